This design comes from an exercise in tuning for small area on the open sky130 flow, not from production work. At most, simulation tests tie the RTL to the original design; equivalence was not proved. Order is by start time. A run may have started before the one above it ended, and the first run may already hold edits. Not every run is shown, and edits may drop behaviour that the tests do not exercise. Only the layout flow was run in runs 3 and 4; the RTL was not checked for function there. No activity file was given, so power comes from the tool's default toggle rates.

==> flow/design.v <==
module flk_filter (
    input  wire [7:0] a_ops,
    input  wire [2:0] a_cin,
    input  wire [5:0] b_ops,
    input  wire [2:0] b_cin,
    output wire [3:0] a_sum,
    output wire [3:0] b_sum
);
    assign a_sum = a_ops[0] + a_ops[1] + a_ops[2] + a_ops[3] + a_ops[4] + a_ops[5] +
                   a_ops[6] + a_ops[7] + a_cin;
    assign b_sum = b_ops[0] + b_ops[1] + b_ops[2] + b_ops[3] + b_ops[4] + b_ops[5] + b_cin;
endmodule
module flk_map (
    input  wire signed [9:0] s,
    output wire              neg,     
    output wire              over     
);
    assign neg  = (s < -10'sd171);
    assign over = (s >   10'sd84);
endmodule
module flicker_core (
    input  wire        clk,
    input  wire        rst,           
    input  wire        test_mode,     
    input  wire        ovf,           
    input  wire [31:0] seed_rdata,
    output reg         seed_we,
    output wire [31:0] seed_wdata,
    input  wire        bus_req,
    input  wire        bus_we,
    input  wire [5:0]  bus_addr,
    input  wire [1:0]  bus_size,      
    input  wire [31:0] bus_wdata,
    output reg         bus_ack,
    output reg         bus_err,
    output reg  [31:0] bus_rdata,
    output wire [7:0]  duty,
    output reg         duty_we
);
    localparam [31:0] POLY = 32'hA3AC183C;
    localparam [3:0] S_IDLE = 4'd0, S_INIT = 4'd1, S_READ = 4'd2, S_ARGW = 4'd3,
                     S_STEP = 4'd4, S_RESW = 4'd5, S_FB   = 4'd6, S_FC   = 4'd7,
                     S_MAP  = 4'd8, S_COPY = 4'd9;
    localparam [3:0] O_NONE = 4'd0, O_DRAW = 4'd1, O_NORMAL = 4'd2, O_FILTER = 4'd3,
                     O_UPDATE = 4'd4, O_RUN = 4'd5, O_MAP = 4'd6, O_TAKE = 4'd7;
    reg  [4:0]  ph;
    reg         boot;
    reg         mode_test;
    reg  [3:0]  slot;
    reg  [3:0]  opc;
    reg  [31:0] lfsr;
    reg  [31:0] arg, res, z1, z2, seedw;
    reg  [7:0]  duty_q;
    reg         tick;
    reg  [3:0]  cnt;           
    reg         err;
    reg  [2:0]  cause;
    reg  [7:0]  ac;            
    reg  [3:0]  kc;            
    reg         xcy, xsgn;     
    reg  [2:0]  ycy;           
    reg  [2:0]  acy, bcy;      
    reg         ysgn, z2sgn, y23;
    reg  [2:0]  yd;            
    reg         tcy, negf, overf;
    assign duty = duty_q;
    wire last = (ph == 5'd31);
    wire idle = (slot == S_IDLE) && !boot;
    wire [31:0] seed_inc = seed_rdata + 32'd1;
    wire [31:0] s0 = {seed_inc[31:1], seed_inc[0] | (seed_inc == 32'd0)};
    assign seed_wdata = lfsr;    
    wire       bus_legal = (bus_size == 2'd2) && (bus_addr[1:0] == 2'b00);
    wire [3:0] word      = bus_addr[5:2];
    wire [3:0] cmd_op    = bus_wdata[15:12];
    wire [3:0] cmd_n     = bus_wdata[11:8];
    wire [7:0] cmd_imm   = bus_wdata[7:0];
    reg  [2:0] cmd_cause;
    always @(*) begin
        if (!mode_test)                                cmd_cause = 3'd1;
        else if (bus_wdata[31:16] != 16'd0)            cmd_cause = 3'd2;
        else if (cmd_op >= 4'h9)                       cmd_cause = 3'd3;
        else if (cmd_op == 4'h2 && cmd_n > 4'd8)       cmd_cause = 3'd4;
        else if (cmd_op != 4'h2 && cmd_n != 4'd0)      cmd_cause = 3'd5;
        else if (cmd_op != 4'h4 && cmd_imm != 8'd0)    cmd_cause = 3'd5;
        else                                           cmd_cause = 3'd0;
    end
    wire is_cmd   = bus_we && word == 4'h0;
    wire cmd_ok   = is_cmd && cmd_cause == 3'd0;
    wire cmd_slot = cmd_ok && cmd_op != 4'h0 && cmd_op != 4'h7;
    wire acc_slot_kind = bus_legal && (!bus_we || word == 4'h1 || cmd_slot);
    wire can_acc  = idle && !bus_ack && bus_req;
    wire acc_imm  = can_acc && !acc_slot_kind;
    wire acc_slot = can_acc && acc_slot_kind && last;
    wire run_go   = idle && !mode_test && tick && last && !acc_slot;
    wire ovf_ev  = (!mode_test && !boot && ovf) ||
                   (acc_imm && bus_legal && cmd_ok && cmd_op == 4'h7);
    wire expire  = (cnt == 4'd1);
    wire take_clr = (slot == S_RESW) && (opc == O_TAKE) && (ph == 5'd0);
    wire [3:0] draw_n   = bus_wdata[12] ? 4'd1 : cmd_n;    
    wire [4:0] nsteps   = (opc == O_DRAW) ? {1'b0, draw_n} : 5'd24;
    wire       stepping = (slot == S_STEP) && (ph < nsteps);
    wire       rotating = (slot == S_READ) || (slot == S_INIT);
    wire       b        = lfsr[0];
    wire [31:0] lfsr_sh = {lfsr[0], lfsr[31:1]} ^
                          ({32{stepping & b}} & {1'b0, POLY[30:0]});
    wire [7:0] ka    = {kc, ac[7:4]};
    wire       xo1   = ka[ph[2:0]];
    wire       xo2   = !ph[2] && !ac[ph[1:0]];
    wire       xcin  = (ph == 5'd0) ? 1'b1 : xcy;
    wire [1:0] xsum  = xo1 + xo2 + xcin;
    wire       xcalc = (ph < 5'd8) ? xsum[0] : xsgn;
    wire [2:0] wsel  = (ph < 5'd8) ? ph[2:0] : 3'd7;
    wire       wbit  = bus_wdata[ph];
    wire       imm_b = cmd_imm[wsel];
    wire       xbit  = (opc == O_FILTER) ? imm_b : xcalc;
    wire in_fb = (slot == S_FB);
    wire in_fc = (slot == S_FC);
    wire [3:0] ysum = z1[0] + (res[28] & (ph >= 5'd4)) + (res[27] & (ph >= 5'd5)) +
                      (res[24] & (ph >= 5'd8)) + (res[20] & (ph >= 5'd12)) +
                      ((ph == 5'd0) ? 3'd0 : ycy);
    wire ybit = ysum[0];
    wire a0, a4, a6, a8, a10, a13, a15, az;
    wire b0, b3, b5, b7, b10, b13;
    wire [2:0] acin = (in_fb && ph == 5'd18) ? 3'd4 : acy;
    wire [2:0] bcin = (in_fb && ph == 5'd22) ? 3'd4 : bcy;
    assign a0  = in_fb ? z1[14]                   : ((ph <= 5'd17) ? z1[14] : ysgn);
    assign a4  = in_fb ? (z1[10] & (ph >= 5'd22)) : ((ph <= 5'd21) ? z1[10] : ysgn);
    assign a6  = in_fb ? (z1[8]  & (ph >= 5'd24)) : ((ph <= 5'd23) ? z1[8]  : ysgn);
    assign a8  = in_fb ? (z1[6]  & (ph >= 5'd26)) : ((ph <= 5'd25) ? z1[6]  : ysgn);
    assign a10 = in_fb ? (z1[4]  & (ph >= 5'd28)) : ((ph <= 5'd27) ? z1[4]  : ysgn);
    assign a13 = in_fb ? (z1[1]  & (ph >= 5'd31)) : ((ph <= 5'd30) ? z1[1]  : ysgn);
    assign a15 = in_fb ? 1'b0                     : (yd[0] & (ph >= 5'd1));
    assign az  = in_fb ? 1'b0                     : ((ph <= 5'd27) ? z2[4]  : z2sgn);
    assign b0  = in_fb ? z1[10]                   : ((ph <= 5'd21) ? z1[10] : ysgn);
    assign b3  = in_fb ? (z1[7]  & (ph >= 5'd25)) : ((ph <= 5'd24) ? z1[7]  : ysgn);
    assign b5  = in_fb ? (z1[5]  & (ph >= 5'd27)) : ((ph <= 5'd26) ? z1[5]  : ysgn);
    assign b7  = in_fb ? (z1[3]  & (ph >= 5'd29)) : ((ph <= 5'd28) ? z1[3]  : ysgn);
    assign b10 = in_fb ? 1'b0                     : z1[0];
    assign b13 = in_fb ? 1'b0                     : (yd[2] & (ph >= 5'd3));
    wire [3:0] asum, bsum;
    flk_filter u_filter (
        .a_ops({a0, a4, !a6, !a8, !a10, !a13, a15, az}), .a_cin(acin),
        .b_ops({!b0, !b3, b5, b7, !b10, !b13}),           .b_cin(bcin),
        .a_sum(asum), .b_sum(bsum)
    );
    wire y16b = (ph <= 5'd15) ? z1[8] : y23;
    wire neg_c, over_c;
    flk_map u_map (.s(res[15:6]), .neg(neg_c), .over(over_c));
    wire       neg   = (ph == 5'd0) ? neg_c  : negf;
    wire       over  = (ph == 5'd0) ? over_c : overf;
    wire [7:0] K171  = 8'd171;
    wire [1:0] tsum  = res[6] + K171[ph[2:0]] + ((ph == 5'd0) ? 1'b0 : tcy);
    wire       dbit  = (ph < 5'd8) && !neg && (over || tsum[0]);
    reg rbit;
    always @(*) begin
        case (word)
            4'h1:    rbit = arg[0];
            4'h2:    rbit = res[0] & mode_test;
            4'h4:    rbit = lfsr[0];
            4'h5:    rbit = z1[0];
            4'h6:    rbit = z2[0];
            4'h9:    rbit = seedw[0];
            4'hA:    rbit = (ph == 5'd4) || (ph == 5'd18) || (ph == 5'd20) || (ph == 5'd22);
            4'hB:    rbit = (ph == 5'd6);
            default: rbit = 1'b0;
        endcase
    end
    reg [7:0] small_v;
    always @(*) begin
        case (word)
            4'h3:    small_v = {1'b0, cause, err, 1'b0, tick, mode_test};
            4'h7:    small_v = {3'd0, cnt == 4'd0, cnt};
            4'h8:    small_v = duty_q;
            default: small_v = 8'd0;
        endcase
    end
    wire rd_last = (slot == S_READ) && last;
    reg resw_b;
    always @(*) begin
        case (opc)
            O_NORMAL: resw_b = xcalc;
            O_TAKE:   resw_b = (ph == 5'd0) && tick;
            default:  resw_b = (ph < 5'd8) && ac[ph[2:0]];
        endcase
    end
    reg z1_in, z2_in, arg_in, res_in, seed_in;
    always @(*) begin
        z1_in   = z1[0];
        z2_in   = z2[0];
        arg_in  = arg[0];
        res_in  = res[0];
        seed_in = seedw[0];
        case (slot)
            S_INIT: begin
                z1_in = 1'b0; z2_in = 1'b0; arg_in = 1'b0; res_in = 1'b0;
                seed_in = lfsr[0];
            end
            S_ARGW: arg_in = wbit;
            S_RESW: res_in = resw_b;
            S_FB:   begin z1_in = ybit; res_in = xbit; end
            S_FC:   begin z1_in = asum[0]; z2_in = bsum[0]; res_in = y16b; end
            S_MAP:  res_in = dbit;
            S_COPY: res_in = arg[0];
            default: ;
        endcase
    end
    always @(posedge clk) begin
        z1        <= {z1_in,   z1[31:1]};
        z2        <= {z2_in,   z2[31:1]};
        arg       <= {arg_in,  arg[31:1]};
        res       <= {res_in,  res[31:1]};
        seedw     <= {seed_in, seedw[31:1]};
        bus_rdata <= {rbit, bus_rdata[31:1]} | (rd_last ? {24'd0, small_v} : 32'd0);
        xcy   <= xsum[1];
        if (ph == 5'd7) xsgn <= xsum[0];
        ycy   <= ysum[3:1];
        acy   <= asum[3:1];
        bcy   <= bsum[3:1];
        if (in_fb && last) ysgn <= ybit;
        if (ph == 5'd0) z2sgn <= z2[31];
        if (ph == 5'd15) y23 <= z1[8];
        yd    <= {yd[1:0], z1[0]};
        tcy   <= tsum[1];
        if (ph == 5'd0) begin negf <= neg_c; overf <= over_c; end
    end
    always @(posedge clk) begin
        if (rst) begin
            ph        <= 5'd31;
            boot      <= 1'b1;
            mode_test <= test_mode;
            slot      <= S_IDLE;
            opc       <= O_NONE;
            tick      <= 1'b0;
            cnt       <= 4'd0;
            err       <= 1'b0;
            cause     <= 3'd0;
            bus_ack   <= 1'b0;
            bus_err   <= 1'b0;
            duty_we   <= 1'b0;
            seed_we   <= 1'b0;
        end else begin
            seed_we <= boot;
            ph      <= ph + 5'd1;
            bus_ack <= 1'b0;
            bus_err <= 1'b0;
            duty_we <= 1'b0;
            if (boot) begin
                boot <= 1'b0;
                slot <= S_INIT;      
            end
            if (ovf_ev)
                cnt <= cnt - 4'd1;
            if (ovf_ev && expire)
                tick <= 1'b1;
            else if (run_go || take_clr)
                tick <= 1'b0;
            if (acc_imm) begin
                bus_ack <= 1'b1;
                if (!bus_legal)
                    bus_err <= 1'b1;
                else if (is_cmd && cmd_cause != 3'd0) begin
                    err   <= 1'b1;
                    cause <= cmd_cause;
                end else if (bus_we && word == 4'h3 && bus_wdata[3]) begin
                    err   <= 1'b0;
                    cause <= 3'd0;
                end
            end
            if (acc_slot) begin
                ac <= 8'd0;
                kc <= 4'd7;
                if (!bus_we) begin
                    slot <= S_READ; opc <= O_NONE;
                end else if (word == 4'h1) begin
                    slot <= S_ARGW; opc <= O_NONE;
                end else begin
                    case (cmd_op)
                        4'h1, 4'h2: begin slot <= S_STEP; opc <= O_DRAW;   end
                        4'h3:       begin slot <= S_STEP; opc <= O_NORMAL; end
                        4'h4:       begin slot <= S_FB;   opc <= O_FILTER; end
                        4'h5:       begin slot <= S_COPY; opc <= O_MAP;    end
                        4'h6:       begin slot <= S_STEP; opc <= O_UPDATE; end
                        default:    begin slot <= S_RESW; opc <= O_TAKE;   end
                    endcase
                end
            end else if (run_go) begin
                ac   <= 8'd0;
                kc   <= 4'd7;
                slot <= S_STEP;
                opc  <= O_RUN;
            end else if (last) begin
                case (slot)
                    S_INIT: slot <= S_IDLE;
                    S_READ, S_ARGW, S_RESW: begin
                        slot    <= S_IDLE;
                        bus_ack <= 1'b1;
                    end
                    S_STEP: slot <= (opc == O_DRAW || opc == O_NORMAL) ? S_RESW : S_FB;
                    S_FB:   slot <= S_FC;
                    S_FC: begin
                        if (opc == O_FILTER) begin
                            slot    <= S_IDLE;
                            bus_ack <= 1'b1;
                        end else
                            slot <= S_MAP;
                    end
                    S_COPY: slot <= S_MAP;
                    S_MAP: begin
                        slot <= S_IDLE;
                        if (opc != O_RUN) bus_ack <= 1'b1;
                        if (opc != O_MAP) begin
                            duty_q  <= res[8:1];
                            duty_we <= 1'b1;
                        end
                    end
                    default: ;
                endcase
            end
            if (stepping) begin
                if (opc == O_DRAW || ph >= 5'd16)
                    ac <= {ac[6:0], b};
                else if (b)
                    kc <= kc + 4'd1;
            end
        end
    end
    always @(posedge clk) begin
        if (!rst && boot)
            lfsr <= s0;
        else if (!rst && (stepping || rotating))
            lfsr <= lfsr_sh;
    end
endmodule
==> flow/run.sh <==
#!/bin/bash
# synth_recipe.tcl (not shown) runs the flow's synth.tcl, then flattens the netlist and writes it again
# the make line also repeats each setting of config.mk as NAME=value (left out here)
make -C /OpenROAD-flow-scripts/flow DESIGN_CONFIG=/design/flow/config.mk WORK_HOME=/design/flow/orfs CLKGATE_MAP_FILE= SYNTH_SCRIPT=/design/flow/synth_recipe.tcl finish
==> flow/config.mk <==
export PLATFORM = sky130hd
export DESIGN_NAME = flicker_core
export DESIGN_NICKNAME = flicker_core
export VERILOG_FILES = /design/flow/design.v
export SDC_FILE = /design/flow/constraint.sdc
export NUM_CORES = 4
export LEC_CHECK = 0
export CAP_MARGIN = 20
export CORE_MARGIN = 2
export CORE_UTILIZATION = 40
export SLEW_MARGIN = 20
==> flow/constraint.sdc <==
create_clock -name core_clock -period 20.0 [get_ports {clk}]
set_input_delay 4.0000 -clock core_clock [delete_from_list [all_inputs] [get_ports {clk}]]
set_output_delay 4.0000 -clock core_clock [all_outputs]
set_load 0.01 [all_outputs]
==> impl_metrics.yaml, run 1 <==
global_route:
  grt_first_pass_wirelength_um: 43500
  grt-ovfl-total: 0
  grt_usage_pct: 17.8
  grt_pass1_vias: 7995
  met2_usage_pct: 28.5
  globalRouteMet3Util_pct: 2.81
  top_usage_layer: "met2"
  antenna_found_initial: 1
  grt_max_degree: 35
  use_met1_pct: 25.0
setup_path:
  critPathTopFamily: "buffers and inverters"
  crit_buf_inv: 3
  cp-end-kind: "register"
  slowest_stage: "clkdlybuf4s50_1"
  crit_fanout: 34
  cp.arrival_ns: 7.74
  cp_slowest_stage_delay_ns: 1.06
  startpoint_type: "input pin"
  worstPathRequired_ns: 20.28
  cp_cell_sequence: "clkdlybuf4s50_1 > clkinv_1 > nand2_2 > inv_1 > o21ai_0 > o21ai_1"
  path_class: "in2reg"
floorplanning:
  core_sq_um: 27900
  initial_core_util_pct: 40.9
  io_pins: 154
  die_area_sq_um: 30000
  die_w_um: 173
  dieHeight_um: 173
  rows: 61
placed_design:
  dpl-instance-area_sq_um: 13300
  dpl.hpwl_um: 19700
  dp_cells: 1560
  port_buffers: 153
  gp_congestion: 0.892
  pre_cts_ws_ns: 11.44
clocking:
  htree_levels: 1
  cts_sinks: 291
  clk_path_buf_depth: 3
  clkLatencyLatePin_ns: 0.55
  ctsResizeCount: 0
  clock_tree.root_cell: "clkbuf_16"
  hold_buffers: 0
  clk_pin_slew_worst_paths_ns: 0.06
  cts_inserted_buffers: 30
  cts_setup_buffers: 0
  cts_tree: "done"
route:
  vias: 8383
  wire_per_inst_um: 16.9
  antenna_left: 0
  viasPerCell: 5.19
  dr.pass1.iters: 5
  drc: 0
  drtIter0Drc: 594
  wl_um: 27300
yosys:
  synth_cell_types: 72
  synth_ff_type: "dfxtp_1"
  synth-async-reset-ratio_pct: 0
  mappedNetlistArea_sq_um: 11400
  yosys-top-cells-area: "dfxtp_1 (41%), edfxtp_1 (15%), ha_1 (3.7%)"
  synth_enable_flop_cells: 57
  syn_nets: 1191
  ys_ff_latch: 291
  synth.top_cell.area_share_pct: 41.0
  synthesis.instances: 1066
  ys_seq_area_share_pct: 55.9
  synthTopCellsByCount: "dfxtp_1 (234), nand2_1 (98), nor2_1 (76), o21ai_0 (64), edfxtp_1 (57)"
  yosys.area.top_type: "dfxtp_1"
  syn-mean-instance-area_sq_um: 10.7
  yosysWarnings: 1
  synth.most_common_cell: "dfxtp_1"
cells_and_area:
  drive_gt1_share_pct: 7.92
  fin_area_sq_um: 14400
  fin_nets: 1340
  area_growth_pct: 26.1
  n_antenna_cell: 0
  finish.utilization_pct: 51.6
  final_cells: 1615
  num-fill-cells: 2486
sta:
  skew_ns: 0.0234
  rsz0062_at_grt: "false"
  final_max_slew_viol_count: 0
  fin_ws_ns: 12.54
  hold_viol: 0
  tightest_slew_ns: 0.992
  min_period_ns: 7.46
  post-route-period-util_pct: 37.3
  setup_viol: 0
  holdWs_ns: 0.311
  relSlewSlack_pct: 33.3
  timing.setup.tns_ns: 0
  clock.fmax_ghz: 0.134
power_and_ir_drop:
  p_per_area_nw_per_um2: 106
  clkPwrFrac_pct: 37.7
  switchingPower_mw: 0.397
  max-vdd-ir-drop_mv: 0.0677
  p_int_mw: 1.12
  combinationalPowerShare_pct: 18.2
  seqPwrFrac_pct: 44.1
  power_mw: 1.52
  switching_share_pct: 26.1
  leakagePower_nw: 5.49
min_path:
  min_path_type: "reg2reg"
outcome:
  status: "no timing/DRC/antenna violations"
run:
  drv_cap: 0
## cells by family after synthesis
family / count (synthesis) / share of synthesized area [%]
compound gates: 202 / 11.5
xor+xnor: 60 / 4.60
fa+ha+maj: 48 / 6.08
buf+inv: 89 / 3.08
flops: 291 / 55.9
mux: 28 / 3.38
simple gates: 348 / 15.5
## power by group through the flow
stage	clock network (mW)	registers, mW	logic, mW
after floorplan	0	0.679	0.181
after global placement	0	0.682	0.270
after detailed placement	0	0.683	0.276
after CTS	0.587	0.671	0.279
after global routing	0.610	0.675	0.316
final	0.574	0.670	0.277
## cell usage in the layout, fill, tap and decap left out, types with 27 or more instances in the layout
| master | synthesis | routed |
|---|---|---|
| clkbuf_16 | 0 | 32 |
| clkdlybuf4s50_1 | 0 | 153 |
| a21oi_1 | 37 | 36 |
| nand3_1 | 28 | 28 |
| xnor2_1 | 31 | 31 |
| nor3_1 | 27 | 27 |
| nand2_1 | 98 | 97 |
| ha_1 | 34 | 34 |
| nor2_1 | 76 | 76 |
| o21ai_0 | 64 | 64 |
| dfxtp_1 | 234 | 234 |
| inv_1 | 40 | 40 |
| xor2_1 | 29 | 29 |
| edfxtp_1 | 57 | 57 |
## state kept, by name (all words and copies together), names as in the netlist, 32 cells and up
register / flops
bus_rdata: 32
arg: 32
res: 32
lfsr: 32
seedw: 32
z1: 32
z2: 32
## worst paths after layout
path	from	cells after the start	end	slack, ns
worst max register to register	ph[0]	14	z1[31]	15.05
worst max-delay path	rst	6	lfsr[0]	12.54
worst min register to register	z2[11]	0	z2[10]	0.31
worst min-delay path	z2[11]	0	z2[10]	0.31
## cell type report
type	count	area, sq um	area share, %
clock buffer	42	918	6.37
clock inverter	12	136	0.946
inverter	42	158	1.09
multi-input combinational	686	4700	32.6
sequential	291	6400	44.4
tap	378	473	3.28
timing repair buffer	164	1630	11.3
## routing by layer
metal  wire length, um  vias to the layer above
met4               673                        0
met5                 0                        -
met3              1730                       47
li1                  -                     4083
met1             12700                     3969
met2             12200                      284
==> run 2: changes to the inputs <==
--- a/flow/config.mk
+++ b/flow/config.mk
@@ -6,4 +6,5 @@
 export NUM_CORES = 4
 export LEC_CHECK = 0
+export ABC_AREA = 1
 export CAP_MARGIN = 20
 export CORE_MARGIN = 2
==> run 2 against run 1 <==
Against the previous run:
- still clean
- flip-flop and latch count unchanged
- combinational power down 9.4%
- via count rose by 8.1%
- critical path depth is 6 higher
- clock power is 1% lower
- synthesized cell count up 19%
- total power fell by 2.8%
- sequential share of layout area decreased by 0.48 points
- wire length increased by 7.1%
- count of clock-buffer cells in the layout unchanged
- non-clock buffer count is 4 lower
- largest power group unchanged
==> impl_metrics.yaml, run 2 <==
cells_and_area:
  fin_area_sq_um: 14600
  drive_gt1_share_pct: 6.24
  seq_area_sq_um: 6400
  fin_nets: 1564
  layout_common_cells: "nand2_1 (247), dfxtp_1 (234), nor2_1 (161)"
  num-fill-cells: 2714
  final_common_cell: "nand2_1"
  final_cells: 1846
  area_growth_pct: 26.6
  finish.utilization_pct: 51.0
  multi_input_area_sq_um: 4510
placed_design:
  gp_congestion: 0.889
  dpl.hpwl_um: 22300
  port_buffers: 153
  dp_cells: 1792
  pre_cts_ws_ns: 13.05
  dpl-instance-area_sq_um: 13500
yosys:
  synthMuxAreaShare_pct: 0.261
  yosys.area_share.simple_pct: 19.8
  synth_cell_types: 54
  synth_xor_area_share_pct: 3.73
  yosys-top-cells-area: "dfxtp_1 (41%), edfxtp_1 (15%), nand2_1 (8.1%)"
  synth.most_common_cell: "nand2_1"
  synthesis.instances: 1270
  ys_ff_latch: 291
  yosysWarnings: 1
  synth_comb_area_leader: "simple AND/OR/NAND/NOR gates"
  synth_ff_type: "dfxtp_1"
  mappedNetlistArea_sq_um: 11500
  syn-mean-instance-area_sq_um: 9.06
  syn_nets: 1395
  ys_seq_area_share_pct: 55.6
  synthAdderAreaFrac_pct: 5.96
  synth-compound-area-share_pct: 9.14
  synth_enable_flop_cells: 57
  synth-async-reset-ratio_pct: 0
  yosys.area.top_type: "dfxtp_1"
  synth.top_cell.area_share_pct: 40.7
  synthTopCellsByCount: "nand2_1 (247), dfxtp_1 (234), nor2_1 (162), inv_1 (138), o21ai_0 (68)"
sta:
  setup_viol: 0
  skew_ns: 0.0241
  timing.setup.tns_ns: 0
  clock.fmax_ghz: 0.156
  hold_viol: 0
  final_max_slew_viol_count: 0
  holdWs_ns: 0.319
  tightest_slew_ns: 0.897
  min_period_ns: 6.40
  post-route-period-util_pct: 32.0
  rsz0062_at_grt: "false"
  relSlewSlack_pct: 39.7
  fin_ws_ns: 13.60
clocking:
  clk_pin_slew_worst_paths_ns: 0.06
  ctsResizeCount: 0
  cts_sinks: 291
  cts_tree: "done"
  htree_levels: 1
  clock_tree.root_cell: "clkbuf_16"
  cts_setup_buffers: 0
  clk_path_buf_depth: 3
  hold_buffers: 0
  clkLatencyLatePin_ns: 0.57
  cts_inserted_buffers: 29
setup_path:
  cp-end-kind: "register"
  cp.arrival_ns: 6.72
  startpoint_type: "input pin"
  critPathTopFamily: "simple AND/OR/NAND/NOR gates"
  cp_slowest_stage_delay_ns: 0.51
  worstPathRequired_ns: 20.32
  path_class: "in2reg"
  crit_fanout: 15
  slowest_stage: "clkdlybuf4s50_1"
  cp_cell_sequence: "clkdlybuf4s50_1 > inv_2 > nand3_1 > ha_1 > a21oi_1 > o21ai_0 > a21oi_1 > nand3_2 > nor2_1 > inv_1 > o22ai_1 > inv_1"
  crit_buf_inv: 4
global_route:
  antenna_found_initial: 4
  grt-ovfl-total: 0
  grt_max_degree: 46
  grt_usage_pct: 19.2
  grt_first_pass_wirelength_um: 46900
  grt_pass1_vias: 8956
power_and_ir_drop:
  p_int_mw: 1.09
  seqPwrFrac_pct: 44.8
  power_mw: 1.48
  switching_share_pct: 26.2
  max-vdd-ir-drop_mv: 0.0703
  leakagePower_nw: 5.92
  switchingPower_mw: 0.388
  p_per_area_nw_per_um2: 102
  clkPwrFrac_pct: 38.2
  combinationalPowerShare_pct: 17.0
route:
  wl_um: 29200
  wire_per_inst_um: 15.8
  viasPerCell: 4.91
  antenna_left: 0
  vias: 9058
  drtIter0Drc: 647
  dr.pass1.iters: 5
  drc: 0
floorplanning:
  rows: 62
  die_area_sq_um: 30200
  core_sq_um: 28500
  io_pins: 154
  dieHeight_um: 174
  initial_core_util_pct: 40.3
  die_w_um: 174
outcome:
  status: "no timing/DRC/antenna violations"
run:
  drv_cap: 0
min_path:
  min_path_type: "reg2reg"
run 2: changes by cell type after synthesis, sizes merged, moves of 15 or more:
cell    before  now
xnor2       31   16
inv         40  142
nand2       98  249
nand3       28   55
nor2        77  170
clkbuf      37   17
nor2b       15    0
run 2: worst paths after layout:
check | startpoint | cells past startpoint | slack, ns | to
max reg2reg | ph[1] | 19 | 14.81 | acy[1]
min reg2reg | z1[13] | 0 | 0.32 | z1[12]
max | bus_wdata[12] | 12 | 13.60 | kc[1]
min | z1[13] | 0 | 0.32 | z1[12]
run 2: cell families after synthesis:
kind of cell | after synthesis
AND/OR/NAND/NOR | 537
buffers and inverters | 167
AO/OA/AOI/OAI | 176
multiplexers | 3
flip-flops | 291
XOR/XNOR | 49
adder cells (fa/ha/maj) | 47
run 2: area by class of cell:
type	count	share of cell area, %
diodes	3	0.0515
clock inverters	9	0.687
inverters	145	3.73
repair buffers	160	11.0
well taps	384	3.30
flip-flops and latches	291	43.9
clock buffers	42	6.40
multi-input cells	812	30.9
run 2: metal layers:
| layer | up-vias | part of all wire, % | global-route usage, % |
|---|---|---|---|
| met5 | - | 0.038 | 0 |
| met4 | 2 | 3.1 | 6.55 |
| met3 | 59 | 6.2 | 3.84 |
| met2 | 275 | 46 | 32.1 |
| met1 | 4215 | 45 | 25.0 |
| li1 | 4507 | - | - |
run 2: power groups by stage:
| stage | clock network [mW] | registers [mW] | logic [mW] |
|---|---|---|---|
| finish | 0.566 | 0.662 | 0.251 |
| global route | 0.605 | 0.666 | 0.288 |
| CTS | 0.580 | 0.663 | 0.255 |
| detailed placement | 0 | 0.675 | 0.253 |
| global placement | 0 | 0.675 | 0.243 |
| floorplan | 0 | 0.670 | 0.163 |
run 2: worst reg2reg max path, stage by stage, from the launching register on:
cell,delay (ns)
dfxtp_1,0.71
inv_1,0.33
nor2_1,0.29
inv_1,0.09
nor2_1,0.35
inv_1,0.11
nand2_1,0.12
a21oi_1,0.11
o21ai_0,0.18
a21oi_1,0.06
ha_1,0.28
inv_1,0.05
fa_1,0.50
fa_1,0.54
inv_1,0.05
fa_1,0.54
ha_1,0.19
inv_1,0.07
fa_1,0.37
xnor2_1,0.13
==> run 3: changes to the inputs <==
--- a/flow/design.v
+++ b/flow/design.v
@@ -67,6 +67,11 @@
     wire last = (ph == 5'd31);
     wire idle = (slot == S_IDLE) && !boot;
-    wire [31:0] seed_inc = seed_rdata + 32'd1;
-    wire [31:0] s0 = {seed_inc[31:1], seed_inc[0] | (seed_inc == 32'd0)};
+    wire [32:0] sc;
+    assign sc[0] = 1'b1;
+    genvar gi;
+    generate for (gi = 0; gi < 32; gi = gi + 1) begin : g_inc
+        assign sc[gi+1] = sc[gi] & seed_rdata[gi];
+    end endgenerate
+    wire [31:0] s0 = (seed_rdata ^ sc[31:0]) | {31'd0, sc[32]};
     assign seed_wdata = lfsr;    
     wire       bus_legal = (bus_size == 2'd2) && (bus_addr[1:0] == 2'b00);
==> flow/flow/run.sh (new file) <==
#!/bin/bash
# Standard ORFS layout, with single-drive port buffers and a clock tree of
# small buffers without dummy loads. Each tool's output goes to a log here.
set -uo pipefail
export BUFFER_PORTS_ARGS="-buffer_cell sky130_fd_sc_hd__buf_1"
export CTS_ARGS="-sink_clustering_enable -repair_clock_nets -dont_use_dummy_load -buf_list sky130_fd_sc_hd__clkbuf_4"
bash standard.sh > standard_flow.log 2>&1
status=$?
cp -r orfs/logs orfs_logs 2>/dev/null || true
exit $status
==> flow/standard.sh (new file) <==
#!/bin/bash
# synth_recipe.tcl (not shown) runs the flow's synth.tcl, then flattens the netlist and writes it again
# the make line also repeats each setting of config.mk as NAME=value (left out here)
make -C /OpenROAD-flow-scripts/flow DESIGN_CONFIG=/design/flow/config.mk WORK_HOME=/design/flow/orfs CLKGATE_MAP_FILE= SYNTH_SCRIPT=/design/flow/synth_recipe.tcl "${@:-finish}"
--- a/flow/config.mk
+++ b/flow/config.mk
@@ -6,5 +6,4 @@
 export NUM_CORES = 4
 export LEC_CHECK = 0
-export ABC_AREA = 1
 export CAP_MARGIN = 20
 export CORE_MARGIN = 2
removed: flow/run.sh
==> run 3 against run 2 <==
Against the previous run:
- flip-flop and latch count unchanged
- register-to-register slack better by 0.53 ns
- area after synthesis down 2.9%
- die area shrank 2.8%
- non-clock buffer count rose by 1
- clock skew is 0.081 ns higher
- largest power group unchanged
==> impl_metrics.yaml, run 3 <==
yosys:
  ys_ff_latch: 291
  synth.most_common_cell: "dfxtp_1"
  synthAdderAreaFrac_pct: 9.49
  yosysWarnings: 1
  synth-async-reset-ratio_pct: 0
  synthMuxAreaShare_pct: 6.22
  syn-mean-instance-area_sq_um: 11.6
  synthesis.instances: 968
  yosys-top-cells-area: "dfxtp_1 (42%), edfxtp_1 (15%), ha_1 (7.2%)"
  synth_comb_area_leader: "simple AND/OR/NAND/NOR gates"
  synth.top_cell.area_share_pct: 41.9
  syn_nets: 1123
  synth-compound-area-share_pct: 9.99
  synth_xor_area_share_pct: 2.04
  ys_seq_area_share_pct: 57.2
  yosys.area.top_type: "dfxtp_1"
  synthTopCellsByCount: "dfxtp_1 (234), nand2_1 (91), ha_1 (64), edfxtp_1 (57), nor2_1 (52)"
  synth_cell_types: 69
  yosys.area_share.simple_pct: 12.0
  synth_ff_type: "dfxtp_1"
  synth_enable_flop_cells: 57
  mappedNetlistArea_sq_um: 11200
sta:
  clock.fmax_ghz: 0.103
  post-route-period-util_pct: 48.6
  final_max_slew_viol_count: 0
  skew_ns: 0.105
  tightest_slew_ns: 1.00
  min_period_ns: 9.72
  relSlewSlack_pct: 33.1
  hold_viol: 0
  timing.setup.tns_ns: 0
  rsz0062_at_grt: "false"
  holdWs_ns: 0.275
  fin_ws_ns: 10.28
  setup_viol: 0
setup_path:
  r2r_end: "z1[31]"
  crit_fanout: 2
  cp_slowest_stage_delay_ns: 0.27
  crit_path_frequent_cell: "ha_1"
  reg2reg_depth: 12
  path_class: "in2reg"
  cp-end-kind: "register"
  reg2reg_from: "slot[1]"
  startpoint_type: "input pin"
  slowest_stage: "ha_1"
  worstPathRequired_ns: 20.41
  setup.worst_path.start: "seed_rdata[0]"
  reg2reg_setup_slack_ns: 15.34
  cp.arrival_ns: 10.12
global_route:
  grt_first_pass_wirelength_um: 39600
  grt_pass1_vias: 7706
  grt_max_degree: 48
  grt_usage_pct: 17.4
  antenna_found_initial: 1
  grt-ovfl-total: 0
clocking:
  clk_path_buf_depth: 3
  cts_sinks: 291
  clkLatencyLatePin_ns: 0.70
  htree_levels: 3
  clock_tree.root_cell: "clkbuf_4"
  clk_pin_slew_worst_paths_ns: 0.06
  hold_buffers: 0
  cts_inserted_buffers: 75
  cts_tree: "done"
  cts_setup_buffers: 0
  ctsResizeCount: 0
route:
  viasPerCell: 5.13
  wire_per_inst_um: 16.3
  antenna_left: 0
  vias: 7908
  drc: 0
  dr.pass1.iters: 7
  drtIter0Drc: 418
  wl_um: 25100
floorplanning:
  initial_core_util_pct: 40.5
  io_pins: 154
  rows: 61
  die_w_um: 171
  dieHeight_um: 171
  die_area_sq_um: 29300
  core_sq_um: 27600
min_path:
  worstHoldStart: "res[16]"
  hold_end: "res[15]"
  min_path_type: "reg2reg"
  worstHoldPathCells: 0
cells_and_area:
  area_growth_pct: 13.7
  fin_area_sq_um: 12700
  final_common_cell: "dfxtp_1"
  layout_common_cells: "dfxtp_1 (234), buf_1 (153), nand2_1 (91)"
  final_cells: 1541
  finish.utilization_pct: 46.0
  drive_gt1_share_pct: 12.1
  fin_nets: 1318
placed_design:
  dpl-instance-area_sq_um: 12100
  dpl.hpwl_um: 17900
  pre_cts_ws_ns: 9.62
  port_buffers: 153
  dp_cells: 1463
  gp_congestion: 0.892
power_and_ir_drop:
  leakagePower_nw: 5.00
  max-vdd-ir-drop_mv: 0.0456
  p_per_area_nw_per_um2: 104
  power_mw: 1.32
outcome:
  status: "no timing/DRC/antenna violations"
run:
  drv_cap: 0
-- run 3: cell types whose count changed after synthesis, moves of 11 or more --
cell      change
mux4_2       +14
mux2_2       +24
nor2_1      -110
clkbuf_1     +12
a21o_1       +11
inv_1        -97
nor3_1       -11
nand3_1      -33
ha_1         +30
nand2_1     -156
o21ai_0      -22
xor2_1       -16
and2_1       +12
-- run 3: report_power, final --
part | total (mW) | internal (mW) | switching (mW)
combinational | 0.271 | 0.121 | 0.150
clock | 0.372 | 0.170 | 0.202
sequential | 0.674 | 0.649 | 0.0253
-- run 3: worst max-delay path, delay by kind of cell --
family                   cells  cell delay [ns]
multiplexers                 1             0.27
buffers and inverters        1             0.09
adder cells (fa/ha/maj)     31             5.75
-- run 3: worst max-delay path by stage --
stage                           to  slack [ns]
after floorplan           lfsr[31]       10.10
after global placement    lfsr[31]        9.71
after detailed placement  lfsr[31]        9.62
after CTS                 lfsr[31]       10.32
after global routing      lfsr[31]       10.04
final                     lfsr[31]       10.28
-- run 3: cell families after synthesis --
kind of cell | count (synthesis)
fa+ha+maj | 77
flops | 291
buf+inv | 85
mux | 49
compound gates | 174
simple gates | 266
xor+xnor | 26
-- run 3: cell type report --
type / count / area [sq um]
clock buffers: 75 / 563
well taps: 378 / 473
multi-input cells: 592 / 4460
flip-flops and latches: 291 / 6400
fillers: 2658 / 14900
inverters: 42 / 158
repair buffers: 161 / 654
diodes: 2 / 5.00
-- run 3: routing by layer --
metal  track usage (%)  wire length [um]
met1              22.5             11200
met2              26.7             11400
met3              4.67              1600
met4              9.06               933
met5                 0                 0
==> run 4: changes to the inputs <==
--- a/flow/flow/run.sh
+++ b/flow/flow/run.sh
@@ -4,5 +4,5 @@
 set -uo pipefail
 export BUFFER_PORTS_ARGS="-buffer_cell sky130_fd_sc_hd__buf_1"
-export CTS_ARGS="-sink_clustering_enable -repair_clock_nets -dont_use_dummy_load -buf_list sky130_fd_sc_hd__clkbuf_4"
+export CTS_ARGS="-sink_clustering_enable -repair_clock_nets -dont_use_dummy_load -buf_list sky130_fd_sc_hd__clkbuf_2"
 bash standard.sh > standard_flow.log 2>&1
 status=$?
==> run 4 against run 3 <==
Against the previous run:
- still clean
- area after synthesis stayed put
- worst setup slack better by 0.13 ns
- count of clock-buffer cells in the layout stayed put
==> impl_metrics.yaml, run 4 <==
global_route:
  grt_pass1_vias: 7730
  grt_usage_pct: 17.4
  grt_first_pass_wirelength_um: 39700
  antenna_found_initial: 1
  grt-ovfl-total: 0
  grt_max_degree: 48
sta:
  final_max_slew_viol_count: 0
  hold_viol: 0
  fin_ws_ns: 10.41
  min_period_ns: 9.59
  relSlewSlack_pct: 33.6
  timing.setup.tns_ns: 0
  tightest_slew_ns: 0.994
  setup_viol: 0
  skew_ns: 0.155
  rsz0062_at_grt: "false"
  post-route-period-util_pct: 48.0
  clock.fmax_ghz: 0.104
floorplanning:
  io_pins: 154
  rows: 61
  initial_core_util_pct: 40.5
  die_area_sq_um: 29300
  dieHeight_um: 171
  core_sq_um: 27600
  die_w_um: 171
setup_path:
  cp_slowest_stage_delay_ns: 0.27
  startpoint_type: "input pin"
  setup.worst_path.start: "seed_rdata[0]"
  reg2reg_from: "slot[1]"
  cp-end-kind: "register"
  r2r_end: "z1[31]"
  cp.arrival_ns: 10.13
  reg2reg_depth: 12
  endpoint: "lfsr[31]"
  worstPathRequired_ns: 20.54
  path_class: "in2reg"
  slowest_stage: "ha_1"
  crit_path_frequent_cell: "ha_1"
  reg2reg_setup_slack_ns: 15.32
  crit_fanout: 2
yosys:
  synth.top_cell.area_share_pct: 41.9
  synthTopCellsByCount: "dfxtp_1 (234), nand2_1 (91), ha_1 (64), edfxtp_1 (57), nor2_1 (52)"
  synth_xor_area_share_pct: 2.04
  synth_comb_area_leader: "simple AND/OR/NAND/NOR gates"
  synthMuxAreaShare_pct: 6.22
  synth_enable_flop_cells: 57
  synthAdderAreaFrac_pct: 9.49
  syn_nets: 1123
  yosysWarnings: 1
  synth-async-reset-ratio_pct: 0
  ys_seq_area_share_pct: 57.2
  yosys.area_share.simple_pct: 12.0
  synth_ff_type: "dfxtp_1"
  ys_ff_latch: 291
  synthesis.instances: 968
  yosys.area.top_type: "dfxtp_1"
  synth_cell_types: 69
  syn-mean-instance-area_sq_um: 11.6
  mappedNetlistArea_sq_um: 11200
  synth.most_common_cell: "dfxtp_1"
  synth-compound-area-share_pct: 9.99
  yosys-top-cells-area: "dfxtp_1 (42%), edfxtp_1 (15%), ha_1 (7.2%)"
clocking:
  clock_tree.root_cell: "clkbuf_2"
  cts_sinks: 291
  cts_tree: "done"
  ctsResizeCount: 0
  clk_path_buf_depth: 3
  htree_levels: 3
  clkLatencyLatePin_ns: 0.87
  cts_inserted_buffers: 75
  clk_pin_slew_worst_paths_ns: 0.09
  cts_setup_buffers: 0
  hold_buffers: 0
power_and_ir_drop:
  p_per_area_nw_per_um2: 99.2
  max-vdd-ir-drop_mv: 0.0410
  leakagePower_nw: 4.97
run:
  drv_cap: 0
placed_design:
  dpl.hpwl_um: 17900
  port_buffers: 153
  pre_cts_ws_ns: 9.62
  gp_congestion: 0.892
route:
  drtIter0Drc: 448
  vias: 7885
  viasPerCell: 5.12
  dr.pass1.iters: 5
  drc: 0
  wire_per_inst_um: 16.3
  wl_um: 25100
  antenna_left: 0
cells_and_area:
  fin_nets: 1318
  area_growth_pct: 12.0
  layout_common_cells: "dfxtp_1 (234), buf_1 (153), nand2_1 (91)"
  num-fill-cells: 2690
  final_common_cell: "dfxtp_1"
  drive_gt1_share_pct: 12.1
  seq_area_sq_um: 6400
  multi_input_area_sq_um: 4460
outcome:
  status: "no timing/DRC/antenna violations"
min_path:
  min_path_type: "reg2reg"
-- run 4: metrics by stage --
stage	total power, mW	instance area, sq um	utilization [%]	hold slack [ns]	cells
after global placement	0.947	12100	43.8	0.310	1463
after detailed placement	0.957	12100	43.8	0.312	1463
after global routing	1.34	12500	45.3	0.212	1540
after floorplan	0.877	11200	-	0.310	968
final	1.24	12500	45.3	0.228	1540
after CTS	1.27	12500	45.2	0.229	1538
-- run 4: routing by layer --
metal	track usage (%)	vias to the layer above	part of all wire [%]
met5	0	-	0
li1	-	3811	-
met1	22.4	3764	45
met3	5.29	69	6.5
met4	8.40	0	3.6
met2	26.5	241	45
-- run 4: layout make-up --
| class | count | share of cell area, % |
|---|---|---|
| diodes | 1 | 0.0200 |
| clock buffers | 75 | 3.00 |
| inverters | 42 | 1.26 |
| multi-input cells | 592 | 35.6 |
| flip-flops and latches | 291 | 51.1 |
| well taps | 378 | 3.78 |
| repair buffers | 161 | 5.23 |
-- run 4: critical path: cells and delay by family --
kind,cells,cell delay (ns)
buf+inv,1,0.09
fa+ha+maj,31,5.75
mux,1,0.27
-- run 4: cells by family (layout without fill, tap and decap cells) --
logic type | Yosys count | after routing
buffers and inverters | 85 | 278
multiplexers | 49 | 49
adder cells (fa/ha/maj) | 77 | 77
AND/OR/NAND/NOR | 266 | 266
AO/OA/AOI/OAI | 174 | 174
flip-flops | 291 | 291
XOR/XNOR | 26 | 26
other | 0 | 1
-- run 4: worst min-delay path by stage --
stage / startpoint / to / slack, ns / cells past startpoint
3_5_place_dp: arg[10] / arg[9] / 0.31 / 0
2_1_floorplan: arg[1] / arg[0] / 0.31 / 0
6_report: res[16] / res[15] / 0.23 / 0
3_3_place_gp: z1[11] / z1[10] / 0.31 / 0
5_1_grt: res[16] / res[15] / 0.21 / 0
4_1_cts: res[16] / res[15] / 0.23 / 0
-- run 4: power breakdown --
part / total, mW / switching [mW] / internal (mW) / leakage, nW
clock: 0.299 / 0.201 / 0.0974 / 0.312
combinational: 0.270 / 0.150 / 0.121 / 2.20
sequential: 0.673 / 0.0252 / 0.648 / 2.46
==> run 5: changes to the inputs <==
--- a/flow/design.v
+++ b/flow/design.v
@@ -34,12 +34,12 @@
     output reg         bus_ack,
     output reg         bus_err,
-    output reg  [31:0] bus_rdata,
+    output wire [31:0] bus_rdata,
     output wire [7:0]  duty,
     output reg         duty_we
 );
     localparam [31:0] POLY = 32'hA3AC183C;
-    localparam [3:0] S_IDLE = 4'd0, S_INIT = 4'd1, S_READ = 4'd2, S_ARGW = 4'd3,
+    localparam [3:0] S_IDLE = 4'd0, S_INIT = 4'd1, S_SWAP = 4'd2, S_ARGW = 4'd3,
                      S_STEP = 4'd4, S_RESW = 4'd5, S_FB   = 4'd6, S_FC   = 4'd7,
-                     S_MAP  = 4'd8, S_COPY = 4'd9;
+                     S_MAP  = 4'd8, S_COPY = 4'd9, S_SWB  = 4'd10;
     localparam [3:0] O_NONE = 4'd0, O_DRAW = 4'd1, O_NORMAL = 4'd2, O_FILTER = 4'd3,
                      O_UPDATE = 4'd4, O_RUN = 4'd5, O_MAP = 4'd6, O_TAKE = 4'd7;
@@ -93,9 +93,11 @@
     wire cmd_ok   = is_cmd && cmd_cause == 3'd0;
     wire cmd_slot = cmd_ok && cmd_op != 4'h0 && cmd_op != 4'h7;
-    wire acc_slot_kind = bus_legal && (!bus_we || word == 4'h1 || cmd_slot);
+    wire rd_swap  = !bus_we && (word == 4'h1 || word == 4'h4 || word == 4'h5 ||
+                                word == 4'h6 || word == 4'h9 || (word == 4'h2 && mode_test));
+    wire acc_slot_kind = bus_legal && (rd_swap || (bus_we && word == 4'h1) || cmd_slot);
     wire can_acc  = idle && !bus_ack && bus_req;
     wire acc_imm  = can_acc && !acc_slot_kind;
     wire acc_slot = can_acc && acc_slot_kind && last;
-    wire run_go   = idle && !mode_test && tick && last && !acc_slot;
+    wire run_go   = idle && !mode_test && tick && last && !can_acc;
     wire ovf_ev  = (!mode_test && !boot && ovf) ||
                    (acc_imm && bus_legal && cmd_ok && cmd_op == 4'h7);
@@ -105,7 +107,9 @@
     wire [4:0] nsteps   = (opc == O_DRAW) ? {1'b0, draw_n} : 5'd24;
     wire       stepping = (slot == S_STEP) && (ph < nsteps);
-    wire       rotating = (slot == S_READ) || (slot == S_INIT);
+    wire       swapping = (slot == S_SWAP) || (slot == S_SWB);
+    wire       rotating = swapping || (slot == S_INIT);
     wire       b        = lfsr[0];
-    wire [31:0] lfsr_sh = {lfsr[0], lfsr[31:1]} ^
+    wire        lfsr_in = (swapping && opc == 4'h4) ? seedw[0] : lfsr[0];
+    wire [31:0] lfsr_sh = {lfsr_in, lfsr[31:1]} ^
                           ({32{stepping & b}} & {1'b0, POLY[30:0]});
     wire [7:0] ka    = {kc, ac[7:4]};
@@ -159,14 +163,11 @@
     reg rbit;
     always @(*) begin
-        case (word)
+        case (opc)
             4'h1:    rbit = arg[0];
-            4'h2:    rbit = res[0] & mode_test;
+            4'h2:    rbit = res[0];
             4'h4:    rbit = lfsr[0];
             4'h5:    rbit = z1[0];
             4'h6:    rbit = z2[0];
-            4'h9:    rbit = seedw[0];
-            4'hA:    rbit = (ph == 5'd4) || (ph == 5'd18) || (ph == 5'd20) || (ph == 5'd22);
-            4'hB:    rbit = (ph == 5'd6);
-            default: rbit = 1'b0;
+            default: rbit = seedw[0];
         endcase
     end
@@ -177,8 +178,13 @@
             4'h7:    small_v = {3'd0, cnt == 4'd0, cnt};
             4'h8:    small_v = duty_q;
+            4'hA:    small_v = 8'h10;
+            4'hB:    small_v = 8'h40;
             default: small_v = 8'd0;
         endcase
     end
-    wire rd_last = (slot == S_READ) && last;
+    wire cfg0 = (word == 4'hA);
+    wire show = (slot == S_SWB);
+    assign bus_rdata = show ? seedw :
+                       {9'd0, cfg0, 1'b0, cfg0, 1'b0, cfg0, 10'd0, small_v};
     reg resw_b;
     always @(*) begin
@@ -202,4 +208,14 @@
             end
             S_ARGW: arg_in = wbit;
+            S_SWAP, S_SWB: begin
+                seed_in = rbit;
+                case (opc)
+                    4'h1: arg_in = seedw[0];
+                    4'h2: res_in = seedw[0];
+                    4'h5: z1_in  = seedw[0];
+                    4'h6: z2_in  = seedw[0];
+                    default: ;
+                endcase
+            end
             S_RESW: res_in = resw_b;
             S_FB:   begin z1_in = ybit; res_in = xbit; end
@@ -216,5 +232,4 @@
         res       <= {res_in,  res[31:1]};
         seedw     <= {seed_in, seedw[31:1]};
-        bus_rdata <= {rbit, bus_rdata[31:1]} | (rd_last ? {24'd0, small_v} : 32'd0);
         xcy   <= xsum[1];
         if (ph == 5'd7) xsgn <= xsum[0];
@@ -276,5 +291,5 @@
                 kc <= 4'd7;
                 if (!bus_we) begin
-                    slot <= S_READ; opc <= O_NONE;
+                    slot <= S_SWAP; opc <= word;
                 end else if (word == 4'h1) begin
                     slot <= S_ARGW; opc <= O_NONE;
@@ -297,5 +312,10 @@
                 case (slot)
                     S_INIT: slot <= S_IDLE;
-                    S_READ, S_ARGW, S_RESW: begin
+                    S_SWAP: begin
+                        slot    <= S_SWB;
+                        bus_ack <= 1'b1;
+                    end
+                    S_SWB:  slot <= S_IDLE;
+                    S_ARGW, S_RESW: begin
                         slot    <= S_IDLE;
                         bus_ack <= 1'b1;
==> flow/flow/run.sh (replaced) <==
#!/bin/bash
# ORFS layout with three changes, each tool's output in a log here:
#  - synthesis maps logic with an area-oriented ABC script (flow/abc_area.script);
#    the registers are those of the standard synthesis (dfflibmap runs before ABC);
#  - every port still gets a buffer, of the smallest drive (buf_1);
#  - the clock tree uses small clock buffers and no dummy loads.
set -uo pipefail
HERE=$(pwd)
rm -rf scripts_mod
cp -r "$FLOW_HOME/scripts" scripts_mod
cp flow/abc_area.script scripts_mod/abc_area.script
export BUFFER_PORTS_ARGS="-buffer_cell sky130_fd_sc_hd__buf_1"
export CTS_ARGS="-sink_clustering_enable -repair_clock_nets -dont_use_dummy_load -buf_list sky130_fd_sc_hd__clkbuf_2"
bash standard.sh SCRIPTS_DIR="$HERE/scripts_mod" ABC_AREA=1 finish > standard_flow.log 2>&1
status=$?
rm -rf scripts_mod
exit $status
==> flow/flow/abc_area.script (new file) <==
strash
&get -n
&deepsyn -T 60
&put
&get -n
&dch -f
&nf -R 1000 -p -a
&put
==> run 5 against run 4 <==
Against the previous run:
- still clean
- final area decreased by 9.3%
- worst setup slack got worse by 0.072 ns
- cell count decreased by 4.4%
- sequential power decreased by 12%
- sequential share of layout area decreased by 0.23 points
- largest cell class unchanged
- flip-flop and latch count decreased by 31
- highest routed layer unchanged
- non-clock buffer count increased by 1
- via count decreased by 3.2%
- clock power decreased by 9.0%
- area after synthesis decreased by 11%
- clock skew decreased by 0.042 ns
- utilization increased by 1.4 points
==> impl_metrics.yaml, run 5 <==
clocking:
  cts_inserted_buffers: 69
  cts_sinks: 260
  clkLatencyLatePin_ns: 0.81
  cts_tree: "done"
  hold_buffers: 0
  cts_setup_buffers: 0
  ctsResizeCount: 0
  clock_tree.root_cell: "clkbuf_2"
  htree_levels: 3
  clk_path_buf_depth: 3
  clk_pin_slew_worst_paths_ns: 0.09
route:
  dr.pass1.iters: 5
  drc: 0
  vias: 7633
  wl_um: 23900
  antenna_left: 0
  drtIter0Drc: 529
  wire_per_inst_um: 16.2
  viasPerCell: 5.18
power_and_ir_drop:
  leakagePower_nw: 4.55
  switching_share_pct: 30.2
  switchingPower_mw: 0.330
  seqPwrFrac_pct: 54.1
  max-vdd-ir-drop_mv: 0.0496
  p_int_mw: 0.764
  clkPwrFrac_pct: 24.8
  combinationalPowerShare_pct: 21.0
  p_per_area_nw_per_um2: 96.3
sta:
  hold_viol: 0
  skew_ns: 0.113
  final_max_slew_viol_count: 0
  clock.fmax_ghz: 0.103
  tightest_slew_ns: 1.03
  setup_viol: 0
  post-route-period-util_pct: 48.3
  relSlewSlack_pct: 31.1
  timing.setup.tns_ns: 0
  min_period_ns: 9.66
  rsz0062_at_grt: "false"
global_route:
  antenna_found_initial: 1
  grt_pass1_vias: 7506
  grt_first_pass_wirelength_um: 38400
  grt_usage_pct: 18.5
  grt_max_degree: 35
  grt-ovfl-total: 0
floorplanning:
  initial_core_util_pct: 40.7
  io_pins: 154
  core_sq_um: 24300
  rows: 57
  die_area_sq_um: 26000
  die_w_um: 161
  dieHeight_um: 161
yosys:
  ys_ff_latch: 260
  synth_xor_area_share_pct: 0.530
  yosys.area.top_type: "dfxtp_1"
  syn-mean-instance-area_sq_um: 10.8
  synth-async-reset-ratio_pct: 0
  synthTopCellsByCount: "dfxtp_1 (203), nor2_1 (116), nand2_1 (82), ha_1 (64), o21ai_0 (63)"
  synth.most_common_cell: "dfxtp_1"
  synthMuxAreaShare_pct: 0.530
  synthAdderAreaFrac_pct: 10.7
  synth_ff_type: "dfxtp_1"
  yosysWarnings: 1
  yosys-top-cells-area: "dfxtp_1 (41%), edfxtp_1 (17%), ha_1 (8.1%)"
  mappedNetlistArea_sq_um: 9910
  synth.top_cell.area_share_pct: 41.0
  synthesis.instances: 918
  yosys.area_share.simple_pct: 16.1
  synth_enable_flop_cells: 57
  syn_nets: 1073
  synth_comb_area_leader: "simple AND/OR/NAND/NOR gates"
  synth_cell_types: 51
  ys_seq_area_share_pct: 58.3
  synth-compound-area-share_pct: 12.2
run:
  drv_cap: 0
setup_path:
  setup.worst_path.start: "bus_addr[3]"
  startpoint_type: "input pin"
  reg2reg_setup_slack_ns: 15.19
  crit_fanout: 7
  reg2reg_from: "slot[3]"
  worstPathRequired_ns: 16.00
  endpoint: "bus_rdata[4]"
  cp.arrival_ns: 5.66
  path_class: "in2out"
  r2r_end: "z1[31]"
  cp-end-kind: "output port"
  reg2reg_depth: 17
placed_design:
  port_buffers: 153
  dpl.hpwl_um: 16900
  dpl-instance-area_sq_um: 11000
  gp_congestion: 0.892
cells_and_area:
  layout_common_cells: "dfxtp_1 (203), buf_1 (153), nor2_1 (115)"
  drive_gt1_share_pct: 6.97
  fin_area_sq_um: 11400
  final_common_cell: "dfxtp_1"
  area_growth_pct: 14.6
  fin_nets: 1305
  finish.utilization_pct: 46.7
outcome:
  status: "no timing/DRC/antenna violations"
min_path:
  min_path_type: "reg2reg"
## run 5: power by group through the flow
stage                     Clock, mW  Sequential, mW  Combinational [mW]
after floorplan                   0           0.602               0.163
after global placement            0           0.604               0.222
after detailed placement          0           0.604               0.233
after CTS                     0.287           0.592               0.235
after global routing          0.313           0.596               0.268
final                         0.272           0.592               0.230
## run 5: how the worst min path moves through the flow
| stage | startpoint | endpoint | slack, ns | cells after the start |
|---|---|---|---|---|
| final | res[23] | res[22] | 0.26 | 0 |
| after global routing | res[23] | res[22] | 0.29 | 0 |
| after CTS | z2[14] | z2[13] | 0.26 | 0 |
| after detailed placement | arg[21] | arg[20] | 0.31 | 0 |
| after global placement | yd[1] | yd[2] | 0.31 | 0 |
| after floorplan | arg[1] | arg[0] | 0.31 | 0 |
## run 5: logic make-up after synthesis
kind of cell | count (synthesis)
adders and majority gates | 77
muxes | 5
DFF | 260
AOI/OAI and AO/OA | 187
and+or+nand+nor | 341
xor gates and xnor gates | 6
buffers and inverters | 42
## run 5: worst max-delay path, stage by stage
cell	delay (ns)
buf_1	0.24
nand2_1	0.16
nor4b_1	0.75
a32oi_1	0.22
nand3_1	0.13
buf_1	0.16
## run 5: cell type report
type / instances / area, sq um
timing repair buffer: 162 / 682
sequential: 260 / 5780
clock buffer: 69 / 345
multi-input combinational: 616 / 3990
inverter: 41 / 154
antenna: 1 / 2.50
fill: 2352 / 13000
tap: 324 / 405
## run 5: metrics by stage
stage,instances,setup WS (ns),power (mW),hold slack (ns)
final,1473,10.34,1.09,0.264
after global routing,1473,10.14,1.18,0.290
after CTS,1471,10.39,1.11,0.264
after detailed placement,1402,9.67,0.837,0.312
after global placement,1401,9.75,0.826,0.311
after floorplan,918,10.18,0.765,0.310
## run 5: routing by layer
metal  part of all wire (%)  up-vias  track usage, %  wire length [um]
met1                     48     3539            26.2             11400
met4                    2.3        0            7.31               554
met5                      0        -               0                 0
li1                       -     3772               -                 -
met2                     43      275            27.2             10200
met3                    7.1       47            4.75              1700
==> run 6: changes to the inputs <==
--- a/flow/design.v
+++ b/flow/design.v
@@ -42,13 +42,14 @@
                      S_STEP = 4'd4, S_RESW = 4'd5, S_FB   = 4'd6, S_FC   = 4'd7,
                      S_MAP  = 4'd8, S_COPY = 4'd9, S_SWB  = 4'd10;
-    localparam [3:0] O_NONE = 4'd0, O_DRAW = 4'd1, O_NORMAL = 4'd2, O_FILTER = 4'd3,
-                     O_UPDATE = 4'd4, O_RUN = 4'd5, O_MAP = 4'd6, O_TAKE = 4'd7;
+    localparam [2:0] O_NONE = 3'd0, O_DRAW = 3'd1, O_NORMAL = 3'd2, O_FILTER = 3'd3,
+                     O_UPDATE = 3'd4, O_RUN = 3'd5, O_MAP = 3'd6, O_TAKE = 3'd7;
     reg  [4:0]  ph;
     reg         boot;
     reg         mode_test;
     reg  [3:0]  slot;
-    reg  [3:0]  opc;
+    reg  [2:0]  opc;           
     reg  [31:0] lfsr;
-    reg  [31:0] arg, res, z1, z2, seedw;
+    reg  [31:0] arg, z1, z2, seedw;
+    reg  [15:0] res;           
     reg  [7:0]  duty_q;
     reg         tick;
@@ -58,10 +59,11 @@
     reg  [7:0]  ac;            
     reg  [3:0]  kc;            
-    reg         xcy, xsgn;     
+    reg         cy1;           
+    reg         sg1;           
     reg  [2:0]  ycy;           
     reg  [2:0]  acy, bcy;      
-    reg         ysgn, z2sgn, y23;
+    reg         ysgn;          
+    reg         z2sgn;         
     reg  [2:0]  yd;            
-    reg         tcy, negf, overf;
     assign duty = duty_q;
     wire last = (ph == 5'd31);
@@ -110,5 +112,5 @@
     wire       rotating = swapping || (slot == S_INIT);
     wire       b        = lfsr[0];
-    wire        lfsr_in = (swapping && opc == 4'h4) ? seedw[0] : lfsr[0];
+    wire        lfsr_in = (swapping && opc == 3'd4) ? seedw[0] : lfsr[0];
     wire [31:0] lfsr_sh = {lfsr_in, lfsr[31:1]} ^
                           ({32{stepping & b}} & {1'b0, POLY[30:0]});
@@ -116,15 +118,14 @@
     wire       xo1   = ka[ph[2:0]];
     wire       xo2   = !ph[2] && !ac[ph[1:0]];
-    wire       xcin  = (ph == 5'd0) ? 1'b1 : xcy;
+    wire       xcin  = (ph == 5'd0) ? 1'b1 : cy1;
     wire [1:0] xsum  = xo1 + xo2 + xcin;
-    wire       xcalc = (ph < 5'd8) ? xsum[0] : xsgn;
-    wire [2:0] wsel  = (ph < 5'd8) ? ph[2:0] : 3'd7;
-    wire       wbit  = bus_wdata[ph];
-    wire       imm_b = cmd_imm[wsel];
-    wire       xbit  = (opc == O_FILTER) ? imm_b : xcalc;
+    wire       xcalc = (ph < 5'd8) ? xsum[0] : sg1;
+    wire [4:0] wsel  = (opc == O_FILTER && ph >= 5'd8) ? 5'd7 : ph;
+    wire       wbit  = bus_wdata[wsel];
+    wire       xbit  = (opc == O_FILTER) ? wbit : xcalc;
     wire in_fb = (slot == S_FB);
     wire in_fc = (slot == S_FC);
-    wire [3:0] ysum = z1[0] + (res[28] & (ph >= 5'd4)) + (res[27] & (ph >= 5'd5)) +
-                      (res[24] & (ph >= 5'd8)) + (res[20] & (ph >= 5'd12)) +
+    wire [3:0] ysum = z1[0] + (res[12] & (ph >= 5'd4)) + (res[11] & (ph >= 5'd5)) +
+                      (res[8] & (ph >= 5'd8)) + (res[4] & (ph >= 5'd12)) +
                       ((ph == 5'd0) ? 3'd0 : ycy);
     wire ybit = ysum[0];
@@ -153,20 +154,19 @@
         .a_sum(asum), .b_sum(bsum)
     );
-    wire y16b = (ph <= 5'd15) ? z1[8] : y23;
+    wire y16b = (ph <= 5'd15) ? z1[8] : sg1;
     wire neg_c, over_c;
     flk_map u_map (.s(res[15:6]), .neg(neg_c), .over(over_c));
-    wire       neg   = (ph == 5'd0) ? neg_c  : negf;
-    wire       over  = (ph == 5'd0) ? over_c : overf;
+    wire       neg   = (ph == 5'd0) ? neg_c  : ysgn;
+    wire       over  = (ph == 5'd0) ? over_c : z2sgn;
     wire [7:0] K171  = 8'd171;
-    wire [1:0] tsum  = res[6] + K171[ph[2:0]] + ((ph == 5'd0) ? 1'b0 : tcy);
+    wire [1:0] tsum  = res[6] + K171[ph[2:0]] + ((ph == 5'd0) ? 1'b0 : cy1);
     wire       dbit  = (ph < 5'd8) && !neg && (over || tsum[0]);
     reg rbit;
     always @(*) begin
         case (opc)
-            4'h1:    rbit = arg[0];
-            4'h2:    rbit = res[0];
-            4'h4:    rbit = lfsr[0];
-            4'h5:    rbit = z1[0];
-            4'h6:    rbit = z2[0];
+            3'd1:    rbit = arg[0];
+            3'd4:    rbit = lfsr[0];
+            3'd5:    rbit = z1[0];
+            3'd6:    rbit = z2[0];
             default: rbit = seedw[0];
         endcase
@@ -185,5 +185,7 @@
     wire cfg0 = (word == 4'hA);
     wire show = (slot == S_SWB);
-    assign bus_rdata = show ? seedw :
+    wire show_res = show && (opc == 3'd2);
+    assign bus_rdata = show_res ? {{16{res[15]}}, res} :
+                       show ? seedw :
                        {9'd0, cfg0, 1'b0, cfg0, 1'b0, cfg0, 10'd0, small_v};
     reg resw_b;
@@ -211,8 +213,7 @@
                 seed_in = rbit;
                 case (opc)
-                    4'h1: arg_in = seedw[0];
-                    4'h2: res_in = seedw[0];
-                    4'h5: z1_in  = seedw[0];
-                    4'h6: z2_in  = seedw[0];
+                    3'd1: arg_in = seedw[0];
+                    3'd5: z1_in  = seedw[0];
+                    3'd6: z2_in  = seedw[0];
                     default: ;
                 endcase
@@ -230,17 +231,16 @@
         z2        <= {z2_in,   z2[31:1]};
         arg       <= {arg_in,  arg[31:1]};
-        res       <= {res_in,  res[31:1]};
+        res       <= {(ph[4] && slot != S_FB) ? res[0] : res_in, res[15:1]};
         seedw     <= {seed_in, seedw[31:1]};
-        xcy   <= xsum[1];
-        if (ph == 5'd7) xsgn <= xsum[0];
+        cy1   <= (slot == S_MAP) ? tsum[1] : xsum[1];
+        if (slot == S_FC ? (ph == 5'd15) : (ph == 5'd7))
+            sg1 <= (slot == S_FC) ? z1[8] : xsum[0];
         ycy   <= ysum[3:1];
         acy   <= asum[3:1];
         bcy   <= bsum[3:1];
         if (in_fb && last) ysgn <= ybit;
-        if (ph == 5'd0) z2sgn <= z2[31];
-        if (ph == 5'd15) y23 <= z1[8];
+        else if (slot == S_MAP && ph == 5'd0) ysgn <= neg_c;
+        if (ph == 5'd0) z2sgn <= (slot == S_MAP) ? over_c : z2[31];
         yd    <= {yd[1:0], z1[0]};
-        tcy   <= tsum[1];
-        if (ph == 5'd0) begin negf <= neg_c; overf <= over_c; end
     end
     always @(posedge clk) begin
@@ -291,5 +291,5 @@
                 kc <= 4'd7;
                 if (!bus_we) begin
-                    slot <= S_SWAP; opc <= word;
+                    slot <= S_SWAP; opc <= word[3] ? 3'd0 : word[2:0];
                 end else if (word == 4'h1) begin
                     slot <= S_ARGW; opc <= O_NONE;
==> run 6 against run 5 <==
Against the previous run:
- via count grew 1.6%
- total power shrank 5.3%
- utilization is essentially flat
- non-clock buffer count is 3 higher
- still clean
- flip-flop and latch count down 21
- register-to-register slack got worse by 0.45 ns
- largest cell class unchanged
- largest power group unchanged
- area after synthesis fell by 3.5%
- sequential power decreased by 5.2%
- synthesized cell count is 2.4% lower
==> impl_metrics.yaml, run 6 <==
cells_and_area:
  final_common_cell: "dfxtp_1"
  drive_gt1_share_pct: 6.69
  num-fill-cells: 2257
  multi_input_area_sq_um: 4080
  layout_common_cells: "dfxtp_1 (183), buf_1 (153), nor2_1 (115)"
  seq_area_sq_um: 5350
  fin_nets: 1278
  area_growth_pct: 14.6
  fin_area_sq_um: 11000
global_route:
  antenna_found_initial: 2
  grt_max_degree: 34
  grt_first_pass_wirelength_um: 37300
  grt-ovfl-total: 0
  grt_pass1_vias: 7176
  grt_usage_pct: 18.9
clocking:
  cts_tree: "done"
  clkLatencyLatePin_ns: 0.89
  cts_sinks: 239
  htree_levels: 2
  clk_pin_slew_worst_paths_ns: 0.07
  cts_setup_buffers: 0
  ctsResizeCount: 0
  clk_path_buf_depth: 3
  cts_inserted_buffers: 61
  clock_tree.root_cell: "clkbuf_2"
  hold_buffers: 0
route:
  antenna_left: 0
  drtIter0Drc: 632
  wl_met1_um: 11300
  wl_um: 24000
  top_layer: "met4"
  route.met2.wl_um: 10000
  dr.pass1.iters: 5
  drc: 0
  vias: 7756
  viasPerCell: 5.38
  met3_length_um: 2190
  wire_per_inst_um: 16.6
floorplanning:
  dieHeight_um: 159
  initial_core_util_pct: 40.7
  die_area_sq_um: 25100
  rows: 56
  io_pins: 154
  die_w_um: 159
  core_sq_um: 23500
setup_path:
  cp.arrival_ns: 5.86
  path_class: "in2out"
  reg2reg_from: "slot[3]"
  cp-end-kind: "output port"
  endpoint: "bus_rdata[4]"
  reg2reg_depth: 16
  startpoint_type: "input pin"
  crit_fanout: 10
  cp_cell_sequence: "buf_1 > nand2_1 > nor4bb_1 > a32o_1 > a221oi_1 > nand2_1 > buf_1"
  path_depth: 7
  r2r_end: "acy[0]"
  reg2reg_setup_slack_ns: 14.74
  cp_slowest_stage_delay_ns: 0.76
  critPathTopFamily: "simple AND/OR/NAND/NOR gates"
  slowest_stage: "nor4bb_1"
  setup.worst_path.start: "bus_addr[2]"
  worstPathRequired_ns: 16.00
  crit_buf_inv: 2
power_and_ir_drop:
  clkPwrFrac_pct: 23.7
  max-vdd-ir-drop_mv: 0.0511
  switching_share_pct: 31.2
  combinationalPowerShare_pct: 22.2
  leakagePower_nw: 4.43
  p_int_mw: 0.712
  switchingPower_mw: 0.323
  p_per_area_nw_per_um2: 94.5
  seqPwrFrac_pct: 54.1
placed_design:
  dpl.hpwl_um: 17400
  gp_congestion: 0.969
  dpl-instance-area_sq_um: 10600
  port_buffers: 153
sta:
  clock.fmax_ghz: 0.101
  post-route-period-util_pct: 49.3
  final_max_slew_viol_count: 0
  hold_viol: 0
  relSlewSlack_pct: 33.1
  rsz0062_at_grt: "false"
  min_period_ns: 9.86
  skew_ns: 0.218
  setup_viol: 0
  tightest_slew_ns: 0.995
  timing.setup.tns_ns: 0
outcome:
  status: "no timing/DRC/antenna violations"
yosys:
  synth_enable_flop_cells: 56
  synth-async-reset-ratio_pct: 0
  ys_ff_latch: 239
  syn-mean-instance-area_sq_um: 10.7
  synth.top_cell.area_share_pct: 38.3
  yosys.area.top_type: "dfxtp_1"
  syn_nets: 1051
  yosysWarnings: 1
  synth_cell_types: 55
  synthTopCellsByCount: "dfxtp_1 (183), nor2_1 (116), nand2_1 (82), ha_1 (64), edfxtp_1 (56)"
  ys_seq_area_share_pct: 55.9
  synthesis.instances: 896
  yosys-top-cells-area: "dfxtp_1 (38%), edfxtp_1 (18%), ha_1 (8.4%)"
  synth.most_common_cell: "dfxtp_1"
  mappedNetlistArea_sq_um: 9560
  synth_ff_type: "dfxtp_1"
run:
  drv_cap: 0
min_path:
  min_path_type: "reg2reg"
## run 6: cell count changes after synthesis, sizes merged, moves of 7 or more
cell and change:
a21oi +11, a22o +7, dfxtp -20, o22ai +8
o21ai -21, a22oi -9, and3 -18, a21o +19
## run 6: worst register-to-register path, cell delays in order, from the launching register on
cell	delay (ns)
dfxtp_1	0.50
nor2_1	0.12
nand3_1	0.49
and2_0	0.40
o21ai_0	0.20
a21oi_1	0.32
o21ai_0	0.16
ha_1	0.33
fa_1	0.51
fa_1	0.55
clkinv_1	0.08
fa_1	0.49
clkinv_1	0.06
ha_1	0.16
clkinv_1	0.08
fa_1	0.49
clkinv_1	0.05
## run 6: kinds of logic after synthesis
kind of cell	synth area share, %
AND/OR/NAND/NOR	14.9
buffers and inverters	1.57
XOR/XNOR	0.733
adder cells (fa/ha/maj)	11.1
flip-flops	55.9
AO/OA/AOI/OAI	15.2
multiplexers	0.563
## run 6: through the flow
| stage | cells | hold WS, ns | worst slack (ns) | util, % | power [mW] |
|---|---|---|---|---|---|
| 3_3_place_gp | 1378 | 0.310 | 9.89 | 45.2 | 0.796 |
| 4_1_cts | 1439 | 0.135 | 10.16 | 46.5 | 1.05 |
| 6_report | 1442 | 0.160 | 10.14 | 46.7 | 1.04 |
| 5_1_grt | 1441 | 0.186 | 10.02 | 46.7 | 1.11 |
| 3_5_place_dp | 1378 | 0.312 | 9.79 | 45.2 | 0.802 |
| 2_1_floorplan | 896 | 0.310 | 10.21 | - | 0.730 |
## run 6: how the worst min path moves through the flow
stage                        from       to  slack, ns  depth (start not counted)
after global routing       z1[26]   z1[25]       0.19                          0
final                      z1[26]   z1[25]       0.16                          0
after CTS                  z1[26]   z1[25]       0.14                          0
after global placement      z1[9]    z1[8]       0.31                          0
after floorplan            arg[1]   arg[0]       0.31                          0
after detailed placement  arg[24]  arg[23]       0.31                          0
## run 6: power groups by stage
stage / combinational [mW] / clock, mW / sequential (mW)
floorplan: 0.164 / 0 / 0.566
global placement: 0.225 / 0 / 0.571
detailed placement: 0.230 / 0 / 0.572
CTS: 0.232 / 0.259 / 0.561
global route: 0.266 / 0.281 / 0.566
finish: 0.230 / 0.245 / 0.561
## run 6: cell type report
cell class              instances  area share (%)
diodes                          2          0.0457
clock buffers                  61            2.79
inverters                      38            1.30
multi-input cells             618            37.2
flip-flops and latches        239            48.8
well taps                     319            3.64
repair buffers                165            6.25
## run 6: layer usage
layer | global-route usage, % | vias up
li1 | - | 3728
met1 | 28.3 | 3668
met2 | 26.7 | 322
met3 | 4.60 | 38
met4 | 6.05 | 0
met5 | 0 | -
==> run 7: changes to the inputs <==
==> flow/flow/run.sh (replaced) <==
#!/bin/bash
# ORFS layout with three changes, each tool's output in a log here:
#  - synthesis maps all logic, adders included, with an area-oriented ABC
#    script (flow/abc_area.script) instead of pre-mapping adder cells;
#    the registers are those of the standard synthesis (dfflibmap runs before ABC);
#  - every port still gets a buffer, of the smallest drive (buf_1);
#  - the clock tree uses small clock buffers and no dummy loads.
set -uo pipefail
HERE=$(pwd)
rm -rf scripts_mod
cp -r "$FLOW_HOME/scripts" scripts_mod
cp flow/abc_area.script scripts_mod/abc_area.script
export BUFFER_PORTS_ARGS="-buffer_cell sky130_fd_sc_hd__buf_1"
export CTS_ARGS="-sink_clustering_enable -repair_clock_nets -dont_use_dummy_load -buf_list sky130_fd_sc_hd__clkbuf_2"
bash standard.sh SCRIPTS_DIR="$HERE/scripts_mod" ABC_AREA=1 ADDER_MAP_FILE= finish > standard_flow.log 2>&1
status=$?
rm -rf scripts_mod
exit $status
==> flow/flow/abc_area.script (replaced) <==
strash
&get -n
&deepsyn -I 3 -T 150
&put
&get -n
&dch -f
&nf -R 1000 -p -a
&put
==> run 7 against run 6 <==
Against the previous run:
- register-to-register slack better by 1.3 ns
- hold slack better by 0.15 ns
- count of clock-buffer cells in the layout is 3 lower
- still clean
- wire length rose by 1.4%
- final area is 4.8% lower
- sequential share of layout area grew 2.5 points
- die area shrank 4.4%
- global-route usage is 1.0 points higher
==> impl_metrics.yaml, run 7 <==
outcome:
  status: "no timing/DRC/antenna violations"
setup_path:
  worstPathRequired_ns: 16.00
  startpoint_type: "input pin"
  cp-end-kind: "output port"
  crit_fanout: 8
  path_class: "in2out"
  cp.arrival_ns: 5.47
global_route:
  met2_usage_pct: 30.4
  top_usage_layer: "met2"
  grt_pass1_vias: 7252
  grt_max_degree: 43
  grt_first_pass_wirelength_um: 38000
  antenna_found_initial: 1
  grt-ovfl-total: 0
  globalRouteMet3Util_pct: 5.01
  grt_usage_pct: 19.9
  use_met1_pct: 27.8
clocking:
  cts_setup_buffers: 0
  clock_tree.root_cell: "clkbuf_2"
  hold_buffers: 0
  clkLatencyLatePin_ns: 0.80
  htree_levels: 2
  clk_pin_slew_worst_paths_ns: 0.10
  cts_tree: "done"
  ctsResizeCount: 0
  cts_inserted_buffers: 58
  clk_path_buf_depth: 3
  cts_sinks: 239
yosys:
  yosysWarnings: 1
  ys_seq_area_share_pct: 58.6
  synth.top_cell.area_share_pct: 40.1
  synth_ff_type: "dfxtp_1"
  ys_ff_latch: 239
  syn-mean-instance-area_sq_um: 10.2
  mappedNetlistArea_sq_um: 9130
  syn_nets: 973
  yosys.area.top_type: "dfxtp_1"
  synthTopCellsByCount: "dfxtp_1 (183), nand2_1 (93), nor2_1 (83), a21oi_1 (76), o21ai_0 (57)"
  synth_enable_flop_cells: 56
  synth_cell_types: 52
  synth-async-reset-ratio_pct: 0
  synth.most_common_cell: "dfxtp_1"
  yosys-top-cells-area: "dfxtp_1 (40%), edfxtp_1 (18%), a21oi_1 (4.2%)"
  synthesis.instances: 895
cells_and_area:
  seq_area_sq_um: 5350
  final_common_cell: "dfxtp_1"
  multi_input_area_sq_um: 3720
  drive_gt1_share_pct: 5.94
  layout_common_cells: "dfxtp_1 (183), buf_1 (153), nand2_1 (93)"
  fin_nets: 1192
  finish.utilization_pct: 46.4
  num-fill-cells: 2186
  area_growth_pct: 14.3
sta:
  skew_ns: 0.108
  rsz0062_at_grt: "false"
  tightest_slew_ns: 0.893
  setup_viol: 0
  hold_viol: 0
  post-route-period-util_pct: 47.4
  relSlewSlack_pct: 40.5
  final_max_slew_viol_count: 0
  timing.setup.tns_ns: 0
  clock.fmax_ghz: 0.106
  min_period_ns: 9.47
route:
  wl_um: 24300
  vias: 7649
  wire_per_inst_um: 17.4
  drtIter0Drc: 522
  viasPerCell: 5.47
  antenna_left: 0
  drc: 0
  dr.pass1.iters: 6
floorplanning:
  die_area_sq_um: 24000
  die_w_um: 155
  io_pins: 154
  dieHeight_um: 155
  core_sq_um: 22500
  initial_core_util_pct: 40.6
  rows: 55
placed_design:
  port_buffers: 153
  gp_congestion: 0.871
  dpl.hpwl_um: 17600
power_and_ir_drop:
  p_per_area_nw_per_um2: 92.1
  leakagePower_nw: 3.99
  max-vdd-ir-drop_mv: 0.0429
  power_mw: 0.961
min_path:
  min_path_type: "reg2reg"
run:
  drv_cap: 0
-- run 7: changes by cell type after synthesis, sizes merged, moves of 9 or more --
cell / previous run / this run
nor2: 116 / 83
xnor2: 5 / 22
o22ai: 21 / 11
a21oi: 41 / 76
xor2: 3 / 13
o21ai: 42 / 57
o31ai: 2 / 16
clkinv: 38 / 17
nand2b: 6 / 15
nand2: 82 / 93
ha: 64 / 0
fa: 13 / 0
-- run 7: path summary, 6_finish.rpt --
kind / start / end / slack, ns / cells after the start
max: bus_addr[2] / bus_rdata[6] / 10.53 / 7
min: arg[26] / arg[25] / 0.31 / 0
max reg2reg: slot[2] / acy[1] / 16.00 / 14
min reg2reg: arg[26] / arg[25] / 0.31 / 0
-- run 7: logic make-up after synthesis --
group / share of synthesized area (%)
AND/OR/NAND/NOR: 16.6
AO/OA/AOI/OAI: 20.0
flip-flops: 58.6
XOR/XNOR: 3.36
buffers and inverters: 0.782
multiplexers: 0.658
-- run 7: worst max-delay path, stage by stage --
cell	delay, ns
buf_1	0.17
nor2_1	0.22
nand3_1	0.13
nor2_1	0.46
a222oi_1	0.17
o31ai_1	0.13
buf_1	0.18
-- run 7: cell type report --
class,count,area share (%)
inverter,17,0.612
clock buffer,58,2.78
antenna,1,0.0240
sequential,239,51.2
multi-input combinational,638,35.7
timing repair buffer,160,6.27
tap,285,3.42
-- run 7: layer usage --
layer | up-vias | part of all wire [%] | routed length, um
li1 | 3780 | - | -
met1 | 3574 | 48 | 11600
met2 | 257 | 44 | 10700
met3 | 38 | 6.6 | 1610
met4 | 0 | 1.8 | 440
met5 | - | 0 | 0
-- run 7: power by group --
part           switching, mW  total, mW  internal, mW
clock                  0.165      0.240        0.0751
sequential            0.0268      0.555         0.528
combinational         0.0982      0.167        0.0687
total                  0.290      0.961         0.672
-- run 7: through the flow --
stage / setup slack [ns] / instance area [sq um] / cells / hold WS [ns]
finish: 10.53 / 10400 / 1398 / 0.311
floorplan: 11.20 / 9130 / 895 / 0.310
global route: 10.39 / 10400 / 1398 / 0.281
global placement: 10.58 / 10100 / 1337 / 0.310
detailed placement: 10.56 / 10100 / 1338 / 0.312
CTS: 10.55 / 10400 / 1396 / 0.276
==> run 8: changes to the inputs <==
--- a/flow/design.v
+++ b/flow/design.v
@@ -25,5 +25,5 @@
     input  wire        ovf,           
     input  wire [31:0] seed_rdata,
-    output reg         seed_we,
+    output wire        seed_we,
     output wire [31:0] seed_wdata,
     input  wire        bus_req,
@@ -33,5 +33,5 @@
     input  wire [31:0] bus_wdata,
     output reg         bus_ack,
-    output reg         bus_err,
+    output wire        bus_err,
     output wire [31:0] bus_rdata,
     output wire [7:0]  duty,
@@ -41,9 +41,8 @@
     localparam [3:0] S_IDLE = 4'd0, S_INIT = 4'd1, S_SWAP = 4'd2, S_ARGW = 4'd3,
                      S_STEP = 4'd4, S_RESW = 4'd5, S_FB   = 4'd6, S_FC   = 4'd7,
-                     S_MAP  = 4'd8, S_COPY = 4'd9, S_SWB  = 4'd10;
+                     S_MAP  = 4'd8, S_COPY = 4'd9, S_SWB  = 4'd10, S_BOOT = 4'd11;
     localparam [2:0] O_NONE = 3'd0, O_DRAW = 3'd1, O_NORMAL = 3'd2, O_FILTER = 3'd3,
                      O_UPDATE = 3'd4, O_RUN = 3'd5, O_MAP = 3'd6, O_TAKE = 3'd7;
     reg  [4:0]  ph;
-    reg         boot;
     reg         mode_test;
     reg  [3:0]  slot;
@@ -68,5 +67,6 @@
     assign duty = duty_q;
     wire last = (ph == 5'd31);
-    wire idle = (slot == S_IDLE) && !boot;
+    wire idle = (slot == S_IDLE);
+    wire boot = (slot == S_BOOT);    
     wire [32:0] sc;
     assign sc[0] = 1'b1;
@@ -77,4 +77,5 @@
     wire [31:0] s0 = (seed_rdata ^ sc[31:0]) | {31'd0, sc[32]};
     assign seed_wdata = lfsr;    
+    assign seed_we    = (slot == S_INIT) && (ph == 5'd0);
     wire       bus_legal = (bus_size == 2'd2) && (bus_addr[1:0] == 2'b00);
     wire [3:0] word      = bus_addr[5:2];
@@ -185,7 +186,9 @@
     wire cfg0 = (word == 4'hA);
     wire show = (slot == S_SWB);
+    assign bus_err = bus_ack && !bus_legal;
     wire show_res = show && (opc == 3'd2);
-    assign bus_rdata = show_res ? {{16{res[15]}}, res} :
-                       show ? seedw :
+    wire show_sw  = show && (opc != 3'd2);
+    assign bus_rdata = ({32{show_sw}} & seedw) |
+                       ({32{show_res}} & {{16{res[15]}}, res}) |
                        {9'd0, cfg0, 1'b0, cfg0, 1'b0, cfg0, 10'd0, small_v};
     reg resw_b;
@@ -247,7 +250,6 @@
         if (rst) begin
             ph        <= 5'd31;
-            boot      <= 1'b1;
             mode_test <= test_mode;
-            slot      <= S_IDLE;
+            slot      <= S_BOOT;
             opc       <= O_NONE;
             tick      <= 1'b0;
@@ -256,17 +258,11 @@
             cause     <= 3'd0;
             bus_ack   <= 1'b0;
-            bus_err   <= 1'b0;
             duty_we   <= 1'b0;
-            seed_we   <= 1'b0;
         end else begin
-            seed_we <= boot;
             ph      <= ph + 5'd1;
             bus_ack <= 1'b0;
-            bus_err <= 1'b0;
             duty_we <= 1'b0;
-            if (boot) begin
-                boot <= 1'b0;
+            if (boot)
                 slot <= S_INIT;      
-            end
             if (ovf_ev)
                 cnt <= cnt - 4'd1;
@@ -278,5 +274,5 @@
                 bus_ack <= 1'b1;
                 if (!bus_legal)
-                    bus_err <= 1'b1;
+                    ;    
                 else if (is_cmd && cmd_cause != 3'd0) begin
                     err   <= 1'b1;
==> run 8 against run 7 <==
Against the previous run:
- critical path depth is 1 lower
- hold slack worse by 0.040 ns
- via count shrank 0.48%
- cell count grew 0.72%
- utilization decreased by 0.089 points
- synthesized cell count rose by 1.1%
- non-clock buffer count did not move
- critical endpoint is now bus_rdata[3]
==> impl_metrics.yaml, run 8 <==
route:
  drc: 0
  viasPerCell: 5.41
  wire_per_inst_um: 16.9
  vias: 7612
  drtIter0Drc: 525
  dr.pass1.iters: 9
  wl_um: 23800
  antenna_left: 0
setup_path:
  reg2reg_from: "slot[0]"
  setup.worst_path.start: "bus_addr[5]"
  path_class: "in2out"
  startpoint_type: "input pin"
  worstPathRequired_ns: 16.00
  cp.arrival_ns: 5.60
  crit_fanout: 7
  cp-end-kind: "output port"
power_and_ir_drop:
  power_mw: 1.05
  leakagePower_nw: 3.87
  max-vdd-ir-drop_mv: 0.0493
  p_per_area_nw_per_um2: 101
cells_and_area:
  fin_nets: 1202
  layout_common_cells: "dfxtp_1 (180), buf_1 (153), nand2_1 (97)"
  area_growth_pct: 14.4
  num-fill-cells: 2221
  finish.utilization_pct: 46.3
  drive_gt1_share_pct: 6.15
  final_common_cell: "dfxtp_1"
yosys:
  synthesis.instances: 905
  yosys.area_share.simple_pct: 16.5
  yosys.area.top_type: "dfxtp_1"
  synth_comb_area_leader: "compound AO/OA/AOI/OAI gates"
  ys_seq_area_share_pct: 58.1
  synth_cell_types: 58
  synthTopCellsByCount: "dfxtp_1 (180), nand2_1 (97), nor2_1 (87), o21ai_0 (84), a21oi_1 (72)"
  yosys-top-cells-area: "dfxtp_1 (40%), edfxtp_1 (18%), o21ai_0 (4.6%)"
  synth.most_common_cell: "dfxtp_1"
  yosysWarnings: 1
  synth.top_cell.area_share_pct: 39.6
  synthMuxAreaShare_pct: 0.605
  syn-mean-instance-area_sq_um: 10.1
  ys_ff_latch: 236
  synth-compound-area-share_pct: 19.8
  synth_xor_area_share_pct: 3.94
  synth_ff_type: "dfxtp_1"
  syn_nets: 983
  synthAdderAreaFrac_pct: 0.220
  mappedNetlistArea_sq_um: 9100
  synth-async-reset-ratio_pct: 0
  synth_enable_flop_cells: 56
placed_design:
  pre_cts_ws_ns: 10.45
  port_buffers: 153
  dpl.hpwl_um: 17000
  gp_congestion: 0.884
clocking:
  clk_path_buf_depth: 3
  cts_sinks: 236
  clk_pin_slew_worst_paths_ns: 0.10
  cts_setup_buffers: 0
  htree_levels: 2
  clkLatencyLatePin_ns: 0.80
  hold_buffers: 0
  clock_tree.root_cell: "clkbuf_2"
  ctsResizeCount: 0
  cts_tree: "done"
  cts_inserted_buffers: 58
floorplanning:
  rows: 55
  dieHeight_um: 155
  die_w_um: 155
  io_pins: 154
  die_area_sq_um: 24000
  initial_core_util_pct: 40.5
  core_sq_um: 22500
global_route:
  grt_first_pass_wirelength_um: 37100
  antenna_found_initial: 1
  grt_pass1_vias: 7135
  grt_usage_pct: 19.5
  grt_max_degree: 36
  grt-ovfl-total: 0
min_path:
  worstHoldStart: "z1[31]"
  min_path_type: "reg2reg"
sta:
  skew_ns: 0.117
  rsz0062_at_grt: "false"
  post-route-period-util_pct: 48.0
  clock.fmax_ghz: 0.104
  final_max_slew_viol_count: 0
  timing.setup.tns_ns: 0
  fin_ws_ns: 10.40
  setup_viol: 0
  tightest_slew_ns: 0.898
  hold_viol: 0
  min_period_ns: 9.60
  relSlewSlack_pct: 40.1
run:
  drv_cap: 0
outcome:
  status: "no timing/DRC/antenna violations"
## run 8: worst max-delay path: stages
cell	delay [ns]
buf_1	0.25
nor3b_1	0.36
nor2b_1	0.49
a22o_1	0.22
a221o_1	0.11
buf_1	0.17
## run 8: kinds of logic after synthesis
group / count (synthesis)
buffers and inverters: 20
AO/OA/AOI/OAI: 282
flip-flops: 236
multiplexers: 5
AND/OR/NAND/NOR: 319
XOR/XNOR: 41
adder cells (fa/ha/maj): 2
## run 8: power by group
group / leakage (nW) / switching, mW / internal [mW] / total [mW]
logic: 1.63 / 0.133 / 0.0874 / 0.221
clock network: 0.241 / 0.161 / 0.0751 / 0.236
registers: 2.00 / 0.0388 / 0.552 / 0.590
total: 3.87 / 0.333 / 0.714 / 1.05
## run 8: per-stage QoR
stage	area (sq um)	cells	hold slack (ns)
3_5_place_dp	10100	1348	0.312
3_3_place_gp	10100	1347	0.311
5_1_grt	10400	1408	0.228
4_1_cts	10400	1406	0.229
6_report	10400	1408	0.270
2_1_floorplan	9100	905	0.310
## run 8: layout make-up
| cell class | instances | area (sq um) | share of cell area, % |
|---|---|---|---|
| tap | 285 | 357 | 3.42 |
| sequential | 236 | 5290 | 50.8 |
| antenna | 1 | 2.50 | 0.0240 |
| multi-input combinational | 649 | 3760 | 36.1 |
| inverter | 19 | 71.3 | 0.685 |
| clock buffer | 58 | 290 | 2.79 |
| timing repair buffer | 160 | 651 | 6.25 |
## run 8: final timing paths
path	slack, ns	cells past startpoint	end
min	0.27	0	z1[30]
min reg2reg	0.27	0	z1[30]
max	10.40	6	bus_rdata[3]
max reg2reg	16.02	16	acy[1]
## run 8: routing by layer
layer / routed length, um / track usage, % / vias up
met3: 1440 / 4.29 / 42
met2: 10800 / 30.8 / 280
met1: 11100 / 26.6 / 3513
met4: 493 / 6.61 / 0
met5: 0 / 0 / -
li1: - / - / 3777
==> run 9: changes to the inputs <==
--- a/flow/design.v
+++ b/flow/design.v
@@ -49,5 +49,5 @@
     reg  [2:0]  opc;           
     reg  [31:0] lfsr;
-    reg  [31:0] arg, z1, z2, seedw;
+    reg  [31:0] arg, z1, z2;
     reg  [15:0] res;           
     reg  [7:0]  duty_q;
@@ -97,5 +97,5 @@
     wire cmd_slot = cmd_ok && cmd_op != 4'h0 && cmd_op != 4'h7;
     wire rd_swap  = !bus_we && (word == 4'h1 || word == 4'h4 || word == 4'h5 ||
-                                word == 4'h6 || word == 4'h9 || (word == 4'h2 && mode_test));
+                                word == 4'h6 || (word == 4'h2 && mode_test));
     wire acc_slot_kind = bus_legal && (rd_swap || (bus_we && word == 4'h1) || cmd_slot);
     wire can_acc  = idle && !bus_ack && bus_req;
@@ -111,7 +111,7 @@
     wire       stepping = (slot == S_STEP) && (ph < nsteps);
     wire       swapping = (slot == S_SWAP) || (slot == S_SWB);
-    wire       rotating = swapping || (slot == S_INIT);
+    wire       rotating = swapping;
     wire       b        = lfsr[0];
-    wire        lfsr_in = (swapping && opc == 3'd4) ? seedw[0] : lfsr[0];
+    wire        lfsr_in = (swapping && opc == 3'd4) ? arg[0] : lfsr[0];
     wire [31:0] lfsr_sh = {lfsr_in, lfsr[31:1]} ^
                           ({32{stepping & b}} & {1'b0, POLY[30:0]});
@@ -166,9 +166,8 @@
     always @(*) begin
         case (opc)
-            3'd1:    rbit = arg[0];
             3'd4:    rbit = lfsr[0];
             3'd5:    rbit = z1[0];
             3'd6:    rbit = z2[0];
-            default: rbit = seedw[0];
+            default: rbit = arg[0];
         endcase
     end
@@ -189,6 +188,8 @@
     wire show_res = show && (opc == 3'd2);
     wire show_sw  = show && (opc != 3'd2);
-    assign bus_rdata = ({32{show_sw}} & seedw) |
+    wire show_sd  = (word == 4'h9);
+    assign bus_rdata = ({32{show_sw}} & arg) |
                        ({32{show_res}} & {{16{res[15]}}, res}) |
+                       ({32{show_sd}} & seed_rdata) |
                        {9'd0, cfg0, 1'b0, cfg0, 1'b0, cfg0, 10'd0, small_v};
     reg resw_b;
@@ -200,5 +201,5 @@
         endcase
     end
-    reg z1_in, z2_in, arg_in, res_in, seed_in;
+    reg z1_in, z2_in, arg_in, res_in;
     always @(*) begin
         z1_in   = z1[0];
@@ -206,17 +207,14 @@
         arg_in  = arg[0];
         res_in  = res[0];
-        seed_in = seedw[0];
         case (slot)
             S_INIT: begin
                 z1_in = 1'b0; z2_in = 1'b0; arg_in = 1'b0; res_in = 1'b0;
-                seed_in = lfsr[0];
             end
             S_ARGW: arg_in = wbit;
             S_SWAP, S_SWB: begin
-                seed_in = rbit;
+                arg_in = rbit;
                 case (opc)
-                    3'd1: arg_in = seedw[0];
-                    3'd5: z1_in  = seedw[0];
-                    3'd6: z2_in  = seedw[0];
+                    3'd5: z1_in  = arg[0];
+                    3'd6: z2_in  = arg[0];
                     default: ;
                 endcase
@@ -235,5 +233,4 @@
         arg       <= {arg_in,  arg[31:1]};
         res       <= {(ph[4] && slot != S_FB) ? res[0] : res_in, res[15:1]};
-        seedw     <= {seed_in, seedw[31:1]};
         cy1   <= (slot == S_MAP) ? tsum[1] : xsum[1];
         if (slot == S_FC ? (ph == 5'd15) : (ph == 5'd7))
@@ -287,5 +284,5 @@
                 kc <= 4'd7;
                 if (!bus_we) begin
-                    slot <= S_SWAP; opc <= word[3] ? 3'd0 : word[2:0];
+                    slot <= S_SWAP; opc <= word[2:0];
                 end else if (word == 4'h1) begin
                     slot <= S_ARGW; opc <= O_NONE;
==> run 9 against run 8 <==
Against the previous run:
- still clean
- fmax decreased by 0.37%
- wire length rose by 3.8%
- synthesized cell count is 1.4% lower
- register-to-register slack got worse by 0.02 ns
- flip-flop and latch count shrank 32
==> impl_metrics.yaml, run 9 <==
min_path:
  min_path_type: "reg2reg"
clocking:
  clkLatencyLatePin_ns: 0.83
  htree_levels: 2
  cts_sinks: 204
  clk_pin_slew_worst_paths_ns: 0.09
  cts_tree: "done"
  cts_inserted_buffers: 51
  cts_setup_buffers: 0
  clk_path_buf_depth: 3
  clock_tree.root_cell: "clkbuf_2"
  hold_buffers: 0
  ctsResizeCount: 0
route:
  drc: 0
  drtIter0Drc: 634
  wire_per_inst_um: 17.9
  viasPerCell: 5.66
  wl_um: 24700
  vias: 7802
  antenna_left: 0
  dr.pass1.iters: 6
sta:
  skew_ns: 0.103
  tightest_slew_ns: 1.10
  post-route-period-util_pct: 48.2
  hold_viol: 0
  relSlewSlack_pct: 26.8
  clock.fmax_ghz: 0.104
  setup_viol: 0
  final_max_slew_viol_count: 0
  rsz0062_at_grt: "false"
  timing.setup.tns_ns: 0
  min_period_ns: 9.63
floorplanning:
  die_area_sq_um: 22700
  dieHeight_um: 151
  core_sq_um: 21000
  rows: 53
  initial_core_util_pct: 40.9
  io_pins: 154
  die_w_um: 151
setup_path:
  crit_buf_inv: 2
  cp.arrival_ns: 5.63
  cp_cell_sequence: "buf_1 > nand2_1 > nor3b_1 > a32oi_1 > nand4_1 > buf_1"
  cp_slowest_stage_delay_ns: 0.54
  path_class: "in2out"
  crit_fanout: 11
  slowest_stage: "nor3b_1"
  startpoint_type: "input pin"
  worstPathRequired_ns: 16.00
  cp-end-kind: "output port"
  crit_path_frequent_cell: "buf_1"
  critPathTopFamily: "simple AND/OR/NAND/NOR gates"
yosys:
  yosysWarnings: 1
  synthTopCellsByCount: "dfxtp_1 (148), nand2_1 (122), nor2_1 (88), a21oi_1 (68), o21ai_0 (58)"
  syn-mean-instance-area_sq_um: 9.63
  synthesis.instances: 892
  synth_cell_types: 53
  synth_enable_flop_cells: 56
  synth_ff_type: "dfxtp_1"
  ys_ff_latch: 204
  syn_nets: 970
  mappedNetlistArea_sq_um: 8590
  synth-async-reset-ratio_pct: 0
  yosys.area.top_type: "dfxtp_1"
  synth.most_common_cell: "dfxtp_1"
  yosys-top-cells-area: "dfxtp_1 (34%), edfxtp_1 (20%), nand2_1 (5.3%)"
  synth.top_cell.area_share_pct: 34.5
  ys_seq_area_share_pct: 54.1
cells_and_area:
  layout_common_cells: "buf_1 (153), dfxtp_1 (148), nand2_1 (122)"
  drive_gt1_share_pct: 5.71
  area_growth_pct: 14.5
  fin_nets: 1183
  final_common_cell: "buf_1"
  n_antenna_cell: 0
global_route:
  grt_pass1_vias: 7282
  grt-ovfl-total: 0
  antenna_found_initial: 0
  grt_max_degree: 34
  grt_first_pass_wirelength_um: 38000
  grt_usage_pct: 21.4
power_and_ir_drop:
  p_per_area_nw_per_um2: 93.9
  power_mw: 0.924
  max-vdd-ir-drop_mv: 0.0439
  leakagePower_nw: 3.52
placed_design:
  port_buffers: 153
  dpl.hpwl_um: 17900
  gp_congestion: 0.873
outcome:
  status: "no timing/DRC/antenna violations"
run:
  drv_cap: 0
==> run 9: cell families after synthesis <==
| logic type | share of synthesized area (%) |
|---|---|
| and+or+nand+nor | 19.6 |
| AOI/OAI and AO/OA | 20.7 |
| DFF | 54.1 |
| xor gates and xnor gates | 3.77 |
| buffers and inverters | 1.00 |
| muxes | 0.714 |
| adders and majority gates | 0.233 |
==> run 9: path summary, 6_finish.rpt <==
path | startpoint | endpoint | slack, ns | depth (start not counted)
setup / recovery | bus_addr[3] | bus_rdata[4] | 10.37 | 6
hold / removal | z2[6] | z2[5] | 0.26 | 0
setup reg to reg | slot[3] | acy[1] | 16.00 | 12
hold reg to reg | z2[6] | z2[5] | 0.26 | 0
==> run 9: report_power, final <==
part,leakage (nW),internal (mW),total (mW),switching [mW]
registers,1.73,0.473,0.507,0.0347
logic,1.58,0.0798,0.205,0.125
clock network,0.212,0.0660,0.211,0.145
total,3.52,0.619,0.924,0.305
==> run 9: final cells by class <==
type / instances / area [sq um]
inverter: 21 / 78.8
tap: 275 / 344
multi-input combinational: 666 / 3880
timing repair buffer: 161 / 634
clock buffer: 51 / 255
fill: 2091 / 11200
sequential: 204 / 4640
==> run 9: stage by stage <==
stage	instances	setup WS, ns	utilization, %	hold slack (ns)	cell area (sq um)
floorplan	892	9.55	-	0.310	8590
global placement	1327	10.47	45.6	0.310	9580
detailed placement	1327	10.39	45.6	0.312	9580
global route	1378	10.27	46.8	0.254	9840
finish	1378	10.37	46.8	0.263	9840
CTS	1378	10.41	46.8	0.270	9840
==> run 9: routing by layer <==
layer / vias up / global-route usage (%) / routed length (um)
li1: 3783 / - / -
met1: 3655 / 29.0 / 11200
met2: 313 / 33.5 / 11000
met3: 51 / 5.30 / 1910
met4: 0 / 6.93 / 553
met5: - / 0 / 0
==> run 10: changes to the inputs <==
==> flow/design.v: back to that of run 8 <==
--- a/flow/config.mk
+++ b/flow/config.mk
@@ -6,6 +6,6 @@
 export NUM_CORES = 4
 export LEC_CHECK = 0
-export CAP_MARGIN = 20
+export CAP_MARGIN = 5
 export CORE_MARGIN = 2
-export CORE_UTILIZATION = 40
-export SLEW_MARGIN = 20
+export CORE_UTILIZATION = 55
+export SLEW_MARGIN = 5
==> run 10 against run 9 <==
Against the previous run:
- clock power rose by 7%
- die area shrank 22%
- synthesized cell count rose by 1.5%
- wire length is 8.0% lower
- critical path depth unchanged
- utilization is 16 points higher
- total power grew 11%
- count of clock-buffer cells in the layout is 4 higher
- first-iteration DRC count grew 10%
==> impl_metrics.yaml, run 10 <==
yosys:
  syn-mean-instance-area_sq_um: 10.1
  syn_nets: 983
  yosys.area.top_type: "dfxtp_1"
  ys_seq_area_share_pct: 57.9
  synth.top_cell.area_share_pct: 39.5
  yosysWarnings: 1
  synth_cell_types: 54
  synth_ff_type: "dfxtp_1"
  synth_enable_flop_cells: 56
  ys_ff_latch: 236
  yosys-top-cells-area: "dfxtp_1 (39%), edfxtp_1 (18%), nand2_1 (4.9%)"
  mappedNetlistArea_sq_um: 9130
  synthTopCellsByCount: "dfxtp_1 (180), nand2_1 (120), nor2_1 (73), a21oi_1 (69), o21ai_0 (66)"
  synthesis.instances: 905
  synth.most_common_cell: "dfxtp_1"
  synth-async-reset-ratio_pct: 0
placed_design:
  dp_cells: 1285
  gp_congestion: 0.898
  port_buffers: 153
  dpl.hpwl_um: 16300
run:
  drv_cap: 0
setup_path:
  startpoint_type: "input pin"
  worstPathRequired_ns: 16.00
  path_class: "in2out"
  cp-end-kind: "output port"
  crit_fanout: 9
  cp.arrival_ns: 5.61
sta:
  post-route-period-util_pct: 48.1
  min_period_ns: 9.61
  timing.setup.tns_ns: 0
  tightest_slew_ns: 1.13
  skew_ns: 0.0712
  setup_viol: 0
  hold_viol: 0
  rsz0062_at_grt: "false"
  relSlewSlack_pct: 24.7
  clock.fmax_ghz: 0.104
  final_max_slew_viol_count: 0
route:
  drc: 0
  wire_per_inst_um: 17.0
  dr.pass1.iters: 6
  viasPerCell: 5.74
  vias: 7700
  wl_um: 22700
  drtIter0Drc: 698
  antenna_left: 0
cells_and_area:
  num-fill-cells: 1488
  fin_nets: 1200
  area_growth_pct: 13.1
  drive_gt1_share_pct: 5.80
  final_common_cell: "dfxtp_1"
  layout_common_cells: "dfxtp_1 (180), buf_1 (153), nand2_1 (120)"
  final_cells: 1341
clocking:
  clkLatencyLatePin_ns: 0.77
  cts_setup_buffers: 0
  cts_sinks: 236
  htree_levels: 2
  cts_inserted_buffers: 55
  cts_tree: "done"
  ctsResizeCount: 0
  clk_pin_slew_worst_paths_ns: 0.09
  hold_buffers: 0
  clock_tree.root_cell: "clkbuf_2"
  clk_path_buf_depth: 3
global_route:
  grt_usage_pct: 25.5
  grt_first_pass_wirelength_um: 36100
  grt_pass1_vias: 7143
  grt_max_degree: 33
  antenna_found_initial: 1
  grt-ovfl-total: 0
min_path:
  min_path_type: "reg2reg"
outcome:
  status: "no timing/DRC/antenna violations"
floorplanning:
  rows: 47
  die_w_um: 133
  die_area_sq_um: 17600
  core_sq_um: 16400
  dieHeight_um: 133
  initial_core_util_pct: 55.6
  io_pins: 154
power_and_ir_drop:
  p_per_area_nw_per_um2: 99.6
  leakagePower_nw: 3.92
  max-vdd-ir-drop_mv: 0.0587
==> run 10: changes by cell type after synthesis, sizes merged, moves of 9 or more <==
cell    change
nor2       -15
a221o      -13
a21o       +12
dfxtp      +32
a222oi      -9
==> run 10: power by group <==
group | leakage (nW) | internal [mW] | switching [mW]
Clock | 0.228 | 0.0713 | 0.155
Combinational | 1.70 | 0.0873 | 0.130
Sequential | 1.99 | 0.546 | 0.0378
==> run 10: area by class of cell <==
type	count	area [sq um]	area share [%]
diodes	1	2.50	0.0242
clock buffers	55	275	2.67
inverters	13	48.8	0.473
multi-input cells	655	3800	36.8
flip-flops and latches	236	5290	51.2
well taps	220	275	2.67
repair buffers	161	634	6.15
==> run 10: per-stage QoR <==
| step | area, sq um | setup WS, ns | hold WS, ns | total power, mW | util [%] |
|---|---|---|---|---|---|
| floorplan | 9130 | 11.15 | 0.310 | 0.739 | - |
| detailed placement | 10000 | 10.46 | 0.312 | 0.808 | 61.2 |
| global route | 10300 | 10.24 | 0.295 | 1.09 | 62.9 |
| CTS | 10300 | 10.45 | 0.316 | 1.04 | 62.9 |
| global placement | 10000 | 10.46 | 0.310 | 0.803 | 61.2 |
| finish | 10300 | 10.39 | 0.295 | 1.03 | 62.9 |
==> run 10: cells by family (layout without fill, tap and decap cells) <==
logic type,count (synthesis),count (layout),synth area share (%)
adder cells (fa/ha/maj),3,3,0.329
other,0,1,0
AO/OA/AOI/OAI,267,267,19.0
multiplexers,5,5,0.548
AND/OR/NAND/NOR,341,341,17.9
buffers and inverters,14,229,0.617
XOR/XNOR,39,39,3.74
flip-flops,236,236,57.9
==> run 10: path summary, 6_finish.rpt <==
path              slack, ns            to  cells after the start         from
setup / recovery      10.39  bus_rdata[0]                      6  bus_addr[5]
hold / removal         0.29     seedw[11]                      0    seedw[12]
setup reg to reg      15.59        acy[1]                     17      slot[3]
hold reg to reg        0.29     seedw[11]                      0    seedw[12]
==> run 10: critical path: stages <==
cell      delay [ns]
buf_1           0.30
nor3b_1         0.41
nor2b_1         0.46
a222oi_1        0.17
nand2_1         0.11
buf_1           0.16
==> run 10: routing by layer <==
layer	up-vias	wire, um	share of wire (%)	global-route usage, %
met3	25	1890	8.3	5.71
met2	323	9900	44	37.9
met5	-	0	0	0
li1	3779	-	-	-
met1	3573	10600	47	37.6
met4	0	334	1.5	7.11
==> run 11: changes to the inputs <==
--- a/flow/design.v
+++ b/flow/design.v
@@ -49,5 +49,5 @@
     reg  [2:0]  opc;           
     reg  [31:0] lfsr;
-    reg  [31:0] arg, z1, z2, seedw;
+    reg  [31:0] arg, z1, z2;
     reg  [15:0] res;           
     reg  [7:0]  duty_q;
@@ -64,5 +64,4 @@
     reg         ysgn;          
     reg         z2sgn;         
-    reg  [2:0]  yd;            
     assign duty = duty_q;
     wire last = (ph == 5'd31);
@@ -97,5 +96,5 @@
     wire cmd_slot = cmd_ok && cmd_op != 4'h0 && cmd_op != 4'h7;
     wire rd_swap  = !bus_we && (word == 4'h1 || word == 4'h4 || word == 4'h5 ||
-                                word == 4'h6 || word == 4'h9 || (word == 4'h2 && mode_test));
+                                word == 4'h6 || (word == 4'h2 && mode_test));
     wire acc_slot_kind = bus_legal && (rd_swap || (bus_we && word == 4'h1) || cmd_slot);
     wire can_acc  = idle && !bus_ack && bus_req;
@@ -111,7 +110,7 @@
     wire       stepping = (slot == S_STEP) && (ph < nsteps);
     wire       swapping = (slot == S_SWAP) || (slot == S_SWB);
-    wire       rotating = swapping || (slot == S_INIT);
+    wire       rotating = swapping;
     wire       b        = lfsr[0];
-    wire        lfsr_in = (swapping && opc == 3'd4) ? seedw[0] : lfsr[0];
+    wire        lfsr_in = (swapping && opc == 3'd4) ? arg[0] : lfsr[0];
     wire [31:0] lfsr_sh = {lfsr_in, lfsr[31:1]} ^
                           ({32{stepping & b}} & {1'b0, POLY[30:0]});
@@ -141,5 +140,5 @@
     assign a10 = in_fb ? (z1[4]  & (ph >= 5'd28)) : ((ph <= 5'd27) ? z1[4]  : ysgn);
     assign a13 = in_fb ? (z1[1]  & (ph >= 5'd31)) : ((ph <= 5'd30) ? z1[1]  : ysgn);
-    assign a15 = in_fb ? 1'b0                     : (yd[0] & (ph >= 5'd1));
+    assign a15 = in_fb ? 1'b0                     : (ycy[0] & (ph >= 5'd1));
     assign az  = in_fb ? 1'b0                     : ((ph <= 5'd27) ? z2[4]  : z2sgn);
     assign b0  = in_fb ? z1[10]                   : ((ph <= 5'd21) ? z1[10] : ysgn);
@@ -148,5 +147,5 @@
     assign b7  = in_fb ? (z1[3]  & (ph >= 5'd29)) : ((ph <= 5'd28) ? z1[3]  : ysgn);
     assign b10 = in_fb ? 1'b0                     : z1[0];
-    assign b13 = in_fb ? 1'b0                     : (yd[2] & (ph >= 5'd3));
+    assign b13 = in_fb ? 1'b0                     : (ycy[2] & (ph >= 5'd3));
     wire [3:0] asum, bsum;
     flk_filter u_filter (
@@ -166,9 +165,8 @@
     always @(*) begin
         case (opc)
-            3'd1:    rbit = arg[0];
             3'd4:    rbit = lfsr[0];
             3'd5:    rbit = z1[0];
             3'd6:    rbit = z2[0];
-            default: rbit = seedw[0];
+            default: rbit = arg[0];
         endcase
     end
@@ -189,6 +187,8 @@
     wire show_res = show && (opc == 3'd2);
     wire show_sw  = show && (opc != 3'd2);
-    assign bus_rdata = ({32{show_sw}} & seedw) |
+    wire show_sd  = (word == 4'h9);
+    assign bus_rdata = ({32{show_sw}} & arg) |
                        ({32{show_res}} & {{16{res[15]}}, res}) |
+                       ({32{show_sd}} & seed_rdata) |
                        {9'd0, cfg0, 1'b0, cfg0, 1'b0, cfg0, 10'd0, small_v};
     reg resw_b;
@@ -200,5 +200,5 @@
         endcase
     end
-    reg z1_in, z2_in, arg_in, res_in, seed_in;
+    reg z1_in, z2_in, arg_in, res_in;
     always @(*) begin
         z1_in   = z1[0];
@@ -206,17 +206,14 @@
         arg_in  = arg[0];
         res_in  = res[0];
-        seed_in = seedw[0];
         case (slot)
             S_INIT: begin
                 z1_in = 1'b0; z2_in = 1'b0; arg_in = 1'b0; res_in = 1'b0;
-                seed_in = lfsr[0];
             end
             S_ARGW: arg_in = wbit;
             S_SWAP, S_SWB: begin
-                seed_in = rbit;
+                arg_in = rbit;
                 case (opc)
-                    3'd1: arg_in = seedw[0];
-                    3'd5: z1_in  = seedw[0];
-                    3'd6: z2_in  = seedw[0];
+                    3'd5: z1_in  = arg[0];
+                    3'd6: z2_in  = arg[0];
                     default: ;
                 endcase
@@ -235,9 +232,8 @@
         arg       <= {arg_in,  arg[31:1]};
         res       <= {(ph[4] && slot != S_FB) ? res[0] : res_in, res[15:1]};
-        seedw     <= {seed_in, seedw[31:1]};
         cy1   <= (slot == S_MAP) ? tsum[1] : xsum[1];
         if (slot == S_FC ? (ph == 5'd15) : (ph == 5'd7))
             sg1 <= (slot == S_FC) ? z1[8] : xsum[0];
-        ycy   <= ysum[3:1];
+        ycy   <= in_fc ? {ycy[1:0], z1[0]} : ysum[3:1];
         acy   <= asum[3:1];
         bcy   <= bsum[3:1];
@@ -245,5 +241,4 @@
         else if (slot == S_MAP && ph == 5'd0) ysgn <= neg_c;
         if (ph == 5'd0) z2sgn <= (slot == S_MAP) ? over_c : z2[31];
-        yd    <= {yd[1:0], z1[0]};
     end
     always @(posedge clk) begin
@@ -287,5 +282,5 @@
                 kc <= 4'd7;
                 if (!bus_we) begin
-                    slot <= S_SWAP; opc <= word[3] ? 3'd0 : word[2:0];
+                    slot <= S_SWAP; opc <= word[2:0];
                 end else if (word == 4'h1) begin
                     slot <= S_ARGW; opc <= O_NONE;
--- a/flow/config.mk
+++ b/flow/config.mk
@@ -6,6 +6,6 @@
 export NUM_CORES = 4
 export LEC_CHECK = 0
-export CAP_MARGIN = 5
+export CAP_MARGIN = 20
 export CORE_MARGIN = 2
-export CORE_UTILIZATION = 55
-export SLEW_MARGIN = 5
+export CORE_UTILIZATION = 40
+export SLEW_MARGIN = 20
==> run 11 against run 10 <==
Against the previous run:
- sequential share of layout area is 4.4 points lower
- first-iteration DRC count is 13% lower
- clock power is 7% lower
- worst setup slack worse by 0.11 ns
- die area is 28% higher
- still clean
- total power is 8.3% lower
- hold slack worse by 0.031 ns
- utilization is 16 points lower
- flip-flop and latch count is 35 lower
- critical path depth is 2 higher
- count of clock-buffer cells in the layout is 4 lower
==> impl_metrics.yaml, run 11 <==
sta:
  skew_ns: 0.126
  clock.fmax_ghz: 0.103
  setup_viol: 0
  post-route-period-util_pct: 48.6
  holdWs_ns: 0.264
  rsz0062_at_grt: "false"
  final_max_slew_viol_count: 0
  relSlewSlack_pct: 31.8
  hold_viol: 0
  min_period_ns: 9.72
  tightest_slew_ns: 1.02
  timing.setup.tns_ns: 0
yosys:
  synth.most_common_cell: "dfxtp_1"
  synthTopCellsByCount: "dfxtp_1 (145), nand2_1 (103), nor2_1 (81), a21oi_1 (71), edfxtp_1 (56)"
  yosysWarnings: 1
  ys_seq_area_share_pct: 53.7
  synth_cell_types: 57
  synth_enable_flop_cells: 56
  synth-async-reset-ratio_pct: 0
  yosys-top-cells-area: "dfxtp_1 (34%), edfxtp_1 (20%), nand2_1 (4.5%)"
  syn-mean-instance-area_sq_um: 9.75
  mappedNetlistArea_sq_um: 8540
  ys_ff_latch: 201
  yosys.area.top_type: "dfxtp_1"
  synthesis.instances: 876
  synth.top_cell.area_share_pct: 34.0
  syn_nets: 954
  synth_ff_type: "dfxtp_1"
setup_path:
  path_class: "in2out"
  crit_fanout: 12
  cp-end-kind: "output port"
  worstPathRequired_ns: 16.00
  startpoint_type: "input pin"
  cp.arrival_ns: 5.72
run:
  drv_cap: 0
cells_and_area:
  area_growth_pct: 14.8
  layout_common_cells: "buf_1 (153), dfxtp_1 (145), nand2_1 (103)"
  fin_area_sq_um: 9800
  fin_nets: 1168
  drive_gt1_share_pct: 5.88
  final_common_cell: "buf_1"
clocking:
  ctsResizeCount: 0
  cts_setup_buffers: 0
  htree_levels: 2
  cts_inserted_buffers: 51
  cts_sinks: 201
  clock_tree.root_cell: "clkbuf_2"
  clk_path_buf_depth: 3
  clkLatencyLatePin_ns: 0.82
  clk_pin_slew_worst_paths_ns: 0.10
  cts_tree: "done"
  hold_buffers: 0
outcome:
  status: "no timing/DRC/antenna violations"
route:
  dr.pass1.iters: 5
  drc: 0
  wl_um: 25000
  antenna_left: 0
  viasPerCell: 5.71
  wire_per_inst_um: 18.3
  vias: 7784
  drtIter0Drc: 609
global_route:
  grt_usage_pct: 22.0
  antenna_found_initial: 1
  grt_first_pass_wirelength_um: 38700
  grt-ovfl-total: 0
  grt_max_degree: 33
  grt_pass1_vias: 7160
floorplanning:
  rows: 53
  die_area_sq_um: 22500
  dieHeight_um: 150
  io_pins: 154
  die_w_um: 150
  core_sq_um: 21000
  initial_core_util_pct: 40.6
placed_design:
  dpl.hpwl_um: 18300
  port_buffers: 153
  dpl-instance-area_sq_um: 9540
  gp_congestion: 0.890
power_and_ir_drop:
  leakagePower_nw: 3.56
  max-vdd-ir-drop_mv: 0.0492
  p_per_area_nw_per_um2: 96.2
min_path:
  min_path_type: "reg2reg"
## run 11: stage by stage
step / setup WS, ns / utilization, % / total power, mW / cells
2_1_floorplan: 10.41 / - / 0.665 / 876
3_5_place_dp: 10.31 / 45.4 / 0.739 / 1312
5_1_grt: 10.07 / 46.6 / 1.00 / 1363
3_3_place_gp: 10.37 / 45.4 / 0.735 / 1312
4_1_cts: 10.31 / 46.6 / 0.952 / 1363
6_report: 10.28 / 46.6 / 0.943 / 1364
## run 11: worst paths after layout
path	from	to	slack, ns	depth (start not counted)
worst max-delay path	bus_addr[3]	bus_rdata[6]	10.28	8
worst min-delay path	z2[21]	z2[20]	0.26	0
worst max register to register	ph[0]	acy[2]	15.35	17
worst min register to register	z2[21]	z2[20]	0.26	0
## run 11: where the power goes
part | switching [mW] | internal, mW | total, mW
Sequential | 0.0436 | 0.474 | 0.517
Clock | 0.145 | 0.0661 | 0.211
Combinational | 0.128 | 0.0857 | 0.214
## run 11: logic make-up (layout without fill, tap and decap cells)
logic type	after synthesis	in the layout	synth area share (%)
compound gates	271	271	21.5
xor+xnor	33	33	3.38
fa+ha+maj	2	2	0.234
buf+inv	21	233	0.967
flops	201	201	53.7
mux	8	8	0.982
other cells	0	1	0
simple gates	340	340	19.3
## run 11: per-layer routing
| metal | share of wire (%) | global-route usage, % | vias to the layer above |
|---|---|---|---|
| met5 | 0 | 0 | - |
| met4 | 1.8 | 7.45 | 0 |
| met3 | 9.1 | 4.67 | 47 |
| met2 | 43 | 33.1 | 347 |
| li1 | - | - | 3774 |
| met1 | 46 | 31.4 | 3616 |
## run 11: critical path, cell delays in order
cell and delay [ns]:
buf_1 0.38, nand2_1 0.18, nor3_1 0.56, nand2_1 0.12, nand2_1 0.09, o21ai_0 0.10, nand2_1 0.12, buf_1 0.17
## run 11: area by class of cell
type | count | area [sq um]
Fill cell | 2118 | 11200
Sequential cell | 201 | 4580
Inverter | 20 | 75.1
Clock buffer | 51 | 255
Timing Repair Buffer | 162 | 642
Antenna cell | 1 | 2.50
Tap cell | 275 | 344
Multi-Input combinational cell | 654 | 3900
==> run 12: changes to the inputs <==
--- a/flow/design.v
+++ b/flow/design.v
@@ -49,5 +49,5 @@
     reg  [2:0]  opc;           
     reg  [31:0] lfsr;
-    reg  [31:0] arg, z1, z2;
+    reg  [31:0] arg, z1, z2, seedw;
     reg  [15:0] res;           
     reg  [7:0]  duty_q;
@@ -96,5 +96,5 @@
     wire cmd_slot = cmd_ok && cmd_op != 4'h0 && cmd_op != 4'h7;
     wire rd_swap  = !bus_we && (word == 4'h1 || word == 4'h4 || word == 4'h5 ||
-                                word == 4'h6 || (word == 4'h2 && mode_test));
+                                word == 4'h6 || word == 4'h9 || (word == 4'h2 && mode_test));
     wire acc_slot_kind = bus_legal && (rd_swap || (bus_we && word == 4'h1) || cmd_slot);
     wire can_acc  = idle && !bus_ack && bus_req;
@@ -110,7 +110,7 @@
     wire       stepping = (slot == S_STEP) && (ph < nsteps);
     wire       swapping = (slot == S_SWAP) || (slot == S_SWB);
-    wire       rotating = swapping;
+    wire       rotating = swapping || (slot == S_INIT);
     wire       b        = lfsr[0];
-    wire        lfsr_in = (swapping && opc == 3'd4) ? arg[0] : lfsr[0];
+    wire        lfsr_in = (swapping && opc == 3'd4) ? seedw[0] : lfsr[0];
     wire [31:0] lfsr_sh = {lfsr_in, lfsr[31:1]} ^
                           ({32{stepping & b}} & {1'b0, POLY[30:0]});
@@ -165,8 +165,9 @@
     always @(*) begin
         case (opc)
+            3'd1:    rbit = arg[0];
             3'd4:    rbit = lfsr[0];
             3'd5:    rbit = z1[0];
             3'd6:    rbit = z2[0];
-            default: rbit = arg[0];
+            default: rbit = seedw[0];
         endcase
     end
@@ -187,8 +188,6 @@
     wire show_res = show && (opc == 3'd2);
     wire show_sw  = show && (opc != 3'd2);
-    wire show_sd  = (word == 4'h9);
-    assign bus_rdata = ({32{show_sw}} & arg) |
+    assign bus_rdata = ({32{show_sw}} & seedw) |
                        ({32{show_res}} & {{16{res[15]}}, res}) |
-                       ({32{show_sd}} & seed_rdata) |
                        {9'd0, cfg0, 1'b0, cfg0, 1'b0, cfg0, 10'd0, small_v};
     reg resw_b;
@@ -200,5 +199,5 @@
         endcase
     end
-    reg z1_in, z2_in, arg_in, res_in;
+    reg z1_in, z2_in, arg_in, res_in, seed_in;
     always @(*) begin
         z1_in   = z1[0];
@@ -206,14 +205,17 @@
         arg_in  = arg[0];
         res_in  = res[0];
+        seed_in = seedw[0];
         case (slot)
             S_INIT: begin
                 z1_in = 1'b0; z2_in = 1'b0; arg_in = 1'b0; res_in = 1'b0;
+                seed_in = lfsr[0];
             end
             S_ARGW: arg_in = wbit;
             S_SWAP, S_SWB: begin
-                arg_in = rbit;
+                seed_in = rbit;
                 case (opc)
-                    3'd5: z1_in  = arg[0];
-                    3'd6: z2_in  = arg[0];
+                    3'd1: arg_in = seedw[0];
+                    3'd5: z1_in  = seedw[0];
+                    3'd6: z2_in  = seedw[0];
                     default: ;
                 endcase
@@ -232,4 +234,5 @@
         arg       <= {arg_in,  arg[31:1]};
         res       <= {(ph[4] && slot != S_FB) ? res[0] : res_in, res[15:1]};
+        seedw     <= {seed_in, seedw[31:1]};
         cy1   <= (slot == S_MAP) ? tsum[1] : xsum[1];
         if (slot == S_FC ? (ph == 5'd15) : (ph == 5'd7))
@@ -282,5 +285,5 @@
                 kc <= 4'd7;
                 if (!bus_we) begin
-                    slot <= S_SWAP; opc <= word[2:0];
+                    slot <= S_SWAP; opc <= word[3] ? 3'd0 : word[2:0];
                 end else if (word == 4'h1) begin
                     slot <= S_ARGW; opc <= O_NONE;
==> run 12 against run 11 <==
Against the previous run:
- still clean
- register-to-register slack improved by 0.22 ns
- synthesized cell count rose by 4.1%
- die area rose by 6.2%
- wire length fell by 3.1%
- critical path depth fell by 2
- final area rose by 5.9%
- flip-flop and latch count rose by 32
- clock power rose by 12%
- critical path type unchanged
- critical endpoint is now bus_rdata[2]
- largest cell class unchanged
==> impl_metrics.yaml, run 12 <==
global_route:
  grt-ovfl-total: 0
  grt_max_degree: 38
  antenna_found_initial: 1
  grt_pass1_vias: 7340
  grt_usage_pct: 20.2
  grt_first_pass_wirelength_um: 38400
cells_and_area:
  finish.utilization_pct: 46.3
  final_cells: 1414
  drive_gt1_share_pct: 5.94
  layout_common_cells: "dfxtp_1 (177), buf_1 (153), nand2_1 (130)"
  final_common_cell: "dfxtp_1"
  area_growth_pct: 14.3
  fin_nets: 1208
sta:
  clock.fmax_ghz: 0.103
  min_period_ns: 9.69
  final_max_slew_viol_count: 0
  rsz0062_at_grt: "false"
  post-route-period-util_pct: 48.4
  setup_viol: 0
  timing.setup.tns_ns: 0
  tightest_slew_ns: 0.922
  relSlewSlack_pct: 38.4
  fin_ws_ns: 10.31
  skew_ns: 0.0969
  hold_viol: 0
clocking:
  clock_tree.root_cell: "clkbuf_2"
  cts_tree: "done"
  cts_inserted_buffers: 58
  cts_setup_buffers: 0
  hold_buffers: 0
  ctsResizeCount: 0
  clk_path_buf_depth: 3
  clk_pin_slew_worst_paths_ns: 0.10
  cts_sinks: 233
  htree_levels: 2
  clkLatencyLatePin_ns: 0.80
floorplanning:
  dieHeight_um: 155
  die_w_um: 155
  io_pins: 154
  die_area_sq_um: 23900
  core_sq_um: 22400
  initial_core_util_pct: 40.5
  rows: 55
yosys:
  yosys.area.top_type: "dfxtp_1"
  synth_xor_area_share_pct: 3.09
  syn_nets: 990
  yosysWarnings: 1
  yosys-top-cells-area: "dfxtp_1 (39%), edfxtp_1 (19%), nand2_1 (5.4%)"
  synth_enable_flop_cells: 56
  synthAdderAreaFrac_pct: 0.331
  synthMuxAreaShare_pct: 1.05
  ys_seq_area_share_pct: 57.5
  synth_ff_type: "dfxtp_1"
  synthTopCellsByCount: "dfxtp_1 (177), nand2_1 (130), nor2_1 (80), a21oi_1 (70), o21ai_0 (62)"
  ys_ff_latch: 233
  synth.top_cell.area_share_pct: 39.0
  syn-mean-instance-area_sq_um: 9.96
  synthesis.instances: 912
  yosys.area_share.simple_pct: 18.4
  synth_cell_types: 59
  mappedNetlistArea_sq_um: 9080
  synth_comb_area_leader: "compound AO/OA/AOI/OAI gates"
  synth.most_common_cell: "dfxtp_1"
  synth-compound-area-share_pct: 19.0
  synth-async-reset-ratio_pct: 0
power_and_ir_drop:
  p_per_area_nw_per_um2: 101
  power_mw: 1.05
  leakagePower_nw: 3.94
  max-vdd-ir-drop_mv: 0.0499
route:
  drc: 0
  wl_um: 24200
  dr.pass1.iters: 5
  viasPerCell: 5.52
  drtIter0Drc: 610
  wire_per_inst_um: 17.1
  vias: 7805
  antenna_left: 0
setup_path:
  cp.arrival_ns: 5.69
  reg2reg_setup_slack_ns: 15.57
  r2r_end: "acy[2]"
  worstPathRequired_ns: 16.00
  reg2reg_from: "slot[3]"
  startpoint_type: "input pin"
  cp-end-kind: "output port"
  reg2reg_depth: 15
  path_class: "in2out"
  crit_fanout: 7
placed_design:
  port_buffers: 153
  dp_cells: 1354
  pre_cts_ws_ns: 10.36
  dpl.hpwl_um: 17500
  gp_congestion: 0.876
min_path:
  hold_end: "z2[0]"
  min_path_type: "reg2reg"
  worstHoldPathCells: 0
  worstHoldStart: "z2[1]"
run:
  drv_cap: 0
outcome:
  status: "no timing/DRC/antenna violations"
[run 12: cell count changes after synthesis, moves of 6 or more]
| cell | previous run | this run |
|---|---|---|
| dfxtp_1 | 145 | 177 |
| nand2_1 | 103 | 130 |
| a21o_1 | 3 | 19 |
| a221o_1 | 14 | 1 |
| o21ai_0 | 49 | 62 |
| a222oi_1 | 18 | 8 |
| a22o_1 | 10 | 17 |
| clkinv_1 | 20 | 13 |
| nor2b_1 | 17 | 24 |
| o22ai_1 | 17 | 10 |
| o221ai_1 | 8 | 2 |
[run 12: critical path, stage by stage]
cell and delay, ns:
buf_1 0.22, nor3b_1 0.41, nor2b_1 0.58, a222oi_1 0.19, nand2_1 0.11, buf_1 0.16
[run 12: logic make-up (layout without fill, tap and decap cells)]
family,Yosys count,after routing
AND/OR/NAND/NOR,356,356
AO/OA/AOI/OAI,266,266
flip-flops,233,233
XOR/XNOR,32,32
buffers and inverters,14,230
multiplexers,8,8
adder cells (fa/ha/maj),3,3
other,0,1
[run 12: where the power goes]
| part | internal (mW) | total, mW | switching [mW] |
|---|---|---|---|
| Clock | 0.0751 | 0.236 | 0.161 |
| Combinational | 0.0902 | 0.224 | 0.133 |
| Sequential | 0.549 | 0.593 | 0.0447 |
[run 12: through the flow]
stage | instance area [sq um] | hold slack, ns
final | 10400 | 0.293
after global routing | 10400 | 0.293
after CTS | 10400 | 0.291
after detailed placement | 10100 | 0.312
after global placement | 10100 | 0.311
after floorplan | 9080 | 0.310
[run 12: per-layer routing]
layer,wire [um],track usage [%],part of all wire (%)
met5,0,0,0
met4,556,7.32,2.3
met3,1660,3.98,6.9
met2,10700,30.9,44
met1,11300,28.5,47
[run 12: layout make-up]
class,count,area (sq um)
tap,285,357
sequential,233,5230
timing repair buffer,159,639
inverter,13,48.8
clock buffer,58,290
antenna,1,2.50
fill,2233,12100
multi-input combinational,665,3820
[run 12: worst max path at each step]
stage | from | endpoint | depth (start not counted)
final | bus_addr[5] | bus_rdata[2] | 6
after detailed placement | bus_addr[5] | bus_rdata[0] | 6
after floorplan | bus_addr[2] | bus_rdata[7] | 4
after global routing | bus_addr[5] | bus_rdata[0] | 6
after global placement | bus_addr[5] | bus_rdata[0] | 6
after CTS | bus_addr[5] | bus_rdata[0] | 6

==> port drivers added, routing unchanged <==
Ports are ideal in the flow. The routed layouts listed here were re-timed in OpenROAD. Step 1 (the two cells are an assumption about what drives the block):
set clk [get_ports {clk}]
set_driving_cell -lib_cell sky130_fd_sc_hd__clkbuf_16 $clk
set_driving_cell -lib_cell sky130_fd_sc_hd__buf_2 [delete_from_list [all_inputs] $clk]
Step 2 moves the port delays by t, midway between the first and last clock arrival at a register: inputs arrive t later, outputs are due t later. That takes back most of the time a late clock gives input paths. a / b / c = ideal / step 1 / step 2; a / b = the first two.
run | shift t [ns] | setup WS [ns] | latest minus earliest clock arrival (ns)
run 1 | 0.587 | 12.544 / 12.561 / 11.974 | 0.025 / 0.025
run 2 | 0.598 | 13.600 / 13.625 / 13.027 | 0.026 / 0.026
run 3 | 0.690 | 10.284 / 10.300 / 9.610 | 0.107 / 0.107
run 4 | 0.826 | 10.409 / 10.429 / 9.603 | 0.182 / 0.182
run 5 | 0.787 | 10.337 / 10.314 / 9.695 | 0.124 / 0.123
run 6 | 0.826 | 10.144 / 10.108 / 9.781 | 0.218 / 0.218
run 7 | 0.787 | 10.528 / 10.505 / 10.505 | 0.115 / 0.114
run 8 | 0.785 | 10.402 / 10.381 / 10.381 | 0.117 / 0.118
run 9 | 0.814 | 10.367 / 10.343 / 10.343 | 0.103 / 0.103
run 10 | 0.774 | 10.386 / 10.363 / 10.363 | 0.081 / 0.081
run 11 | 0.790 | 10.279 / 10.247 / 10.247 | 0.126 / 0.125
run 12 | 0.789 | 10.310 / 10.282 / 10.282 | 0.103 / 0.103
After both steps every run listed still meets setup and hold. For run 4, which loses most, drivers alone change the setup slack by +0.020 ns; drivers and shift together by -0.806 ns.
